What follows belongs to an exercise in optimizing a design on an open flow for small area, a short achievable clock period and few clock cycles per item; a production flow would make more cautious choices.
Function was checked by simulation only, so behaviour that the tests miss may differ from the original.
Runs are listed by start time; runs that overlapped did not see each other's results, and the first one shown may already differ from the original design.
The series may have gaps, and a smaller design here may also do less where the tests do not look.
Power is estimated from default activity; no workload was simulated.

## flow/run.sh

```bash
#!/bin/bash
# synth_recipe.tcl (not shown) runs the flow's synth.tcl, then flattens the netlist and writes it again
# the make line also repeats each setting of config.mk as NAME=value (left out here)
make -C /OpenROAD-flow-scripts/flow DESIGN_CONFIG=/design/flow/config.mk WORK_HOME=/design/flow/orfs CLKGATE_MAP_FILE= SYNTH_SCRIPT=/design/flow/synth_recipe.tcl finish
```

## flow/config.mk

```make
export PLATFORM = sky130hd
export DESIGN_NAME = wfb_timing
export DESIGN_NICKNAME = wfb_timing
export VERILOG_FILES = /design/flow/design.v
export SDC_FILE = /design/flow/constraint.sdc
export NUM_CORES = 4
export LEC_CHECK = 0
export CAP_MARGIN = 20
export CORE_MARGIN = 2
export CORE_UTILIZATION = 40
export SLEW_MARGIN = 20
export SYNTH_MEMORY_MAX_BITS = 16384
```

## flow/constraint.sdc

```tcl
create_clock -name core_clock -period 11.0 [get_ports {clk}]
set_input_delay 2.2000 -clock core_clock [delete_from_list [all_inputs] [get_ports {clk}]]
set_output_delay 2.2000 -clock core_clock [all_outputs]
set_load 0.01 [all_outputs]
```

## flow/design.v

```verilog
module wfb_ucode (
    input  wire [7:0]  addr,
    output reg  [3:0]  op,
    output reg  [4:0]  src,
    output reg  [31:0] imm
);
    localparam [3:0] U_LN = 4'd0;
    localparam [3:0] U_MN = 4'd1;
    localparam [3:0] U_AN = 4'd2;
    localparam [3:0] U_SN = 4'd3;
    localparam [3:0] U_LD = 4'd4;
    localparam [3:0] U_MD = 4'd5;
    localparam [3:0] U_DV = 4'd6;
    localparam [3:0] U_ST = 4'd7;
    localparam [3:0] U_KCHK = 4'd8;
    localparam [3:0] U_TCHK = 4'd9;
    localparam [3:0] U_FATAL = 4'd10;
    localparam [3:0] U_CALL = 4'd11;
    localparam [3:0] U_RET = 4'd12;
    localparam [3:0] U_END = 4'd13;
    localparam [4:0] X_IMM = 5'd0;
    localparam [4:0] X_CBW = 5'd1;
    localparam [4:0] X_BW = 5'd2;
    localparam [4:0] X_FFT = 5'd3;
    localparam [4:0] X_GN = 5'd4;
    localparam [4:0] X_GD = 5'd5;
    localparam [4:0] X_GS = 5'd6;
    localparam [4:0] X_SN = 5'd7;
    localparam [4:0] X_SD = 5'd8;
    localparam [4:0] X_TF = 5'd9;
    localparam [4:0] X_A0 = 5'd10;
    localparam [4:0] X_BITS = 5'd11;
    localparam [4:0] X_BPS = 5'd12;
    localparam [4:0] X_PB = 5'd13;
    localparam [4:0] X_CB = 5'd14;
    localparam [4:0] X_PBM1 = 5'd15;
    localparam [4:0] X_BPSM1 = 5'd16;
    always @* begin
        op = U_END; src = X_IMM; imm = 32'd0;
        case (addr)
            8'd0  : begin op = U_LN; src = X_SN; imm = 32'd0; end
            8'd1  : begin op = U_MN; src = X_BW; imm = 32'd0; end
            8'd2  : begin op = U_LD; src = X_SD; imm = 32'd0; end
            8'd3  : begin op = U_DV; src = X_IMM; imm = 32'd0; end
            8'd4  : begin op = U_RET; src = X_IMM; imm = 32'd0; end
            8'd5  : begin op = U_LN; src = X_SN; imm = 32'd0; end
            8'd6  : begin op = U_MN; src = X_BW; imm = 32'd0; end
            8'd7  : begin op = U_LD; src = X_SD; imm = 32'd0; end
            8'd8  : begin op = U_MD; src = X_FFT; imm = 32'd0; end
            8'd9  : begin op = U_DV; src = X_IMM; imm = 32'd0; end
            8'd10 : begin op = U_RET; src = X_IMM; imm = 32'd0; end
            8'd11 : begin op = U_LN; src = X_IMM; imm = 32'd1000000000; end
            8'd12 : begin op = U_MN; src = X_FFT; imm = 32'd0; end
            8'd13 : begin op = U_MN; src = X_SD; imm = 32'd0; end
            8'd14 : begin op = U_LD; src = X_SN; imm = 32'd0; end
            8'd15 : begin op = U_MD; src = X_BW; imm = 32'd0; end
            8'd16 : begin op = U_DV; src = X_IMM; imm = 32'd0; end
            8'd17 : begin op = U_RET; src = X_IMM; imm = 32'd0; end
            8'd18 : begin op = U_LN; src = X_IMM; imm = 32'd1000000000; end
            8'd19 : begin op = U_MN; src = X_GN; imm = 32'd0; end
            8'd20 : begin op = U_MN; src = X_FFT; imm = 32'd0; end
            8'd21 : begin op = U_MN; src = X_SD; imm = 32'd0; end
            8'd22 : begin op = U_LD; src = X_GD; imm = 32'd0; end
            8'd23 : begin op = U_MD; src = X_SN; imm = 32'd0; end
            8'd24 : begin op = U_MD; src = X_BW; imm = 32'd0; end
            8'd25 : begin op = U_DV; src = X_IMM; imm = 32'd0; end
            8'd26 : begin op = U_RET; src = X_IMM; imm = 32'd0; end
            8'd27 : begin op = U_LN; src = X_IMM; imm = 32'd1000000000; end
            8'd28 : begin op = U_MN; src = X_GS; imm = 32'd0; end
            8'd29 : begin op = U_MN; src = X_FFT; imm = 32'd0; end
            8'd30 : begin op = U_MN; src = X_SD; imm = 32'd0; end
            8'd31 : begin op = U_LD; src = X_GD; imm = 32'd0; end
            8'd32 : begin op = U_MD; src = X_SN; imm = 32'd0; end
            8'd33 : begin op = U_MD; src = X_BW; imm = 32'd0; end
            8'd34 : begin op = U_DV; src = X_IMM; imm = 32'd0; end
            8'd35 : begin op = U_RET; src = X_IMM; imm = 32'd0; end
            8'd36 : begin op = U_LN; src = X_IMM; imm = 32'd1000000000; end
            8'd37 : begin op = U_MN; src = X_IMM; imm = 32'd4; end
            8'd38 : begin op = U_MN; src = X_SD; imm = 32'd0; end
            8'd39 : begin op = U_LD; src = X_SN; imm = 32'd0; end
            8'd40 : begin op = U_MD; src = X_BW; imm = 32'd0; end
            8'd41 : begin op = U_DV; src = X_IMM; imm = 32'd0; end
            8'd42 : begin op = U_RET; src = X_IMM; imm = 32'd0; end
            8'd43 : begin op = U_LN; src = X_GS; imm = 32'd0; end
            8'd44 : begin op = U_MN; src = X_FFT; imm = 32'd0; end
            8'd45 : begin op = U_LD; src = X_GD; imm = 32'd0; end
            8'd46 : begin op = U_MD; src = X_IMM; imm = 32'd4; end
            8'd47 : begin op = U_DV; src = X_IMM; imm = 32'd0; end
            8'd48 : begin op = U_RET; src = X_IMM; imm = 32'd0; end
            8'd49 : begin op = U_LN; src = X_TF; imm = 32'd0; end
            8'd50 : begin op = U_MN; src = X_IMM; imm = 32'd1000; end
            8'd51 : begin op = U_RET; src = X_IMM; imm = 32'd0; end
            8'd52 : begin op = U_LN; src = X_TF; imm = 32'd0; end
            8'd53 : begin op = U_MN; src = X_GD; imm = 32'd0; end
            8'd54 : begin op = U_MN; src = X_SN; imm = 32'd0; end
            8'd55 : begin op = U_MN; src = X_BW; imm = 32'd0; end
            8'd56 : begin op = U_LD; src = X_IMM; imm = 32'd1000000; end
            8'd57 : begin op = U_MD; src = X_GS; imm = 32'd0; end
            8'd58 : begin op = U_MD; src = X_FFT; imm = 32'd0; end
            8'd59 : begin op = U_MD; src = X_SD; imm = 32'd0; end
            8'd60 : begin op = U_DV; src = X_IMM; imm = 32'd0; end
            8'd61 : begin op = U_RET; src = X_IMM; imm = 32'd0; end
            8'd62 : begin op = U_LN; src = X_A0; imm = 32'd0; end
            8'd63 : begin op = U_MN; src = X_IMM; imm = 32'd8; end
            8'd64 : begin op = U_AN; src = X_PBM1; imm = 32'd0; end
            8'd65 : begin op = U_LD; src = X_PB; imm = 32'd0; end
            8'd66 : begin op = U_DV; src = X_IMM; imm = 32'd0; end
            8'd67 : begin op = U_RET; src = X_IMM; imm = 32'd0; end
            8'd68 : begin op = U_ST; src = X_IMM; imm = 32'd0; end
            8'd69 : begin op = U_END; src = X_IMM; imm = 32'd0; end
            8'd70 : begin op = U_LN; src = X_CBW; imm = 32'd0; end
            8'd71 : begin op = U_LD; src = X_IMM; imm = 32'd1750000; end
            8'd72 : begin op = U_DV; src = X_IMM; imm = 32'd0; end
            8'd73 : begin op = U_KCHK; src = X_IMM; imm = 32'd23296; end   
            8'd74 : begin op = U_LN; src = X_CBW; imm = 32'd0; end
            8'd75 : begin op = U_LD; src = X_IMM; imm = 32'd1500000; end
            8'd76 : begin op = U_DV; src = X_IMM; imm = 32'd0; end
            8'd77 : begin op = U_KCHK; src = X_IMM; imm = 32'd23297; end   
            8'd78 : begin op = U_LN; src = X_CBW; imm = 32'd0; end
            8'd79 : begin op = U_LD; src = X_IMM; imm = 32'd1250000; end
            8'd80 : begin op = U_DV; src = X_IMM; imm = 32'd0; end
            8'd81 : begin op = U_KCHK; src = X_IMM; imm = 32'd23298; end   
            8'd82 : begin op = U_LN; src = X_CBW; imm = 32'd0; end
            8'd83 : begin op = U_LD; src = X_IMM; imm = 32'd2750000; end
            8'd84 : begin op = U_DV; src = X_IMM; imm = 32'd0; end
            8'd85 : begin op = U_KCHK; src = X_IMM; imm = 32'd23299; end   
            8'd86 : begin op = U_LN; src = X_CBW; imm = 32'd0; end
            8'd87 : begin op = U_LD; src = X_IMM; imm = 32'd2000000; end
            8'd88 : begin op = U_DV; src = X_IMM; imm = 32'd0; end
            8'd89 : begin op = U_KCHK; src = X_IMM; imm = 32'd23300; end   
            8'd90 : begin op = U_FATAL; src = X_IMM; imm = 32'd3; end
            8'd91 : begin op = U_TCHK; src = X_IMM; imm = 32'd0; end
            8'd92 : begin op = U_CALL; src = X_IMM; imm = 32'd27; end   
            8'd93 : begin op = U_ST; src = X_IMM; imm = 32'd0; end
            8'd94 : begin op = U_CALL; src = X_IMM; imm = 32'd52; end   
            8'd95 : begin op = U_ST; src = X_IMM; imm = 32'd1; end
            8'd96 : begin op = U_CALL; src = X_IMM; imm = 32'd43; end   
            8'd97 : begin op = U_ST; src = X_IMM; imm = 32'd2; end
            8'd98 : begin op = U_CALL; src = X_IMM; imm = 32'd0; end   
            8'd99 : begin op = U_ST; src = X_IMM; imm = 32'd3; end
            8'd100: begin op = U_END; src = X_IMM; imm = 32'd0; end
            8'd101: begin op = U_LN; src = X_BPS; imm = 32'd0; end
            8'd102: begin op = U_MN; src = X_GD; imm = 32'd0; end
            8'd103: begin op = U_MN; src = X_SN; imm = 32'd0; end
            8'd104: begin op = U_MN; src = X_BW; imm = 32'd0; end
            8'd105: begin op = U_LD; src = X_GS; imm = 32'd0; end
            8'd106: begin op = U_MD; src = X_FFT; imm = 32'd0; end
            8'd107: begin op = U_MD; src = X_SD; imm = 32'd0; end
            8'd108: begin op = U_DV; src = X_IMM; imm = 32'd0; end
            8'd109: begin op = U_ST; src = X_IMM; imm = 32'd0; end
            8'd110: begin op = U_LN; src = X_BPS; imm = 32'd0; end
            8'd111: begin op = U_ST; src = X_IMM; imm = 32'd1; end
            8'd112: begin op = U_END; src = X_IMM; imm = 32'd0; end
            8'd113: begin op = U_LN; src = X_IMM; imm = 32'd1000000000; end
            8'd114: begin op = U_MN; src = X_CB; imm = 32'd0; end
            8'd115: begin op = U_MN; src = X_GS; imm = 32'd0; end
            8'd116: begin op = U_MN; src = X_FFT; imm = 32'd0; end
            8'd117: begin op = U_MN; src = X_SD; imm = 32'd0; end
            8'd118: begin op = U_LD; src = X_BPS; imm = 32'd0; end
            8'd119: begin op = U_MD; src = X_GD; imm = 32'd0; end
            8'd120: begin op = U_MD; src = X_SN; imm = 32'd0; end
            8'd121: begin op = U_MD; src = X_BW; imm = 32'd0; end
            8'd122: begin op = U_DV; src = X_IMM; imm = 32'd0; end
            8'd123: begin op = U_ST; src = X_IMM; imm = 32'd0; end
            8'd124: begin op = U_END; src = X_IMM; imm = 32'd0; end
            8'd125: begin op = U_CALL; src = X_IMM; imm = 32'd62; end   
            8'd126: begin op = U_ST; src = X_IMM; imm = 32'd2; end
            8'd127: begin op = U_MN; src = X_CB; imm = 32'd0; end
            8'd128: begin op = U_AN; src = X_BPSM1; imm = 32'd0; end
            8'd129: begin op = U_LD; src = X_BPS; imm = 32'd0; end
            8'd130: begin op = U_DV; src = X_IMM; imm = 32'd0; end
            8'd131: begin op = U_ST; src = X_IMM; imm = 32'd1; end
            8'd132: begin op = U_MN; src = X_IMM; imm = 32'd1000000000; end
            8'd133: begin op = U_MN; src = X_GS; imm = 32'd0; end
            8'd134: begin op = U_MN; src = X_FFT; imm = 32'd0; end
            8'd135: begin op = U_MN; src = X_SD; imm = 32'd0; end
            8'd136: begin op = U_LD; src = X_GD; imm = 32'd0; end
            8'd137: begin op = U_MD; src = X_SN; imm = 32'd0; end
            8'd138: begin op = U_MD; src = X_BW; imm = 32'd0; end
            8'd139: begin op = U_DV; src = X_IMM; imm = 32'd0; end
            8'd140: begin op = U_AN; src = X_IMM; imm = 32'd3; end
            8'd141: begin op = U_ST; src = X_IMM; imm = 32'd0; end
            8'd142: begin op = U_END; src = X_IMM; imm = 32'd0; end
            8'd143: begin op = U_CALL; src = X_IMM; imm = 32'd62; end   
            8'd144: begin op = U_ST; src = X_IMM; imm = 32'd1; end
            8'd145: begin op = U_MN; src = X_CB; imm = 32'd0; end
            8'd146: begin op = U_AN; src = X_BPSM1; imm = 32'd0; end
            8'd147: begin op = U_LD; src = X_BPS; imm = 32'd0; end
            8'd148: begin op = U_DV; src = X_IMM; imm = 32'd0; end
            8'd149: begin op = U_ST; src = X_IMM; imm = 32'd0; end
            8'd150: begin op = U_END; src = X_IMM; imm = 32'd0; end
            8'd151: begin op = U_LN; src = X_A0; imm = 32'd0; end
            8'd152: begin op = U_MN; src = X_BPS; imm = 32'd0; end
            8'd153: begin op = U_LD; src = X_IMM; imm = 32'd8; end
            8'd154: begin op = U_DV; src = X_IMM; imm = 32'd0; end
            8'd155: begin op = U_ST; src = X_IMM; imm = 32'd0; end
            8'd156: begin op = U_END; src = X_IMM; imm = 32'd0; end
            8'd157: begin op = U_LN; src = X_BITS; imm = 32'd0; end
            8'd158: begin op = U_ST; src = X_IMM; imm = 32'd3; end
            8'd159: begin op = U_AN; src = X_PBM1; imm = 32'd0; end
            8'd160: begin op = U_LD; src = X_PB; imm = 32'd0; end
            8'd161: begin op = U_DV; src = X_IMM; imm = 32'd0; end
            8'd162: begin op = U_ST; src = X_IMM; imm = 32'd1; end
            8'd163: begin op = U_MN; src = X_PB; imm = 32'd0; end
            8'd164: begin op = U_SN; src = X_BITS; imm = 32'd0; end
            8'd165: begin op = U_ST; src = X_IMM; imm = 32'd2; end
            8'd166: begin op = U_LN; src = X_PB; imm = 32'd0; end
            8'd167: begin op = U_ST; src = X_IMM; imm = 32'd0; end
            8'd168: begin op = U_END; src = X_IMM; imm = 32'd0; end
            default: begin op = U_END; src = X_IMM; imm = 32'd0; end
        endcase
    end
endmodule
module wfb_timing (
    input  wire        clk,
    input  wire        rst,         
    input  wire        cmd_valid,
    output wire        cmd_ready,
    input  wire [31:0] cmd,
    input  wire [31:0] a0,
    output reg         rsp_valid,
    output wire [31:0] rsp_status,
    output wire [63:0] rsp_r0,
    output wire [63:0] rsp_r1,
    output wire [63:0] rsp_r2,
    output wire [63:0] rsp_r3
);
    localparam NUM_W = 104;    
    localparam DEN_W = 72;     
    localparam [7:0] F_UNKNOWN_MCS     = 8'h01;
    localparam [7:0] F_BAD_BANDWIDTH   = 8'h03;
    localparam [7:0] F_BAD_FRAME_CODE  = 8'h04;
    localparam [7:0] F_ILLEGAL_COMMAND = 8'h05;
    localparam [7:0] F_NOT_CONFIGURED  = 8'h06;
    localparam [7:0] F_ILLEGAL_CONFIG  = 8'h07;
    localparam [7:0] E_OPERAND_RANGE   = 8'h08;
    localparam [7:0] OP_CFG_WR      = 8'h01;
    localparam [7:0] OP_CFG_RD      = 8'h02;
    localparam [7:0] OP_MCS_INFO    = 8'h10;
    localparam [7:0] OP_BLOCK_PLAN  = 8'h11;
    localparam [7:0] OP_TIMING_INIT = 8'h40;
    localparam [7:0] OP_DATA_RATE   = 8'h41;
    localparam [7:0] OP_BLOCK_TIME  = 8'h42;
    localparam [7:0] OP_BURST_TIME  = 8'h43;
    localparam [7:0] OP_NR_SYMBOLS  = 8'h44;
    localparam [7:0] OP_NR_BYTES    = 8'h45;
    localparam [3:0] U_LN = 4'd0, U_MN = 4'd1, U_AN = 4'd2, U_SN = 4'd3, U_LD = 4'd4,
                     U_MD = 4'd5, U_DV = 4'd6, U_ST = 4'd7, U_KCHK = 4'd8, U_TCHK = 4'd9,
                     U_FATAL = 4'd10, U_CALL = 4'd11, U_RET = 4'd12, U_END = 4'd13;
    localparam [4:0] X_IMM = 5'd0, X_CBW = 5'd1, X_BW = 5'd2, X_FFT = 5'd3, X_GN = 5'd4,
                     X_GD = 5'd5, X_GS = 5'd6, X_SN = 5'd7, X_SD = 5'd8, X_TF = 5'd9,
                     X_A0 = 5'd10, X_BITS = 5'd11, X_BPS = 5'd12, X_PB = 5'd13, X_CB = 5'd14,
                     X_PBM1 = 5'd15, X_BPSM1 = 5'd16;
    localparam [7:0] A_S_FS      = 8'd0;
    localparam [7:0] A_S_SPACING = 8'd5;
    localparam [7:0] A_S_TB      = 8'd11;
    localparam [7:0] A_S_TG      = 8'd18;
    localparam [7:0] A_S_TS      = 8'd27;
    localparam [7:0] A_S_PS      = 8'd36;
    localparam [7:0] A_S_PSPS    = 8'd43;
    localparam [7:0] A_S_FT      = 8'd49;
    localparam [7:0] A_S_SPF     = 8'd52;
    localparam [7:0] A_RD_TAIL   = 8'd68;
    localparam [7:0] A_P_TINIT   = 8'd70;
    localparam [7:0] A_P_RATE    = 8'd101;
    localparam [7:0] A_P_BLKT    = 8'd113;
    localparam [7:0] A_P_BURST   = 8'd125;
    localparam [7:0] A_P_NSYM    = 8'd143;
    localparam [7:0] A_P_NBYT    = 8'd151;
    localparam [7:0] A_P_PLAN    = 8'd157;
    localparam [1:0] S_IDLE = 2'd0, S_EXEC = 2'd1, S_MUL = 2'd2, S_DIV = 2'd3;
    reg [31:0] cfg_bw;
    reg [15:0] cfg_fft, cfg_gnum, cfg_gden;
    reg [7:0]  cfg_fc;
    reg [31:0] t_bw;
    reg [15:0] t_fft, t_gnum, t_gden;
    reg [7:0]  t_fc;
    reg [2:0]  t_sfi;           
    reg        tv;
    reg        halted;
    reg [7:0]  cerr, fcause;
    reg [63:0] r0, r1, r2, r3;
    wire [31:0] status = {8'd0, fcause, cerr, 6'd0, tv, halted};
    assign rsp_status = status;
    assign rsp_r0 = r0;
    assign rsp_r1 = r1;
    assign rsp_r2 = r2;
    assign rsp_r3 = r3;
    reg [1:0]        state;
    reg [7:0]        upc, ret_pc;
    reg [2:0]        mcs_q;
    reg [31:0]       a0_q;
    reg [2:0]        sfi_w;
    reg [NUM_W-1:0]  num;
    reg [DEN_W-1:0]  den;
    reg [DEN_W-1:0]  rem;
    reg [NUM_W-1:0]  mul_a, mul_acc;
    reg [31:0]       mul_b;
    reg              mul_to_den;
    reg [6:0]        cnt;
    assign cmd_ready = (state == S_IDLE);
    wire accept = cmd_valid && cmd_ready;
    function [15:0] mcs_bps;    
        input [2:0] m;
        case (m)
            3'd0: mcs_bps = 16'd96;   3'd1: mcs_bps = 16'd192;  3'd2: mcs_bps = 16'd288;
            3'd3: mcs_bps = 16'd384;  3'd4: mcs_bps = 16'd576;  3'd5: mcs_bps = 16'd768;
            default: mcs_bps = 16'd864;
        endcase
    endfunction
    function [7:0] mcs_payload_bytes;
        input [2:0] m;
        case (m)
            3'd0: mcs_payload_bytes = 8'd12;  3'd1: mcs_payload_bytes = 8'd24;
            3'd2: mcs_payload_bytes = 8'd36;  3'd3: mcs_payload_bytes = 8'd48;
            3'd4: mcs_payload_bytes = 8'd72;  3'd5: mcs_payload_bytes = 8'd96;
            default: mcs_payload_bytes = 8'd108;
        endcase
    endfunction
    function [7:0] mcs_coded_bytes;
        input [2:0] m;
        case (m)
            3'd0: mcs_coded_bytes = 8'd24;  3'd1, 3'd2: mcs_coded_bytes = 8'd48;
            3'd3, 3'd4: mcs_coded_bytes = 8'd96;
            default: mcs_coded_bytes = 8'd144;
        endcase
    endfunction
    function [7:0] mcs_bits_per_sym;
        input [2:0] m;
        case (m)
            3'd0: mcs_bits_per_sym = 8'd1;  3'd1, 3'd2: mcs_bits_per_sym = 8'd2;
            3'd3, 3'd4: mcs_bits_per_sym = 8'd4;
            default: mcs_bits_per_sym = 8'd6;
        endcase
    endfunction
    function [15:0] mcs_rate;   
        input [2:0] m;
        case (m)
            3'd0, 3'd1, 3'd3: mcs_rate = 16'h0102;
            3'd5: mcs_rate = 16'h0203;
            default: mcs_rate = 16'h0304;
        endcase
    endfunction
    function [15:0] sf_num;
        input [2:0] i;
        case (i)
            3'd0: sf_num = 16'd8;   3'd1: sf_num = 16'd86;  3'd2: sf_num = 16'd144;
            3'd3: sf_num = 16'd316; default: sf_num = 16'd57;
        endcase
    endfunction
    function [15:0] sf_den;
        input [2:0] i;
        case (i)
            3'd0: sf_den = 16'd7;   3'd1: sf_den = 16'd75;  3'd2: sf_den = 16'd125;
            3'd3: sf_den = 16'd275; default: sf_den = 16'd50;
        endcase
    endfunction
    function [15:0] frame_us;   
        input [7:0] c;
        case (c)
            8'd0: frame_us = 16'd2500;  8'd1: frame_us = 16'd4000;  8'd2: frame_us = 16'd5000;
            8'd3: frame_us = 16'd8000;  8'd4: frame_us = 16'd10000; 8'd5: frame_us = 16'd12500;
            default: frame_us = 16'd20000;
        endcase
    endfunction
    wire [7:0] c_opc = cmd[31:24];
    wire [2:0] c_mcs = cmd[18:16];
    wire [7:0] c_reg = cmd[7:0];
    wire       c_rsv_ok = (cmd[23:19] == 5'd0) && (cmd[15:8] == 8'd0);
    wire       c_reg_rw = (c_reg <= 8'h04);
    wire       c_reg_ok = c_reg_rw || (c_reg == 8'h10) || (c_reg == 8'h11) ||
                          (c_reg >= 8'h20 && c_reg <= 8'h2A);
    wire       c_class_m = (c_opc == OP_MCS_INFO) || (c_opc == OP_BLOCK_PLAN) ||
                           (c_opc >= OP_DATA_RATE && c_opc <= OP_NR_BYTES);
    wire       c_timing = (c_opc >= OP_DATA_RATE && c_opc <= OP_NR_BYTES);
    reg        c_legal;
    always @* begin
        c_legal = 1'b0;
        if (c_rsv_ok) begin
            if (c_class_m)
                c_legal = (c_reg == 8'd0);
            else if (c_opc == OP_CFG_WR)
                c_legal = (c_mcs == 3'd0) && c_reg_rw;
            else if (c_opc == OP_CFG_RD)
                c_legal = (c_mcs == 3'd0) && c_reg_ok;
            else if (c_opc == OP_TIMING_INIT)
                c_legal = (c_mcs == 3'd0) && (c_reg == 8'd0);
        end
    end
    reg c_wr_fits;
    always @* begin
        case (c_reg)
            8'h00:   c_wr_fits = 1'b1;
            8'h04:   c_wr_fits = (a0[31:8] == 24'd0);
            default: c_wr_fits = (a0[31:16] == 16'd0);
        endcase
    end
    wire cfg_bad = (cfg_bw == 32'd0) || (cfg_fft < 16'd256) || (cfg_fft > 16'd1024) ||
                   (cfg_gden == 16'd0) || (cfg_gnum > cfg_gden);
    reg [7:0] rd_entry;
    always @* begin
        case (c_reg)
            8'h22:   rd_entry = A_S_FS;
            8'h23:   rd_entry = A_S_SPACING;
            8'h24:   rd_entry = A_S_TB;
            8'h25:   rd_entry = A_S_TG;
            8'h26:   rd_entry = A_S_TS;
            8'h27:   rd_entry = A_S_PS;
            8'h28:   rd_entry = A_S_PSPS;
            8'h29:   rd_entry = A_S_FT;
            default: rd_entry = A_S_SPF;
        endcase
    end
    reg [63:0] rd_simple;
    always @* begin
        case (c_reg)
            8'h00:   rd_simple = {32'd0, cfg_bw};
            8'h01:   rd_simple = {48'd0, cfg_fft};
            8'h02:   rd_simple = {48'd0, cfg_gnum};
            8'h03:   rd_simple = {48'd0, cfg_gden};
            8'h04:   rd_simple = {56'd0, cfg_fc};
            8'h10:   rd_simple = {32'd0, status};
            8'h20:   rd_simple = tv ? {48'd0, sf_num(t_sfi)} : 64'd0;
            8'h21:   rd_simple = tv ? {48'd0, sf_den(t_sfi)} : 64'd0;
            default: rd_simple = 64'd0;    
        endcase
    end
    wire rd_needs_ucode = tv && (c_reg >= 8'h22) && (c_reg <= 8'h2A);
    wire [3:0]  u_op;
    wire [4:0]  u_src;
    wire [31:0] u_imm;
    wfb_ucode rom (.addr(upc), .op(u_op), .src(u_src), .imm(u_imm));
    reg [63:0] x;
    always @* begin
        case (u_src)
            X_IMM:   x = {32'd0, u_imm};
            X_CBW:   x = {32'd0, cfg_bw};
            X_BW:    x = {32'd0, t_bw};
            X_FFT:   x = {48'd0, t_fft};
            X_GN:    x = {48'd0, t_gnum};
            X_GD:    x = {48'd0, t_gden};
            X_GS:    x = {47'd0, {1'b0, t_gnum} + {1'b0, t_gden}};
            X_SN:    x = {48'd0, sf_num(t_sfi)};
            X_SD:    x = {48'd0, sf_den(t_sfi)};
            X_TF:    x = {48'd0, frame_us(t_fc)};
            X_A0:    x = {32'd0, a0_q};
            X_BITS:  x = {29'd0, a0_q, 3'b000};
            X_BPS:   x = {48'd0, mcs_bps(mcs_q)};
            X_PB:    x = {53'd0, mcs_payload_bytes(mcs_q), 3'b000};
            X_CB:    x = {53'd0, mcs_coded_bytes(mcs_q), 3'b000};
            X_PBM1:  x = {53'd0, mcs_payload_bytes(mcs_q), 3'b000} - 64'd1;
            X_BPSM1: x = {48'd0, mcs_bps(mcs_q)} - 64'd1;
            default: x = 64'd0;
        endcase
    end
    wire [DEN_W:0] div_try  = {rem, num[NUM_W-1]};
    wire           div_ge   = (div_try >= {1'b0, den});
    wire [DEN_W:0] div_diff = div_try - {1'b0, den};
    always @(posedge clk) begin
        if (rst) begin
            cfg_bw <= 32'd0; cfg_fft <= 16'd0; cfg_gnum <= 16'd0; cfg_gden <= 16'd0; cfg_fc <= 8'd0;
            t_bw <= 32'd0; t_fft <= 16'd0; t_gnum <= 16'd0; t_gden <= 16'd0; t_fc <= 8'd0;
            t_sfi <= 3'd0;
            tv <= 1'b0; halted <= 1'b0; cerr <= 8'd0; fcause <= 8'd0;
            r0 <= 64'd0; r1 <= 64'd0; r2 <= 64'd0; r3 <= 64'd0;
            state <= S_IDLE; rsp_valid <= 1'b0;
            upc <= 8'd0; ret_pc <= 8'd0; mcs_q <= 3'd0; a0_q <= 32'd0; sfi_w <= 3'd0;
            num <= {NUM_W{1'b0}}; den <= {DEN_W{1'b0}}; rem <= {DEN_W{1'b0}};
            mul_a <= {NUM_W{1'b0}}; mul_acc <= {NUM_W{1'b0}}; mul_b <= 32'd0;
            mul_to_den <= 1'b0; cnt <= 7'd0;
        end else begin
            rsp_valid <= 1'b0;
            case (state)
            S_IDLE: if (accept) begin
                mcs_q <= c_mcs;
                a0_q  <= a0;
                if (halted) begin
                    rsp_valid <= 1'b1;                        
                end else if (!c_legal) begin
                    halted <= 1'b1; fcause <= F_ILLEGAL_COMMAND; cerr <= 8'd0;
                    rsp_valid <= 1'b1;
                end else if (c_class_m && c_mcs == 3'd7) begin
                    halted <= 1'b1; fcause <= F_UNKNOWN_MCS; cerr <= 8'd0;
                    rsp_valid <= 1'b1;
                end else if (c_timing && !tv) begin
                    halted <= 1'b1; fcause <= F_NOT_CONFIGURED; cerr <= 8'd0;
                    rsp_valid <= 1'b1;
                end else begin
                    case (c_opc)
                    OP_CFG_WR: begin
                        if (!c_wr_fits) begin
                            cerr <= E_OPERAND_RANGE;
                        end else begin
                            case (c_reg)
                                8'h00:   cfg_bw   <= a0;
                                8'h01:   cfg_fft  <= a0[15:0];
                                8'h02:   cfg_gnum <= a0[15:0];
                                8'h03:   cfg_gden <= a0[15:0];
                                default: cfg_fc   <= a0[7:0];
                            endcase
                            tv <= 1'b0;
                            cerr <= 8'd0;
                        end
                        r0 <= 64'd0; r1 <= 64'd0; r2 <= 64'd0; r3 <= 64'd0;
                        rsp_valid <= 1'b1;
                    end
                    OP_CFG_RD: begin
                        r1 <= 64'd0; r2 <= 64'd0; r3 <= 64'd0;
                        if (rd_needs_ucode) begin
                            upc <= rd_entry; ret_pc <= A_RD_TAIL;
                            state <= S_EXEC;
                        end else begin
                            r0 <= rd_simple;
                            cerr <= 8'd0;
                            rsp_valid <= 1'b1;
                        end
                    end
                    OP_MCS_INFO: begin
                        r0 <= {56'd0, mcs_bits_per_sym(c_mcs)};
                        r1 <= {48'd0, mcs_rate(c_mcs)};
                        r2 <= {56'd0, mcs_payload_bytes(c_mcs)};
                        r3 <= {56'd0, mcs_coded_bytes(c_mcs)};
                        cerr <= 8'd0;
                        rsp_valid <= 1'b1;
                    end
                    OP_TIMING_INIT: begin
                        if (cfg_bad) begin
                            halted <= 1'b1; fcause <= F_ILLEGAL_CONFIG; cerr <= 8'd0;
                            rsp_valid <= 1'b1;
                        end else begin
                            upc <= A_P_TINIT;
                            state <= S_EXEC;
                        end
                    end
                    default: begin    
                        r0 <= 64'd0; r1 <= 64'd0; r2 <= 64'd0; r3 <= 64'd0;
                        case (c_opc)
                            OP_BLOCK_PLAN: upc <= A_P_PLAN;
                            OP_DATA_RATE:  upc <= A_P_RATE;
                            OP_BLOCK_TIME: upc <= A_P_BLKT;
                            OP_BURST_TIME: upc <= A_P_BURST;
                            OP_NR_SYMBOLS: upc <= A_P_NSYM;
                            default:       upc <= A_P_NBYT;
                        endcase
                        state <= S_EXEC;
                    end
                    endcase
                end
            end
            S_EXEC: begin
                upc <= upc + 8'd1;
                case (u_op)
                U_LN: num <= {{(NUM_W-64){1'b0}}, x};
                U_AN: num <= num + {{(NUM_W-64){1'b0}}, x};
                U_SN: num <= num - {{(NUM_W-64){1'b0}}, x};
                U_LD: den <= {{(DEN_W-64){1'b0}}, x};
                U_MN, U_MD: begin
                    mul_a      <= (u_op == U_MN) ? num : {{(NUM_W-DEN_W){1'b0}}, den};
                    mul_b      <= x[31:0];
                    mul_acc    <= {NUM_W{1'b0}};
                    mul_to_den <= (u_op == U_MD);
                    cnt        <= 7'd0;
                    state      <= S_MUL;
                end
                U_DV: begin
                    rem   <= {DEN_W{1'b0}};
                    cnt   <= 7'd0;
                    state <= S_DIV;
                end
                U_ST: case (u_imm[1:0])
                    2'd0: r0 <= num[63:0];
                    2'd1: r1 <= num[63:0];
                    2'd2: r2 <= num[63:0];
                    default: r3 <= num[63:0];
                endcase
                U_KCHK: if (rem == {DEN_W{1'b0}}) begin
                    sfi_w <= u_imm[2:0];
                    upc   <= u_imm[15:8];
                end
                U_TCHK: begin
                    if (cfg_fc > 8'd6) begin
                        halted <= 1'b1; fcause <= F_BAD_FRAME_CODE; cerr <= 8'd0;
                        rsp_valid <= 1'b1;
                        state <= S_IDLE;
                    end else begin
                        t_bw <= cfg_bw; t_fft <= cfg_fft; t_gnum <= cfg_gnum;
                        t_gden <= cfg_gden; t_fc <= cfg_fc; t_sfi <= sfi_w;
                        tv <= 1'b1;
                    end
                end
                U_FATAL: begin
                    halted <= 1'b1; fcause <= u_imm[7:0]; cerr <= 8'd0;
                    rsp_valid <= 1'b1;
                    state <= S_IDLE;
                end
                U_CALL: begin
                    ret_pc <= upc + 8'd1;
                    upc    <= u_imm[7:0];
                end
                U_RET: upc <= ret_pc;
                default: begin    
                    cerr <= 8'd0;
                    rsp_valid <= 1'b1;
                    state <= S_IDLE;
                end
                endcase
            end
            S_MUL: begin
                if (mul_b[0])
                    mul_acc <= mul_acc + mul_a;
                mul_a <= mul_a << 1;
                mul_b <= mul_b >> 1;
                cnt   <= cnt + 7'd1;
                if (cnt == 7'd31) begin
                    if (mul_to_den)
                        den <= mul_b[0] ? mul_acc[DEN_W-1:0] + mul_a[DEN_W-1:0] : mul_acc[DEN_W-1:0];
                    else
                        num <= mul_b[0] ? mul_acc + mul_a : mul_acc;
                    state <= S_EXEC;
                end
            end
            S_DIV: begin
                if (div_ge) begin
                    rem <= div_diff[DEN_W-1:0];
                    num <= {num[NUM_W-2:0], 1'b1};
                end else begin
                    rem <= div_try[DEN_W-1:0];
                    num <= {num[NUM_W-2:0], 1'b0};
                end
                cnt <= cnt + 7'd1;
                if (cnt == NUM_W - 1)
                    state <= S_EXEC;
            end
            default: state <= S_IDLE;
            endcase
        end
    end
endmodule
```

==> metrics.cfg, run 1 <==
[global_routing]
gr-usage-met1 = 0.427
grt_usage = 0.346
met3_usage = 0.0419
overflow = 0
grt_pass1_wl_mm = 446
grt_max_degree = 185
gr-usage-met2 = 0.571
grt-busiest-layer = met2
antenna_found_initial = 6
grt_pass1_vias = 65791

[synth]
synth-seq-cells = 1031
yosys-top-cells-area = dfxtp_1, a21oi_1, nand2_1, ha_1, nor2_1
synth_edf_count = 0
syn_area_um2 = 66300
yosysWarnings = 2
netlist_top_cells_count = nand2_1, a21oi_1, dfxtp_1
ys_async_sr_fraction = 0
ys_types = 94
synth_ff_type = dfxtp_1
seq_area_frac_synth = 0.311
syn_area_per_cell_um2 = 7.37
syn_inst = 8992
yosysMostFrequentCell = nand2_1
synth_top_area_share = 0.311
synth_area_leader_cell = dfxtp_1

[drt]
wl_per_cell_um = 27.2
dr.pass1.iters = 7
drt_wl_total_mm = 305
antenna_left = 0
drc = 0
drt_iter0_drc = 7204
via_per_inst = 6.28
vias = 70265

[sta]
rsz0062_at_grt = no
final.setup.worst_slack_ns = 1.62
final_hold_viol_count = 0
maxSlewHeadroom = 0.0525
final_max_slew_viol_count = 0
worst_pin_slew_ns = 1.41
setup_viol_count_final = 0
whs_ns = 0.451
tns_ns = 0
min_period_ns = 9.38
max_freq_ghz = 0.107
period_share = 0.853
fin_skew_ns = 0.102

[setup_path]
cpPeakStageDelay_ns = 0.84
worst_path_max_delay_cell = a221oi_1
cp-start-kind = flop
path_class = reg -> reg
arrival_ns = 10.03
r2r_setup_slack_ns = 1.62
critPathCaptureType = flop
critPathMaxFanout = 30
required_ns = 11.65

[clock_network]
cts_setup_buffers = 0
clkLatencyLatePin_ns = 0.82
cts_buffers = 118
path_clk_slew_ns = 0.06
h-tree-depth = 3
cts_sinks = 1031
cts_root_buffer = clkbuf_16
ctsResizeCount = 0
clock_path_buffers = 3
cts_tree = done
cts_hold_buffers = 0

[power]
p_leak_nw = 28.2
peakVddDrop_v = 0.000156
power_density_nw_per_um2 = 210

[job]
drv_cap = 0

[cells_and_area]
regArea_um2 = 20600
fin_nets = 9305
fillCellCount = 16711
multiInputGateArea_um2 = 42400
drive_gt1_frac = 0.0565
syn_to_final_growth_pct = 13.3

[floorplanning]
rows = 149
die_x_um = 411
die_area_um2 = 169000
fp.dieH_um = 411
io_pins = 357
start_util = 0.402
coreArea_um2 = 165000

[place]
place.gp.congestion = 1.01
io_buffers = 335
hpwl_mm = 229
place_ws_ns = 1.86

[status]
outcome = finished clean

[hold_path]
hp-class = reg -> reg

metrics by stage:
step	util	area [µm²]	instances	total power, mW
3_3_place_gp	0.431	71000	10969	11.6
2_1_floorplan	-	66300	9012	9.26
3_5_place_dp	0.431	71000	10971	11.5
4_1_cts	0.455	75000	11186	15.7
6_report	0.455	75100	11190	15.8
5_1_grt	0.455	75000	11186	16.6
critical path: cells and delay by family, from the launching register on:
kind / cells / cell delay [ns]
AOI/OAI and AO/OA: 10 / 3.32
xor gates and xnor gates: 1 / 0.10
adders and majority gates: 3 / 0.88
buffers and inverters: 4 / 1.05
DFF: 1 / 0.59
and+or+nand+nor: 14 / 3.23
flip-flops by register name, summed over array words and instances, names as in the netlist, 16 cells and up:
name	flops
t_bw	32
cfg_fft	16
cfg_bw	32
r1	64
r3	64
mul_a	104
t_fft	16
t_gnum	16
r0	64
mul_acc	104
r2	64
a0_q	32
mul_b	32
cfg_gden	16
u_imm	23
num	104
t_gden	16
den	72
rem	72
cfg_gnum	16
cell families (layout without fill, tap and decap cells):
group / Yosys count / count (layout) / share of synthesized area
multiplexers: 114 / 114 / 0.0195
flip-flops: 1031 / 1031 / 0.311
AND/OR/NAND/NOR: 3298 / 3298 / 0.222
other: 1 / 25 / 0.0000566
adder cells (fa/ha/maj): 336 / 336 / 0.0639
XOR/XNOR: 308 / 308 / 0.0407
buffers and inverters: 922 / 907 / 0.0541
AO/OA/AOI/OAI: 2982 / 2982 / 0.289
power breakdown:
group          total [mW]  switching, mW  leakage (nW)  internal [mW]
combinational        7.10           4.67          17.9           2.44
sequential           4.53          0.592          8.32           3.94
clock                4.13           1.79          1.94           2.34
total                15.8           7.05          28.2           8.72
layout by cell type, fill, tap and decap left out, drive strengths merged, types with 60 or more instances in the layout:
cell type      count
nand2b            83
a221oi           157
a21oi           1114
nor2             821
buf              134
nor4              60
o21bai            89
xor2             125
o21ai            470
nor3             239
ha               332
o211ai           120
dfxtp           1031
a31oi             72
a21o             205
inv              231
nand4            111
xnor2            183
a211oi           168
nand3            335
nand2           1350
a22oi             98
clkdlybuf4s50    333
clkbuf           162
layer usage:
layer | part of all wire | vias up
met1 | 0.40 | 34083
met3 | 0.062 | 743
met2 | 0.46 | 3013
met5 | 0.000046 | -
met4 | 0.071 | 2
li1 | - | 32424
final cells by class:
type / count / share of cell area
Antenna cell: 4 / 0.000133
Clock buffer: 162 / 0.0439
Clock inverter: 53 / 0.00932
Inverter: 225 / 0.0113
Multi-Input combinational cell: 7059 / 0.565
Sequential cell: 1031 / 0.275
Tap cell: 2189 / 0.0365
Timing Repair Buffer: 467 / 0.0586
final timing paths:
kind              depth (start not counted)                     to                  start
setup / recovery                         32  num[102]$_SDFFE_PP0P_  mcs_q[1]$_SDFFE_PP0P_
hold / removal                            2    r2[31]$_SDFFE_PP0P_    r2[31]$_SDFFE_PP0P_
setup reg to reg                         32  num[102]$_SDFFE_PP0P_  mcs_q[1]$_SDFFE_PP0P_
hold reg to reg                           2    r2[31]$_SDFFE_PP0P_    r2[31]$_SDFFE_PP0P_
Testbench counts, summed over its fixed seeds: cycles 936,279, commands 3,168.
==> run 2: changes to the inputs <==
==> flow/design.v (replaced) <==
module wfb_div3 #(parameter W = 30) (
    input  wire [W-1:0] u,
    output reg  [W-1:0] q,
    output wire [1:0]   r
);
    function [1:0] m3add;
        input [1:0] a, b;
        case ({a, b})
            4'b00_00: m3add = 2'd0; 4'b00_01: m3add = 2'd1; 4'b00_10: m3add = 2'd2;
            4'b01_00: m3add = 2'd1; 4'b01_01: m3add = 2'd2; 4'b01_10: m3add = 2'd0;
            4'b10_00: m3add = 2'd2; 4'b10_01: m3add = 2'd0; 4'b10_10: m3add = 2'd1;
            default:  m3add = 2'd0;
        endcase
    endfunction
    function [1:0] m3neg;
        input [1:0] a;
        m3neg = {a[0], a[1]};
    endfunction
    localparam L = 5;    
    reg [1:0] p [0:W-1];
    reg [1:0] rr [0:W];
    integer k, l, j;
    always @* begin
        for (k = 0; k < W; k = k + 1) begin
            j = W - 1 - k;
            p[k] = u[j] ? ((j % 2 == 0) ? 2'd1 : 2'd2) : 2'd0;
        end
        for (l = 0; l < L; l = l + 1)
            for (k = W - 1; k >= 0; k = k - 1)
                if ((k >> l) & 1)
                    p[k] = m3add(p[k], p[((k >> l) << l) - 1]);
        rr[W] = 2'd0;
        for (k = 0; k < W; k = k + 1) begin
            j = W - 1 - k;
            rr[j] = (j % 2 == 0) ? p[k] : m3neg(p[k]);
        end
        for (j = 0; j < W; j = j + 1)
            q[j] = (rr[j+1] == 2'd2) || (rr[j+1] == 2'd1 && u[j]);
    end
    assign r = rr[0];
endmodule
module wfb_timing (
    input  wire        clk,
    input  wire        rst,         
    input  wire        cmd_valid,
    output wire        cmd_ready,
    input  wire [31:0] cmd,
    input  wire [31:0] a0,
    output reg         rsp_valid,
    output wire [31:0] rsp_status,
    output wire [63:0] rsp_r0,
    output wire [63:0] rsp_r1,
    output wire [63:0] rsp_r2,
    output wire [63:0] rsp_r3
);
    localparam [7:0] F_UNKNOWN_MCS     = 8'h01;
    localparam [7:0] F_BAD_BANDWIDTH   = 8'h03;
    localparam [7:0] F_BAD_FRAME_CODE  = 8'h04;
    localparam [7:0] F_ILLEGAL_COMMAND = 8'h05;
    localparam [7:0] F_NOT_CONFIGURED  = 8'h06;
    localparam [7:0] F_ILLEGAL_CONFIG  = 8'h07;
    localparam [7:0] E_OPERAND_RANGE   = 8'h08;
    localparam [7:0] OP_CFG_WR      = 8'h01;
    localparam [7:0] OP_CFG_RD      = 8'h02;
    localparam [7:0] OP_MCS_INFO    = 8'h10;
    localparam [7:0] OP_BLOCK_PLAN  = 8'h11;
    localparam [7:0] OP_TIMING_INIT = 8'h40;
    localparam [7:0] OP_DATA_RATE   = 8'h41;
    localparam [7:0] OP_BLOCK_TIME  = 8'h42;
    localparam [7:0] OP_BURST_TIME  = 8'h43;
    localparam [7:0] OP_NR_SYMBOLS  = 8'h44;
    localparam [7:0] OP_NR_BYTES    = 8'h45;
    localparam [2:0] F_IDLE = 3'd0, F_MUL = 3'd1, F_WAIT = 3'd2, F_TINIT = 3'd3, F_TKEY = 3'd4,
                     F_CNT = 3'd5;
    localparam [1:0] K_BURST = 2'd0, K_BT = 2'd1, K_DR = 2'd2, K_RD = 2'd3;
    localparam [1:0] E_IDLE = 2'd0, E_KEY = 2'd1, E_TINIT = 2'd2, E_BG = 2'd3;
    reg [31:0] cfg_bw;
    reg [15:0] cfg_fft, cfg_gnum, cfg_gden;
    reg [7:0]  cfg_fc;
    reg        tv, halted;
    reg [7:0]  cerr, fcause;
    reg [50:0] r0;
    reg [29:0] r1;
    reg [28:0] r2;
    reg [34:0] r3;
    wire [31:0] status = {8'd0, fcause, cerr, 6'd0, tv, halted};
    assign rsp_status = status;
    assign rsp_r3 = {29'd0, r3};
    reg [10:0] t_fft;
    reg [15:0] t_gnum, t_gden;
    reg [2:0]  t_fc;
    reg [2:0]  t_key;
    reg        key_v, key_bad;
    reg [2:0]  key_idx;
    reg [18:0] y0_r;            
    reg [32:0] fs_r;            
    reg [14:0] w_r;             
    reg [18:0] kc_r;            
    reg [45:0] p_r;
    reg [34:0] y_r;             
    reg [27:0] gf_r;            
    reg [84:0] mhat;
    reg [20:0] ts_r;            
    reg [61:0] zq;
    reg [18:0] spf_r;
    reg [9:0]  psps_r;
    reg [24:0] spacing_r;
    reg [19:0] tb_r, tg_r;
    reg [11:0] ps_r;
    reg        mh_v, zq_v, sp_v, tb_v, tg_v, ps_v;
    function [9:0] bps_of;    
        input [2:0] m;
        case (m)
            3'd0: bps_of = 10'd96;  3'd1: bps_of = 10'd192; 3'd2: bps_of = 10'd288;
            3'd3: bps_of = 10'd384; 3'd4: bps_of = 10'd576; 3'd5: bps_of = 10'd768;
            default: bps_of = 10'd864;
        endcase
    endfunction
    function [6:0] pb_of;
        input [2:0] m;
        case (m)
            3'd0: pb_of = 7'd12; 3'd1: pb_of = 7'd24; 3'd2: pb_of = 7'd36; 3'd3: pb_of = 7'd48;
            3'd4: pb_of = 7'd72; 3'd5: pb_of = 7'd96; default: pb_of = 7'd108;
        endcase
    endfunction
    function [7:0] cb_of;
        input [2:0] m;
        case (m)
            3'd0: cb_of = 8'd24; 3'd1, 3'd2: cb_of = 8'd48; 3'd3, 3'd4: cb_of = 8'd96;
            default: cb_of = 8'd144;
        endcase
    endfunction
    function [2:0] bits_of;
        input [2:0] m;
        case (m)
            3'd0: bits_of = 3'd1; 3'd1, 3'd2: bits_of = 3'd2; 3'd3, 3'd4: bits_of = 3'd4;
            default: bits_of = 3'd6;
        endcase
    endfunction
    function [15:0] rate_of;
        input [2:0] m;
        case (m)
            3'd0, 3'd1, 3'd3: rate_of = 16'h0102;
            3'd5: rate_of = 16'h0203;
            default: rate_of = 16'h0304;
        endcase
    endfunction
    function [8:0] sn_of;
        input [2:0] i;
        case (i)
            3'd0: sn_of = 9'd8;   3'd1: sn_of = 9'd86;  3'd2: sn_of = 9'd144;
            3'd3: sn_of = 9'd316; default: sn_of = 9'd57;
        endcase
    endfunction
    function [8:0] sd_of;
        input [2:0] i;
        case (i)
            3'd0: sd_of = 9'd7;   3'd1: sd_of = 9'd75;  3'd2: sd_of = 9'd125;
            3'd3: sd_of = 9'd275; default: sd_of = 9'd50;
        endcase
    endfunction
    function [6:0] fk_of;       
        input [2:0] i;
        case (i)
            3'd0: fk_of = 7'd50; 3'd1: fk_of = 7'd43; 3'd2: fk_of = 7'd36;
            3'd3: fk_of = 7'd79; default: fk_of = 7'd57;
        endcase
    endfunction
    function [9:0] tf_of;       
        input [2:0] c;
        case (c)
            3'd0: tf_of = 10'd100; 3'd1: tf_of = 10'd160; 3'd2: tf_of = 10'd200;
            3'd3: tf_of = 10'd320; 3'd4: tf_of = 10'd400; 3'd5: tf_of = 10'd500;
            default: tf_of = 10'd800;
        endcase
    endfunction
    function [24:0] ft_of;      
        input [2:0] c;
        case (c)
            3'd0: ft_of = 25'd2500000;  3'd1: ft_of = 25'd4000000;  3'd2: ft_of = 25'd5000000;
            3'd3: ft_of = 25'd8000000;  3'd4: ft_of = 25'd10000000; 3'd5: ft_of = 25'd12500000;
            default: ft_of = 25'd20000000;
        endcase
    endfunction
    wire [7:0] c_opc = cmd[31:24];
    wire [2:0] c_mcs = cmd[18:16];
    wire [7:0] c_reg = cmd[7:0];
    wire       c_rsv_ok = (cmd[23:19] == 5'd0) && (cmd[15:8] == 8'd0);
    wire       c_reg_rw = (c_reg <= 8'h04);
    wire       c_reg_ok = c_reg_rw || (c_reg == 8'h10) || (c_reg == 8'h11) ||
                          (c_reg >= 8'h20 && c_reg <= 8'h2A);
    wire       c_class_m = (c_opc == OP_MCS_INFO) || (c_opc == OP_BLOCK_PLAN) ||
                           (c_opc >= OP_DATA_RATE && c_opc <= OP_NR_BYTES);
    wire       c_timing = (c_opc >= OP_DATA_RATE && c_opc <= OP_NR_BYTES);
    reg        c_legal;
    always @* begin
        c_legal = 1'b0;
        if (c_rsv_ok) begin
            if (c_class_m)
                c_legal = (c_reg == 8'd0);
            else if (c_opc == OP_CFG_WR)
                c_legal = (c_mcs == 3'd0) && c_reg_rw;
            else if (c_opc == OP_CFG_RD)
                c_legal = (c_mcs == 3'd0) && c_reg_ok;
            else if (c_opc == OP_TIMING_INIT)
                c_legal = (c_mcs == 3'd0) && (c_reg == 8'd0);
        end
    end
    reg c_wr_fits;
    always @* begin
        case (c_reg)
            8'h00:   c_wr_fits = 1'b1;
            8'h04:   c_wr_fits = (a0[31:8] == 24'd0);
            default: c_wr_fits = (a0[31:16] == 16'd0);
        endcase
    end
    wire cfg_bad = (cfg_bw == 32'd0) || (cfg_fft < 16'd256) || (cfg_fft > 16'd1024) ||
                   (cfg_gden == 16'd0) || (cfg_gnum > cfg_gden);
    reg [2:0]  fs;
    reg [1:0]  wkind;
    reg [7:0]  opc_q;
    reg [2:0]  mcs_q;
    reg [7:0]  reg_q;
    reg [1:0]  ci;              
    reg        first_chunk;
    reg [93:0] acc;             
    reg [1:0]  nl_r;            
    reg [45:0] eacc;            
    reg [29:0] cq, cq2;         
    reg [4:0]  c_r;             
    reg [4:0]  c_low;           
    reg        c_nz;            
    reg        c_t;             
    reg [2:0]  c_mcs3;          
    reg        c_st2;           
    reg        om_ns, om_nb, om_3, om_pad;
    assign cmd_ready = (fs == F_IDLE);
    wire accept = cmd_valid && (fs == F_IDLE);
    wire idle = (fs == F_IDLE);
    wire [2:0]  mcs_c = idle ? c_mcs : mcs_q;
    function [2:0] sha_of;
        input [2:0] m;
        case (m)
            3'd0, 3'd2, 3'd6: sha_of = 3'd2;
            3'd1, 3'd4:       sha_of = 3'd3;
            3'd3:             sha_of = 3'd4;
            default:          sha_of = 3'd5;
        endcase
    endfunction
    function [1:0] shb_of;
        input [2:0] m;
        case (m)
            3'd2, 3'd4: shb_of = 2'd2;
            3'd6:       shb_of = 2'd3;
            default:    shb_of = 2'd1;
        endcase
    endfunction
    wire [31:0] bb  = a0;
    wire [29:0] uu  = bb >> sha_of(c_mcs);
    reg  [4:0]  ulow;
    always @* begin
        case (sha_of(c_mcs))
            3'd2:    ulow = {3'd0, bb[1:0]};
            3'd3:    ulow = {2'd0, bb[2:0]};
            3'd4:    ulow = {1'd0, bb[3:0]};
            default: ulow = bb[4:0];
        endcase
    end
    wire [29:0] d1;
    wire [1:0]  rm1;
    wfb_div3 #(.W(30)) u_d1 (.u(uu), .q(d1), .r(rm1));
    wire [29:0] x1, x2;
    wire [1:0]  rx1, rx2;
    wfb_div3 #(.W(30)) u_x1 (.u(cq), .q(x1), .r(rx1));
    wfb_div3 #(.W(30)) u_x2 (.u(x1), .q(x2), .r(rx2));
    function [6:0] pad_of;
        input [2:0] m;
        input [4:0] um;      
        input [4:0] lo;      
        input       nz;
        reg   [6:0] bmod;
        begin
            case (sha_of(m))
                3'd2:    bmod = {um, lo[1:0]};
                3'd3:    bmod = {um[3:0], lo[2:0]};
                3'd4:    bmod = {um[2:0], lo[3:0]};
                default: bmod = {um[1:0], lo[4:0]};
            endcase
            pad_of = nz ? pb_of(m) - bmod : 7'd0;
        end
    endfunction
    wire       nz_a   = (ulow != 5'd0) || (rm1 != 2'd0);
    wire [4:0] um_s1  = c_r + {2'd0, rx1, 1'b0} + {3'd0, rx1};                        
    wire [4:0] um_s1b = um_s1 + {rx2, 3'd0} + {3'd0, rx2};                          
    wire       nz_s1  = c_nz || (rx1 != 2'd0);
    wire       nz_s1b = nz_s1 || (rx2 != 2'd0);
    wire [6:0] pad_o   = pad_of(c_mcs3, c_r, c_low, c_nz);
    wire        cm_x2  = (c_mcs3 == 3'd0) || (c_mcs3 == 3'd1) || (c_mcs3 == 3'd3);
    wire [29:0] q2sel  = cm_x2 ? cq : (c_mcs3 == 3'd5) ? {1'b0, cq[29:1]} : cq2;
    wire [1:0]  corr   = c_nz ? 2'd2 : cm_x2 ? 2'd0 : (c_mcs3 == 3'd5) ? {1'b0, cq[0]} : {1'b0, !c_t};
    wire [28:0] nb_o   = cq[28:0] + {28'd0, c_nz};
    wire [29:0] ns_o   = cq + q2sel + {28'd0, corr};
    reg  [50:0] acc_r0;
    always @* begin
        case (nl_r)
            2'd0:    acc_r0 = {21'd0, acc[93:64]};
            2'd1:    acc_r0 = {13'd0, acc[93:56]};
            2'd2:    acc_r0 = {5'd0, acc[93:48]};
            default: acc_r0 = acc[90:40];
        endcase
    end
    wire [50:0] burst_o = acc_r0 + 51'd3;
    assign rsp_r0 = om_ns ? {34'd0, ns_o} : om_3 ? {13'd0, burst_o} : {13'd0, r0};
    assign rsp_r1 = om_nb ? {35'd0, nb_o} : {34'd0, r1};
    assign rsp_r2 = om_pad ? {54'd0, pad_o, 3'd0} : {35'd0, r2};
    reg [36:0] nb3;
    always @* begin
        case (shb_of(c_mcs))
            2'd1:    nb3 = {5'd0, a0} + {4'd0, a0, 1'b0};
            2'd2:    nb3 = {5'd0, a0} + {2'd0, a0, 3'b0};
            default: nb3 = {1'b0, a0, 4'd0} + {2'd0, a0, 3'b0} + {4'd0, a0, 1'b0} + {5'd0, a0};
        endcase
    end
    wire [38:0] nbytes_c = {2'd0, nb3} << sha_of(c_mcs);
    wire [2:0] mcs_s = mcs_c;
    wire [7:0] reg_s = idle ? c_reg : reg_q;
    reg  [1:0] dr_mul;    
    reg  [1:0] dr_sh;
    always @* begin
        case (mcs_s)
            3'd0: begin dr_mul = 2'd0; dr_sh = 2'd0; end
            3'd1: begin dr_mul = 2'd0; dr_sh = 2'd1; end
            3'd2: begin dr_mul = 2'd1; dr_sh = 2'd0; end
            3'd3: begin dr_mul = 2'd0; dr_sh = 2'd2; end
            3'd4: begin dr_mul = 2'd1; dr_sh = 2'd1; end
            3'd5: begin dr_mul = 2'd0; dr_sh = 2'd3; end
            default: begin dr_mul = 2'd2; dr_sh = 2'd0; end
        endcase
    end
    wire [65:0] zq_m = {4'd0, zq} + ((dr_mul == 2'd1) ? {3'd0, zq, 1'b0} :
                                     (dr_mul == 2'd2) ? {1'b0, zq, 3'b0} : 66'd0);
    wire [68:0] zq_s = {3'd0, zq_m} << dr_sh;
    wire [33:0] dr_val = zq_s[64:31];
    wire [86:0] mh3 = {2'd0, mhat} + {1'b0, mhat, 1'b0};
    wire [22:0] bt43_q;
    wire [1:0]  bt43_r;
    wfb_div3 #(.W(23)) u_bt (.u(mhat[84:62]), .q(bt43_q), .r(bt43_r));
    reg  [21:0] bt_val;
    always @* begin
        case (mcs_s)
            3'd0, 3'd1, 3'd3: bt_val = mhat[84:63];
            3'd5:             bt_val = mh3[86:65];
            default:          bt_val = bt43_q[21:0];
        endcase
    end
    reg [32:0] rd_val;
    reg        rd_ok;     
    always @* begin
        rd_ok = 1'b1;
        case (reg_s)
            8'h20:   rd_val = {24'd0, sn_of(t_key)};
            8'h21:   rd_val = {24'd0, sd_of(t_key)};
            8'h22:   rd_val = fs_r;
            8'h23:   begin rd_val = {8'd0, spacing_r}; rd_ok = sp_v; end
            8'h24:   begin rd_val = {13'd0, tb_r}; rd_ok = tb_v; end
            8'h25:   begin rd_val = {13'd0, tg_r}; rd_ok = tg_v; end
            8'h26:   rd_val = {12'd0, ts_r};
            8'h27:   begin rd_val = {21'd0, ps_r}; rd_ok = ps_v; end
            8'h28:   rd_val = {23'd0, psps_r};
            8'h29:   rd_val = {8'd0, ft_of(t_fc)};
            default: rd_val = {14'd0, spf_r};
        endcase
    end
    reg [31:0] rd_simple;
    always @* begin
        case (c_reg)
            8'h00:   rd_simple = cfg_bw;
            8'h01:   rd_simple = {16'd0, cfg_fft};
            8'h02:   rd_simple = {16'd0, cfg_gnum};
            8'h03:   rd_simple = {16'd0, cfg_gden};
            8'h04:   rd_simple = {24'd0, cfg_fc};
            8'h10:   rd_simple = status;
            default: rd_simple = 32'd0;
        endcase
    end
    wire rd_derived = (c_reg[7:4] == 4'h2);
    reg  [7:0]  eng_a;
    reg  [84:0] eng_b;
    reg         eng_acc;     
    wire        fe_mul = (fs == F_MUL) && !first_chunk;
    wire [29:0] ns_m   = r1;
    wire [1:0]  ci_m   = ci;
    wire [7:0]  chunk0 = r1[7:0];
    wire [1:0]  nl_m   = (ns_m[29:24] != 6'd0) ? 2'd3 : (ns_m[23:16] != 8'd0) ? 2'd2 :
                         (ns_m[15:8] != 8'd0) ? 2'd1 : 2'd0;
    reg  [7:0]  ns_chunk;
    always @* begin
        case (ci_m)
            2'd0:    ns_chunk = chunk0;
            2'd1:    ns_chunk = r1[15:8];       
            2'd2:    ns_chunk = r1[23:16];
            default: ns_chunk = {2'd0, r1[29:24]};
        endcase
    end
    wire        m_last = (ci_m == nl_m);
    wire [7:0]  mul_a = fe_mul ? ns_chunk : eng_a;
    wire [84:0] mul_b = fe_mul ? mhat : eng_b;
    wire [93:0] mul_acc = fe_mul ? ((ci == 2'd0) ? 94'd0 : {8'd0, acc[93:8]}) :
                                   (eng_acc ? {40'd0, eacc, 8'd0} : 94'd0);
    wire [93:0] mul_sum = mul_acc + mul_a * mul_b;
    reg  [34:0] drem;
    reg  [87:0] dq;
    reg  [34:0] dd;
    reg  [36:0] dd3;
    reg  [4:0]  dcnt;
    reg  [34:0] dr_n [0:2];
    reg  [87:0] dq_n [0:2];
    reg  [37:0] dt, ds1, ds2, ds3;
    integer s;
    always @* begin
        dr_n[0] = drem;
        dq_n[0] = dq;
        for (s = 0; s < 2; s = s + 1) begin
            dt  = {1'b0, dr_n[s], dq_n[s][87:86]};
            ds1 = dt - {3'd0, dd};
            ds2 = dt - {2'd0, dd, 1'b0};
            ds3 = dt - {1'b0, dd3};
            if (!ds3[37])      begin dr_n[s+1] = ds3[34:0]; dq_n[s+1] = {dq_n[s][85:0], 2'd3}; end
            else if (!ds2[37]) begin dr_n[s+1] = ds2[34:0]; dq_n[s+1] = {dq_n[s][85:0], 2'd2}; end
            else if (!ds1[37]) begin dr_n[s+1] = ds1[34:0]; dq_n[s+1] = {dq_n[s][85:0], 2'd1}; end
            else               begin dr_n[s+1] = dt[34:0];  dq_n[s+1] = {dq_n[s][85:0], 2'd0}; end
        end
    end
    wire ddone = (dcnt == 5'd0);
    wire dlast = (dcnt == 5'd1);
    reg        dload;
    reg [34:0] dl_rem, dl_d;
    reg [87:0] dl_q;
    reg [4:0]  dl_cnt;
    reg  [15:0] pr_rem;
    reg  [11:0] pr_q;
    reg  [2:0]  pr_cnt;
    reg  [16:0] pt1, pt2, pd1, pd2;
    reg  [15:0] pr1;
    always @* begin
        pt1 = {pr_rem, pr_q[11]};
        pd1 = pt1 - {1'b0, t_gden};
        pr1 = pd1[16] ? pt1[15:0] : pd1[15:0];
        pt2 = {pr1, pr_q[10]};
        pd2 = pt2 - {1'b0, t_gden};
    end
    wire [14:0] wq = dq[14:0];
    wire [5:0]  s7a = wq[2:0] + wq[5:3] + wq[8:6] + wq[11:9] + wq[14:12];
    wire [3:0]  s7b = s7a[2:0] + s7a[5:3];
    wire        dv7 = (s7b == 4'd0) || (s7b == 4'd7);
    wire [4:0]  s3a = wq[1:0] + wq[3:2] + wq[5:4] + wq[7:6] + wq[9:8] + wq[11:10] + wq[13:12] + wq[14];
    wire [2:0]  s3b = s3a[1:0] + s3a[3:2] + s3a[4];
    wire        dv3 = (s3b == 3'd0) || (s3b == 3'd3) || (s3b == 3'd6);
    wire [5:0]  s5a = wq[3:0] + wq[7:4] + wq[11:8] + wq[14:12];
    wire [4:0]  s5b = s5a[3:0] + s5a[5:4];
    wire        dv5 = (s5b == 5'd0) || (s5b == 5'd5) || (s5b == 5'd10) || (s5b == 5'd15);
    wire [6:0]  s11 = {2'd0, wq[4:0]} + {2'd0, wq[14:10]} + 7'd33 - {2'd0, wq[9:5]};
    wire        dv11 = (s11 == 7'd11) || (s11 == 7'd22) || (s11 == 7'd33) || (s11 == 7'd44) ||
                       (s11 == 7'd55) || (s11 == 7'd66) || (s11 == 7'd77) || (s11 == 7'd88);
    wire        bw_250k = (cfg_bw[3:0] == 4'd0) && (drem == 35'd0);
    reg [1:0] es, es_nx;
    reg [4:0] est, est_nx;
    reg  [16:0] t_gs;           
    wire [34:0] y_m1 = y_r - 35'd1;
    wire [27:0] gf_m1 = gf_r - 28'd1;
    wire [9:0] tf_c = tf_of(t_fc);
    wire tinit_go;
    wire cfgwr_ok;
    wire cfgwr_bw;
    reg        sa_whi, sa_wlo, sa_fhi, sa_flo, sa_ghi, sa_glo, sa_thi, sa_tlo;
    reg  [7:0] ea_k;
    reg        sb_kc, sb_gs, sb_y0, sb_y, sb_gf, sb_fft, sb_gnum, sb_p;
    reg        eacc_r;
    always @* begin
        eng_a = ({8{sa_whi}} & {1'b0, w_r[14:8]}) | ({8{sa_wlo}} & w_r[7:0]) |
                ({8{sa_fhi}} & {5'd0, t_fft[10:8]}) | ({8{sa_flo}} & t_fft[7:0]) |
                ({8{sa_ghi}} & t_gden[15:8]) | ({8{sa_glo}} & t_gden[7:0]) |
                ({8{sa_thi}} & {6'd0, tf_c[9:8]}) | ({8{sa_tlo}} & tf_c[7:0]) | ea_k;
        eng_b = ({85{sb_kc}} & {66'd0, kc_r}) | ({85{sb_gs}} & {68'd0, t_gs}) |
                ({85{sb_y0}} & {66'd0, y0_r}) | ({85{sb_y}} & {50'd0, y_r}) |
                ({85{sb_gf}} & {57'd0, gf_r}) | ({85{sb_fft}} & {74'd0, t_fft}) |
                ({85{sb_gnum}} & {69'd0, t_gnum}) | ({85{sb_p}} & {39'd0, p_r});
        eng_acc = eacc_r;
    end
    always @* begin
        dload = 1'b0; dl_rem = 35'd0; dl_q = 88'd0; dl_d = 35'd0; dl_cnt = 5'd0;
        case (es)
            E_KEY: if (est == 5'd0) begin     
                dload = 1'b1; dl_rem = {23'd0, cfg_bw[31:20]}; dl_q = {cfg_bw[19:4], 72'd0};
                dl_d = 35'd15625; dl_cnt = 5'd4;
            end
            E_TINIT: begin
                if (est == 5'd6) begin           
                    dload = 1'b1; dl_rem = {10'd0, mul_sum[44:20]}; dl_q = {mul_sum[19:0], 68'd0};
                    dl_d = {7'd0, gf_r}; dl_cnt = 5'd5;
                end
                if (est == 5'd11 && dlast) begin  
                    dload = 1'b1; dl_rem = {14'd0, p_r[41:21]}; dl_q = {p_r[20:0], 32'd0, y_m1};
                    dl_d = y_r; dl_cnt = 5'd22;
                end
            end
            E_BG: case (est)
                5'd3: begin                       
                    dload = 1'b1; dl_rem = {15'd0, p_r[45:26]}; dl_q = {p_r[25:0], 14'd0, gf_m1, 20'd0};
                    dl_d = {7'd0, gf_r}; dl_cnt = 5'd17;
                end
                5'd5: begin                       
                    dload = 1'b1; dl_rem = {30'd0, fs_r[32:28]}; dl_q = {fs_r[27:0], 60'd0};
                    dl_d = {24'd0, t_fft}; dl_cnt = 5'd7;
                end
                5'd9: begin                       
                    dload = 1'b1; dl_rem = {30'd0, p_r[21:17]}; dl_q = {p_r[16:0], 3'd0, 68'd0};
                    dl_d = {16'd0, y0_r}; dl_cnt = 5'd5;
                end
                5'd15: begin                      
                    dload = 1'b1; dl_rem = {13'd0, p_r[38:17]}; dl_q = {p_r[16:0], 3'd0, 68'd0};
                    dl_d = y_r; dl_cnt = 5'd5;
                end
                5'd17: begin                      
                    dload = 1'b1; dl_rem = 35'd24; dl_q = {12'h6A0, 76'd0};
                    dl_d = {16'd0, y0_r}; dl_cnt = 5'd3;
                end
                default: ;
            endcase
            default: ;
        endcase
    end
    reg        e_adv;
    always @* begin
        e_adv = 1'b0;
        case (es)
            E_KEY:   e_adv = (est == 5'd1) ? ddone : 1'b1;
            E_TINIT: e_adv = (est == 5'd11) ? dlast : 1'b1;
            E_BG: case (est)
                5'd0, 5'd4, 5'd6, 5'd10, 5'd16, 5'd18: e_adv = ddone;
                5'd1, 5'd2, 5'd7, 5'd8, 5'd11, 5'd12, 5'd13, 5'd14: e_adv = !fe_mul;
                default: e_adv = 1'b1;
            endcase
            default: e_adv = 1'b0;
        endcase
    end
    always @* begin
        es_nx = es; est_nx = est;
        if (e_adv) est_nx = est + 5'd1;
        if (es == E_BG && fe_mul && (est == 5'd2 || est == 5'd8 || est == 5'd12 || est == 5'd14))
            est_nx = est - 5'd1;
        if (cfgwr_bw) begin
            es_nx = E_KEY; est_nx = 5'd0;
        end else if (cfgwr_ok && es == E_BG) begin
            es_nx = E_IDLE; est_nx = 5'd0;
        end else if (tinit_go) begin
            es_nx = E_TINIT; est_nx = 5'd1;
        end else begin
            case (es)
                E_KEY:   if (est == 5'd3) es_nx = E_IDLE;
                E_TINIT: if (est == 5'd18) begin es_nx = E_BG; est_nx = 5'd0; end
                E_BG:    if (est == 5'd18 && ddone) es_nx = E_IDLE;
                default: ;
            endcase
        end
    end
    always @(posedge clk) begin
        if (rst) begin
            es <= E_IDLE; est <= 5'd0;
        end else begin
            es <= es_nx; est <= est_nx;
        end
        {sa_whi, sa_wlo, sa_fhi, sa_flo, sa_ghi, sa_glo, sa_thi, sa_tlo} <= 8'd0;
        {sb_kc, sb_gs, sb_y0, sb_y, sb_gf, sb_fft, sb_gnum, sb_p} <= 8'd0;
        ea_k <= 8'd0;
        eacc_r <= 1'b0;
        case (es_nx)
            E_KEY: case (est_nx)
                5'd2:    begin sa_whi <= 1'b1; sb_kc <= 1'b1; end
                default: begin sa_wlo <= 1'b1; sb_kc <= 1'b1; eacc_r <= 1'b1; end
            endcase
            E_TINIT: case (est_nx)
                5'd1:  begin sa_fhi <= 1'b1; sb_gs <= 1'b1; end
                5'd2:  begin sa_flo <= 1'b1; sb_gs <= 1'b1; eacc_r <= 1'b1; end
                5'd3:  begin sa_ghi <= 1'b1; sb_y0 <= 1'b1; end
                5'd4:  begin sa_glo <= 1'b1; sb_y0 <= 1'b1; eacc_r <= 1'b1; end
                5'd5:  begin sa_thi <= 1'b1; sb_y <= 1'b1; end
                5'd6:  begin sa_tlo <= 1'b1; sb_y <= 1'b1; eacc_r <= 1'b1; end
                5'd7:  begin ea_k <= 8'd12; sb_gf <= 1'b1; end         
                5'd8:  begin ea_k <= 8'd53; sb_gf <= 1'b1; eacc_r <= 1'b1; end
                5'd9:  begin ea_k <= 8'd2; sb_y0 <= 1'b1; end          
                default: begin ea_k <= 8'd113; sb_y0 <= 1'b1; eacc_r <= 1'b1; end
            endcase
            E_BG: case (est_nx)
                5'd1:  begin ea_k <= 8'd7; sb_y <= 1'b1; end           
                5'd2:  begin ea_k <= 8'd83; sb_y <= 1'b1; eacc_r <= 1'b1; end
                5'd7:  begin ea_k <= 8'd12; sb_fft <= 1'b1; end
                5'd8:  begin ea_k <= 8'd53; sb_fft <= 1'b1; eacc_r <= 1'b1; end
                5'd11: begin sa_fhi <= 1'b1; sb_gnum <= 1'b1; end
                5'd12: begin sa_flo <= 1'b1; sb_gnum <= 1'b1; eacc_r <= 1'b1; end
                5'd13: begin ea_k <= 8'd12; sb_p <= 1'b1; end
                default: begin ea_k <= 8'd53; sb_p <= 1'b1; eacc_r <= 1'b1; end
            endcase
            default: ;
        endcase
    end
    wire tinit_resp = (es == E_TINIT) && (est == 5'd18);
    always @(posedge clk) begin
        if (rst) begin
            key_v <= 1'b0; key_bad <= 1'b0; key_idx <= 3'd0; y0_r <= 19'd0;
            fs_r <= 33'd0; w_r <= 15'd0; kc_r <= 19'd0;
            p_r <= 46'd0; y_r <= 35'd0; gf_r <= 28'd0;
            mhat <= 85'd0; zq <= 62'd0; spf_r <= 19'd0; psps_r <= 10'd0; spacing_r <= 25'd0;
            tb_r <= 20'd0; tg_r <= 20'd0; ps_r <= 12'd0;
            mh_v <= 1'b0; zq_v <= 1'b0; sp_v <= 1'b0; tb_v <= 1'b0; tg_v <= 1'b0; ps_v <= 1'b0;
            drem <= 35'd0; dq <= 88'd0; dd <= 35'd0; dd3 <= 37'd0; dcnt <= 5'd0;
            pr_rem <= 16'd0; pr_q <= 12'd0; pr_cnt <= 3'd0; ts_r <= 21'd0;
        end else begin
            if (dload) begin
                drem <= dl_rem; dq <= dl_q; dd <= dl_d; dcnt <= dl_cnt;
                dd3 <= {2'd0, dl_d} + {1'b0, dl_d, 1'b0};
            end else if (!ddone) begin
                drem <= dr_n[2]; dq <= dq_n[2]; dcnt <= dcnt - 5'd1;
            end
            if (pr_cnt != 3'd0) begin
                pr_rem <= pd2[16] ? pt2[15:0] : pd2[15:0];
                pr_q   <= {pr_q[9:0], ~pd1[16], ~pd2[16]};
                pr_cnt <= pr_cnt - 3'd1;
            end
            if (cfgwr_bw) begin
                key_v <= 1'b0; dcnt <= 5'd0;
            end else if (cfgwr_ok && es == E_BG) begin
                dcnt <= 5'd0;
            end else if (tinit_go) begin
                dcnt <= 5'd0;
                mh_v <= 1'b0; zq_v <= 1'b0; sp_v <= 1'b0; tb_v <= 1'b0; tg_v <= 1'b0; ps_v <= 1'b0;
            end else begin
                case (es)
                E_KEY: case (est)
                    5'd1: if (ddone) begin
                        key_bad <= 1'b0;
                        if (!bw_250k) key_bad <= 1'b1;
                        if (dv7)                  begin key_idx <= 3'd0; w_r <= wq;               kc_r <= 19'd224702; end
                        else if (!wq[0] && dv3)   begin key_idx <= 3'd1; w_r <= {1'b0, wq[14:1]}; kc_r <= 19'd174777; end
                        else if (dv5)             begin key_idx <= 3'd2; w_r <= wq;               kc_r <= 19'd314580; end
                        else if (dv11)            begin key_idx <= 3'd3; w_r <= wq;               kc_r <= 19'd333645; end
                        else if (wq[2:0] == 3'd0) begin key_idx <= 3'd4; w_r <= {3'd0, wq[14:3]}; kc_r <= 19'd57; end
                        else key_bad <= 1'b1;
                    end
                    5'd3: begin
                        y0_r <= mul_sum[18:0];
                        key_v <= 1'b1;
                    end
                    default: ;
                endcase
                E_TINIT: case (est)
                    5'd2: gf_r <= mul_sum[27:0];
                    5'd4: y_r <= mul_sum[34:0];
                    5'd3: begin pr_rem <= gf_r[27:12]; pr_q <= gf_r[11:0]; pr_cnt <= 3'd6; end
                    5'd8: p_r <= mul_sum[45:0];
                    5'd10: fs_r <= {mul_sum[26:0], 6'd0};
                    5'd11: if (dlast) spf_r <= dq_n[2][18:0];
                    5'd18: begin psps_r <= pr_q[11:2]; ts_r <= dq[20:0]; end
                    default: ;
                endcase
                E_BG: case (est)
                    5'd0:  if (ddone) begin mhat <= dq[84:0]; mh_v <= 1'b1; end
                    5'd2:  if (!fe_mul) p_r <= mul_sum[45:0];
                    5'd4:  if (ddone) begin zq <= dq[61:0]; zq_v <= 1'b1; end
                    5'd6:  if (ddone) begin spacing_r <= dq[24:0]; sp_v <= 1'b1; end
                    5'd8:  if (!fe_mul) p_r <= mul_sum[45:0];
                    5'd10: if (ddone) begin tb_r <= dq[19:0]; tb_v <= 1'b1; end
                    5'd12: if (!fe_mul) p_r <= mul_sum[45:0];
                    5'd14: if (!fe_mul) p_r <= mul_sum[45:0];
                    5'd16: if (ddone) begin tg_r <= dq[19:0]; tg_v <= 1'b1; end
                    5'd18: if (ddone) begin ps_r <= dq[11:0]; ps_v <= 1'b1; end
                    default: ;
                endcase
                default: ;
                endcase
            end
        end
    end
    always @(posedge clk) begin
        if (rst) begin
            acc <= 94'd0; eacc <= 46'd0; nl_r <= 2'd0;
        end else if (fe_mul) begin
            acc <= mul_sum;
            nl_r <= nl_m;
        end else begin
            eacc <= mul_sum[45:0];
        end
    end
    assign cfgwr_ok = accept && !halted && c_legal && (c_opc == OP_CFG_WR) && c_wr_fits;
    assign cfgwr_bw = cfgwr_ok && (c_reg == 8'h00);
    wire   ti_acc   = accept && !halted && c_legal && (c_opc == OP_TIMING_INIT) && !cfg_bad;
    wire   ti_dec   = ti_acc ? key_v : (fs == F_TKEY && key_v);
    assign tinit_go = ti_dec && !key_bad && (cfg_fc <= 8'd6);
    always @(posedge clk) begin
        if (rst) begin
            cfg_bw <= 32'd0; cfg_fft <= 16'd0; cfg_gnum <= 16'd0; cfg_gden <= 16'd0; cfg_fc <= 8'd0;
            t_fft <= 11'd0; t_gnum <= 16'd0; t_gden <= 16'd0; t_fc <= 3'd0; t_key <= 3'd0; t_gs <= 17'd0;
            tv <= 1'b0; halted <= 1'b0; cerr <= 8'd0; fcause <= 8'd0;
            r0 <= 51'd0; r1 <= 30'd0; r2 <= 29'd0; r3 <= 35'd0;
            fs <= F_IDLE; rsp_valid <= 1'b0;
            wkind <= 2'd0; opc_q <= 8'd0; mcs_q <= 3'd0; reg_q <= 8'd0; ci <= 2'd0;
            first_chunk <= 1'b0;
            cq <= 30'd0; cq2 <= 30'd0; c_r <= 5'd0; c_low <= 5'd0; c_nz <= 1'b0; c_t <= 1'b0;
            c_mcs3 <= 3'd0; c_st2 <= 1'b0; om_ns <= 1'b0; om_nb <= 1'b0; om_3 <= 1'b0; om_pad <= 1'b0;
        end else begin
            rsp_valid <= 1'b0;
            if (tinit_go) begin
                t_fft <= cfg_fft[10:0]; t_gnum <= cfg_gnum; t_gden <= cfg_gden;
                t_fc <= cfg_fc[2:0]; t_key <= key_idx;
                t_gs <= {1'b0, cfg_gnum} + {1'b0, cfg_gden};
            end
            case (fs)
            F_IDLE: if (accept) begin
                opc_q <= c_opc;
                mcs_q <= c_mcs;
                reg_q <= c_reg;
                if (halted) begin
                    rsp_valid <= 1'b1;
                end else if (!c_legal) begin
                    halted <= 1'b1; fcause <= F_ILLEGAL_COMMAND; cerr <= 8'd0; rsp_valid <= 1'b1;
                end else if (c_class_m && c_mcs == 3'd7) begin
                    halted <= 1'b1; fcause <= F_UNKNOWN_MCS; cerr <= 8'd0; rsp_valid <= 1'b1;
                end else if (c_timing && !tv) begin
                    halted <= 1'b1; fcause <= F_NOT_CONFIGURED; cerr <= 8'd0; rsp_valid <= 1'b1;
                end else begin
                    if (c_opc != OP_TIMING_INIT) begin om_ns <= 1'b0; om_nb <= 1'b0; om_3 <= 1'b0; om_pad <= 1'b0; end
                    case (c_opc)
                    OP_CFG_WR: begin
                        if (!c_wr_fits) begin
                            cerr <= E_OPERAND_RANGE;
                        end else begin
                            case (c_reg)
                                8'h00:   cfg_bw   <= a0;
                                8'h01:   cfg_fft  <= a0[15:0];
                                8'h02:   cfg_gnum <= a0[15:0];
                                8'h03:   cfg_gden <= a0[15:0];
                                default: cfg_fc   <= a0[7:0];
                            endcase
                            tv <= 1'b0;
                            cerr <= 8'd0;
                        end
                        r0 <= 51'd0; r1 <= 30'd0; r2 <= 29'd0; r3 <= 35'd0;
                        rsp_valid <= 1'b1;
                    end
                    OP_CFG_RD: begin
                        r1 <= 30'd0; r2 <= 29'd0; r3 <= 35'd0;
                        if (rd_derived && tv && !rd_ok) begin
                            wkind <= K_RD; fs <= F_WAIT;
                        end else begin
                            r0 <= rd_derived ? (tv ? {18'd0, rd_val} : 51'd0) : {19'd0, rd_simple};
                            cerr <= 8'd0;
                            rsp_valid <= 1'b1;
                        end
                    end
                    OP_MCS_INFO: begin
                        r0 <= {48'd0, bits_of(c_mcs)};
                        r1 <= {14'd0, rate_of(c_mcs)};
                        r2 <= {22'd0, pb_of(c_mcs)};
                        r3 <= {27'd0, cb_of(c_mcs)};
                        cerr <= 8'd0; rsp_valid <= 1'b1;
                    end
                    OP_BLOCK_PLAN, OP_NR_SYMBOLS, OP_BURST_TIME: begin
                        cq <= d1;
                        c_r <= {3'd0, rm1};
                        c_low <= ulow;
                        c_nz <= nz_a;
                        c_mcs3 <= c_mcs;
                        c_st2 <= (c_mcs == 3'd6);
                        first_chunk <= 1'b1;
                        om_ns <= 1'b0; om_nb <= 1'b0; om_3 <= 1'b0; om_pad <= 1'b0;
                        r0 <= (c_opc == OP_BLOCK_PLAN) ? {41'd0, pb_of(c_mcs), 3'd0} : 51'd0;
                        r1 <= 30'd0;
                        r2 <= 29'd0;
                        r3 <= (c_opc == OP_BLOCK_PLAN) ? {a0, 3'd0} : 35'd0;
                        if (shb_of(c_mcs) != 2'd1) begin
                            fs <= F_CNT;
                        end else if (c_opc == OP_BURST_TIME) begin
                            if (mh_v) fs <= F_MUL;
                            else begin wkind <= K_BURST; fs <= F_WAIT; end
                        end else begin
                            om_nb <= 1'b1;
                            om_ns <= (c_opc == OP_NR_SYMBOLS);
                            om_pad <= (c_opc == OP_BLOCK_PLAN);
                            cerr <= 8'd0; rsp_valid <= 1'b1;
                        end
                    end
                    OP_NR_BYTES: begin
                        r0 <= {12'd0, nbytes_c};
                        r1 <= 30'd0; r2 <= 29'd0; r3 <= 35'd0;
                        cerr <= 8'd0; rsp_valid <= 1'b1;
                    end
                    OP_DATA_RATE: begin
                        r1 <= {20'd0, bps_of(c_mcs)}; r2 <= 29'd0; r3 <= 35'd0;
                        if (zq_v) begin
                            r0 <= {17'd0, dr_val}; cerr <= 8'd0; rsp_valid <= 1'b1;
                        end else begin
                            wkind <= K_DR; fs <= F_WAIT;
                        end
                    end
                    OP_BLOCK_TIME: begin
                        r1 <= 30'd0; r2 <= 29'd0; r3 <= 35'd0;
                        if (mh_v) begin
                            r0 <= {29'd0, bt_val}; cerr <= 8'd0; rsp_valid <= 1'b1;
                        end else begin
                            wkind <= K_BT; fs <= F_WAIT;
                        end
                    end
                    default: begin    
                        if (cfg_bad) begin
                            halted <= 1'b1; fcause <= F_ILLEGAL_CONFIG; cerr <= 8'd0; rsp_valid <= 1'b1;
                        end else if (!key_v) begin
                            fs <= F_TKEY;
                        end else if (key_bad) begin
                            halted <= 1'b1; fcause <= F_BAD_BANDWIDTH; cerr <= 8'd0; rsp_valid <= 1'b1;
                        end else if (cfg_fc > 8'd6) begin
                            halted <= 1'b1; fcause <= F_BAD_FRAME_CODE; cerr <= 8'd0; rsp_valid <= 1'b1;
                        end else begin
                            fs <= F_TINIT;
                        end
                    end
                    endcase
                end
            end
            F_CNT: begin
                if (c_st2) begin                   
                    cq <= x2;
                    c_r <= um_s1b;
                    c_nz <= nz_s1b;
                    c_st2 <= 1'b0;
                end else begin                     
                    if (shb_of(mcs_q) == 2'd2) begin
                        cq <= x1; cq2 <= x2; c_nz <= nz_s1; c_t <= (rx2 == 2'd0); c_r <= um_s1;
                    end else begin
                        cq2 <= x1; c_t <= (rx1 == 2'd0);
                    end
                    if (opc_q == OP_BURST_TIME) begin
                        if (mh_v) fs <= F_MUL;
                        else begin wkind <= K_BURST; fs <= F_WAIT; end
                    end else begin
                        om_nb <= 1'b1;
                        om_ns <= (opc_q == OP_NR_SYMBOLS);
                        om_pad <= (opc_q == OP_BLOCK_PLAN);
                        cerr <= 8'd0; rsp_valid <= 1'b1;
                        fs <= F_IDLE;
                    end
                end
            end
            F_TKEY: if (key_v) begin
                if (key_bad) begin
                    halted <= 1'b1; fcause <= F_BAD_BANDWIDTH; cerr <= 8'd0; rsp_valid <= 1'b1;
                    fs <= F_IDLE;
                end else if (cfg_fc > 8'd6) begin
                    halted <= 1'b1; fcause <= F_BAD_FRAME_CODE; cerr <= 8'd0; rsp_valid <= 1'b1;
                    fs <= F_IDLE;
                end else begin
                    fs <= F_TINIT;
                end
            end
            F_TINIT: if (tinit_resp) begin
                r0 <= {30'd0, dq[20:0]};
                r1 <= {11'd0, spf_r};
                r2 <= {19'd0, pr_q[11:2]};
                r3 <= {2'd0, fs_r};
                tv <= 1'b1; cerr <= 8'd0; rsp_valid <= 1'b1;
                om_ns <= 1'b0; om_nb <= 1'b0; om_3 <= 1'b0; om_pad <= 1'b0;
                fs <= F_IDLE;
            end
            F_WAIT: case (wkind)
                K_BURST: if (mh_v) fs <= F_MUL;
                K_BT: if (mh_v) begin
                    r0 <= {29'd0, bt_val}; cerr <= 8'd0; rsp_valid <= 1'b1; fs <= F_IDLE;
                end
                K_DR: if (zq_v) begin
                    r0 <= {17'd0, dr_val}; cerr <= 8'd0; rsp_valid <= 1'b1; fs <= F_IDLE;
                end
                default: if (rd_ok) begin
                    r0 <= {18'd0, rd_val}; cerr <= 8'd0; rsp_valid <= 1'b1; fs <= F_IDLE;
                end
            endcase
            F_MUL: begin
                first_chunk <= 1'b0;
                if (first_chunk) begin
                    r1 <= ns_o;
                    r2 <= nb_o;
                    ci <= 2'd0;
                end else if (m_last) begin
                    om_3 <= 1'b1;
                    cerr <= 8'd0; rsp_valid <= 1'b1;
                    fs <= F_IDLE;
                end else begin
                    ci <= ci_m + 2'd1;
                end
            end
            default: fs <= F_IDLE;
            endcase
        end
    end
endmodule
--- a/flow/config.mk
+++ b/flow/config.mk
@@ -9,3 +9,4 @@
 export CORE_MARGIN = 2
-export CORE_UTILIZATION = 40
+export CORE_UTILIZATION = 50
+export SETUP_SLACK_MARGIN = 2.0
 export SLEW_MARGIN = 20
==> run 2 against run 1 <==
Worst setup slack gained 0.54 ns. Count of clock-buffer cells in the layout rose by 56. Critical path type unchanged. Critical path depth stayed put. Final cell count is 89% higher. Clock skew is 0.025 ns higher. Routed wire length rose by 99%. Maximum frequency rose by 6.1%. Utilization is 9.7 points higher. First-iteration DRC count grew to 2.7 times the previous value. Hold slack got worse by 0.00065 ns. Global-route usage increased by 9.2 points. Synthesized cell count up 98%.
==> metrics.cfg, run 2 <==
[status]
outcome = finished clean

[setup_path]
critPathMaxFanout = 23
r2r-start = t_fc[0]$_SDFFE_PP0P_
worst_path_max_delay_cell = nand4_1
cpPeakStageDelay_ns = 0.75
cp-start-kind = flop
r2r_setup_slack_ns = 2.16
crit_path_start = t_fc[0]$_SDFFE_PP0P_
cp_common_cell = fa_1
critPathCaptureType = flop
arrival_ns = 9.60
path_class = reg -> reg
rr_endpoint = acc[92]$_SDFFE_PP0P_
required_ns = 11.76
crit_end = acc[92]$_SDFFE_PP0P_
r2r_cells = 32

[global_routing]
antenna_found_initial = 62
gr-usage-met2 = 0.617
grt-busiest-layer = met2
grt_pass1_vias = 124228
gr-usage-met1 = 0.587
grt_max_degree = 188
grt_pass1_wl_mm = 872
grt_usage = 0.438
met3_usage = 0.124
overflow = 0

[clock_network]
h-tree-depth = 4
cts_hold_buffers = 0
path_clk_slew_ns = 0.07
cts_buffers = 163
cts_root_buffer = clkbuf_16
clock_path_buffers = 4
cts_tree = done
cts_sinks = 1281
clkLatencyLatePin_ns = 0.93

[synth]
synth_area_leader_cell = dfxtp_1
yosysWarnings = 9
netlist_top_cells_count = nand2_1, nor2_1, a21oi_1
syn_area_per_cell_um2 = 7.41
syn_inst = 17776
synth_ff_type = dfxtp_1
synth_edf_count = 0
seq_area_frac_synth = 0.195
ys_async_sr_fraction = 0
yosys-top-cells-area = dfxtp_1, fa_1, ha_1, nand2_1, a21oi_1
yosysMostFrequentCell = nand2_1
ys_types = 117
syn_area_um2 = 132000
synth_top_area_share = 0.195
synth-seq-cells = 1281

[sta]
final_max_slew_viol_count = 0
min_period_ns = 8.84
setup_viol_count_final = 0
worst_pin_slew_ns = 1.36
final_hold_viol_count = 0
fin_skew_ns = 0.128
max_freq_ghz = 0.113
maxSlewHeadroom = 0.0918
period_share = 0.804
tns_ns = 0
rsz0062_at_grt = no

[place]
hpwl_mm = 464
place_inst = 20817
place.gp.congestion = 1.08
io_buffers = 228

[cells_and_area]
regMostFlops = dq
utilization = 0.552
fin_nets = 19190
final_cell_mix = nand2_1, nor2_1, a21oi_1
syn_to_final_growth_pct = 9.88
fin_cells = 21203
mostFrequentLayoutCell = nand2_1
largest_reg_flops = 88
fillCellCount = 25800
drive_gt1_frac = 0.0733
top_regs = dq (88), acc (86), mhat (85)

[drt]
vias = 138108
drt_iter0_drc = 19726
drc = 0
wl_per_cell_um = 28.7
dr.pass1.iters = 12
antenna_left = 0
drt_wl_total_mm = 608
via_per_inst = 6.51

[power]
p_leak_nw = 58.8
power_density_nw_per_um2 = 204
peakVddDrop_v = 0.000381
p_total_mw = 29.5

[floorplanning]
die_area_um2 = 267000
io_pins = 357
rows = 188
start_util = 0.502
coreArea_um2 = 262000
fp.dieH_um = 517
die_x_um = 517

[job]
drv_cap = 0

[hold_path]
hp-class = reg -> reg

## run 2: routing by layer
layer / wire length [µm] / up-vias
met4: 46200 / 50
li1: - / 61886
met3: 75300 / 1885
met1: 243000 / 65859
met5: 429 / -
met2: 243000 / 8428
## run 2: area by class of cell
cell class / count / area, µm² / area share
clock inverters: 73 / 943 / 0.00652
inverters: 1107 / 4160 / 0.0288
clock buffers: 218 / 4590 / 0.0317
diodes: 29 / 72.6 / 0.000502
repair buffers: 719 / 6330 / 0.0437
well taps: 3515 / 4400 / 0.0304
multi-input cells: 14261 / 98400 / 0.681
flip-flops and latches: 1281 / 25700 / 0.178
## run 2: power by group
group | switching [mW] | internal [mW]
clock | 2.44 | 3.36
combinational | 11.2 | 7.27
sequential | 0.332 | 4.82
total | 14.0 | 15.5
## run 2: worst max-delay path, delay by kind of cell, from the launching register on
family / cells / cell delay (ns)
compound gates: 17 / 3.66
fa+ha+maj: 5 / 2.52
buf+inv: 5 / 0.67
simple gates: 5 / 1.30
flops: 1 / 0.45
## run 2: how the worst min path moves through the flow
stage	to	start	depth (start not counted)	slack, ns
global route	cq2[1]$_SDFFE_PP0P_	cq2[1]$_SDFFE_PP0P_	2	0.46
global placement	r0[48]$_SDFFE_PP0P_	r0[48]$_SDFFE_PP0P_	1	0.43
finish	eacc[43]$_SDFFE_PP0N_	eacc[43]$_SDFFE_PP0N_	2	0.45
detailed placement	r0[48]$_SDFFE_PP0P_	r0[48]$_SDFFE_PP0P_	1	0.44
CTS	tg_r[13]$_SDFFE_PP0P_	tg_r[13]$_SDFFE_PP0P_	2	0.45
floorplan	r0[47]$_SDFFE_PP0P_	r0[47]$_SDFFE_PP0P_	1	0.42
## run 2: per-stage QoR
stage,instance area (µm²),setup slack (ns),hold WS [ns]
final,145000,2.16,0.451
after global routing,145000,1.98,0.464
after CTS,144000,1.81,0.451
after detailed placement,137000,0.553,0.438
after global placement,137000,0.547,0.435
after floorplan,132000,2.41,0.421
## run 2: what timing repair did
| item | CTS | global route |
|---|---|---|
| endpoints found under the setup margin | 119 | 117 |
| setup buffers | 18 | 37 |
| pin swaps | 16 | 48 |
| resized for setup | 109 | 173 |
| cloned | 2 | 5 |
## run 2: cell families after synthesis
| family | count (synthesis) | share of synthesized area |
|---|---|---|
| xor gates and xnor gates | 628 | 0.0419 |
| DFF | 1281 | 0.195 |
| AOI/OAI and AO/OA | 5202 | 0.257 |
| buffers and inverters | 2364 | 0.0720 |
| other | 1 | 0.0000285 |
| and+or+nand+nor | 6246 | 0.206 |
| muxes | 458 | 0.0372 |
| adders and majority gates | 1596 | 0.191 |
Testbench counts for the RTL of run 2, summed over its fixed seeds: cycles 9,227, commands 3,168.
==> run 3: changes to the inputs <==
--- a/flow/design.v
+++ b/flow/design.v
@@ -168,8 +168,8 @@
     endfunction
-    function [9:0] tf_of;       
+    function [7:0] tf_of;       
         input [2:0] c;
         case (c)
-            3'd0: tf_of = 10'd100; 3'd1: tf_of = 10'd160; 3'd2: tf_of = 10'd200;
-            3'd3: tf_of = 10'd320; 3'd4: tf_of = 10'd400; 3'd5: tf_of = 10'd500;
-            default: tf_of = 10'd800;
+            3'd0: tf_of = 8'd25;  3'd1: tf_of = 8'd40;  3'd2: tf_of = 8'd50;
+            3'd3: tf_of = 8'd80;  3'd4: tf_of = 8'd100; 3'd5: tf_of = 8'd125;
+            default: tf_of = 8'd200;
         endcase
@@ -225,2 +225,4 @@
     reg        first_chunk;
+    reg        fx2;             
+    reg        x2_r;            
     reg [93:0] acc;             
@@ -301,2 +303,3 @@
     wire [28:0] nb_o   = cq[28:0] + {28'd0, c_nz};
+    wire [29:0] ns6    = cq + x1 + {28'd0, c_nz ? 2'd2 : {1'b0, rx1 != 2'd0}};
     wire [29:0] ns_o   = cq + q2sel + {28'd0, corr};
@@ -304,7 +307,11 @@
     always @* begin
-        case (nl_r)
-            2'd0:    acc_r0 = {21'd0, acc[93:64]};
-            2'd1:    acc_r0 = {13'd0, acc[93:56]};
-            2'd2:    acc_r0 = {5'd0, acc[93:48]};
-            default: acc_r0 = acc[90:40];
+        case ({x2_r, nl_r})
+            3'd0:    acc_r0 = {21'd0, acc[93:64]};
+            3'd1:    acc_r0 = {13'd0, acc[93:56]};
+            3'd2:    acc_r0 = {5'd0, acc[93:48]};
+            3'd3:    acc_r0 = acc[90:40];
+            3'd4:    acc_r0 = {20'd0, acc[93:63]};
+            3'd5:    acc_r0 = {12'd0, acc[93:55]};
+            3'd6:    acc_r0 = {4'd0, acc[93:47]};
+            default: acc_r0 = acc[89:39];
         endcase
@@ -389,6 +396,6 @@
     reg         eng_acc;     
-    wire        fe_mul = (fs == F_MUL) && !first_chunk;
-    wire [29:0] ns_m   = r1;
+    wire        fe_mul = (fs == F_MUL) && (!first_chunk || fx2);
+    wire [29:0] ns_m   = r1;               
     wire [1:0]  ci_m   = ci;
-    wire [7:0]  chunk0 = r1[7:0];
+    wire [7:0]  chunk0 = ns_m[7:0];
     wire [1:0]  nl_m   = (ns_m[29:24] != 6'd0) ? 2'd3 : (ns_m[23:16] != 8'd0) ? 2'd2 :
@@ -399,5 +406,5 @@
             2'd0:    ns_chunk = chunk0;
-            2'd1:    ns_chunk = r1[15:8];       
-            2'd2:    ns_chunk = r1[23:16];
-            default: ns_chunk = {2'd0, r1[29:24]};
+            2'd1:    ns_chunk = ns_m[15:8];
+            2'd2:    ns_chunk = ns_m[23:16];
+            default: ns_chunk = {2'd0, ns_m[29:24]};
         endcase
@@ -407,3 +414,3 @@
     wire [84:0] mul_b = fe_mul ? mhat : eng_b;
-    wire [93:0] mul_acc = fe_mul ? ((ci == 2'd0) ? 94'd0 : {8'd0, acc[93:8]}) :
+    wire [93:0] mul_acc = fe_mul ? ((ci == 2'd0) ? ((fx2 && c_nz) ? {9'd0, mhat} : 94'd0) : {8'd0, acc[93:8]}) :
                                    (eng_acc ? {40'd0, eacc, 8'd0} : 94'd0);
@@ -470,3 +477,3 @@
     wire [27:0] gf_m1 = gf_r - 28'd1;
-    wire [9:0] tf_c = tf_of(t_fc);
+    wire [7:0] tf_c = tf_of(t_fc);
     wire tinit_go;
@@ -474,3 +481,3 @@
     wire cfgwr_bw;
-    reg        sa_whi, sa_wlo, sa_fhi, sa_flo, sa_ghi, sa_glo, sa_thi, sa_tlo;
+    reg        sa_whi, sa_wlo, sa_fhi, sa_flo, sa_ghi, sa_glo, sa_tlo;
     reg  [7:0] ea_k;
@@ -482,3 +489,3 @@
                 ({8{sa_ghi}} & t_gden[15:8]) | ({8{sa_glo}} & t_gden[7:0]) |
-                ({8{sa_thi}} & {6'd0, tf_c[9:8]}) | ({8{sa_tlo}} & tf_c[7:0]) | ea_k;
+                ({8{sa_tlo}} & tf_c) | ea_k;
         eng_b = ({85{sb_kc}} & {66'd0, kc_r}) | ({85{sb_gs}} & {68'd0, t_gs}) |
@@ -497,7 +504,11 @@
             E_TINIT: begin
-                if (est == 5'd6) begin           
-                    dload = 1'b1; dl_rem = {10'd0, mul_sum[44:20]}; dl_q = {mul_sum[19:0], 68'd0};
+                if (est == 5'd1) begin           
+                    dload = 1'b1; dl_rem = 35'd24; dl_q = {12'h6A0, 76'd0};
+                    dl_d = {16'd0, y0_r}; dl_cnt = 5'd3;
+                end
+                if (est == 5'd5) begin           
+                    dload = 1'b1; dl_rem = {10'd0, mul_sum[42:18]}; dl_q = {mul_sum[17:0], 70'd0};
                     dl_d = {7'd0, gf_r}; dl_cnt = 5'd5;
                 end
-                if (est == 5'd11 && dlast) begin  
+                if (est == 5'd10 && dlast) begin  
                     dload = 1'b1; dl_rem = {14'd0, p_r[41:21]}; dl_q = {p_r[20:0], 32'd0, y_m1};
@@ -523,6 +534,2 @@
                 end
-                5'd17: begin                      
-                    dload = 1'b1; dl_rem = 35'd24; dl_q = {12'h6A0, 76'd0};
-                    dl_d = {16'd0, y0_r}; dl_cnt = 5'd3;
-                end
                 default: ;
@@ -537,5 +544,5 @@
             E_KEY:   e_adv = (est == 5'd1) ? ddone : 1'b1;
-            E_TINIT: e_adv = (est == 5'd11) ? dlast : 1'b1;
+            E_TINIT: e_adv = (est == 5'd10) ? dlast : 1'b1;
             E_BG: case (est)
-                5'd0, 5'd4, 5'd6, 5'd10, 5'd16, 5'd18: e_adv = ddone;
+                5'd0, 5'd4, 5'd6, 5'd10, 5'd16: e_adv = ddone;
                 5'd1, 5'd2, 5'd7, 5'd8, 5'd11, 5'd12, 5'd13, 5'd14: e_adv = !fe_mul;
@@ -560,4 +567,4 @@
                 E_KEY:   if (est == 5'd3) es_nx = E_IDLE;
-                E_TINIT: if (est == 5'd18) begin es_nx = E_BG; est_nx = 5'd0; end
-                E_BG:    if (est == 5'd18 && ddone) es_nx = E_IDLE;
+                E_TINIT: if (est == 5'd17) begin es_nx = E_BG; est_nx = 5'd0; end
+                E_BG:    if (est == 5'd16 && ddone) es_nx = E_IDLE;
                 default: ;
@@ -572,3 +579,3 @@
         end
-        {sa_whi, sa_wlo, sa_fhi, sa_flo, sa_ghi, sa_glo, sa_thi, sa_tlo} <= 8'd0;
+        {sa_whi, sa_wlo, sa_fhi, sa_flo, sa_ghi, sa_glo, sa_tlo} <= 7'd0;
         {sb_kc, sb_gs, sb_y0, sb_y, sb_gf, sb_fft, sb_gnum, sb_p} <= 8'd0;
@@ -586,7 +593,6 @@
                 5'd4:  begin sa_glo <= 1'b1; sb_y0 <= 1'b1; eacc_r <= 1'b1; end
-                5'd5:  begin sa_thi <= 1'b1; sb_y <= 1'b1; end
-                5'd6:  begin sa_tlo <= 1'b1; sb_y <= 1'b1; eacc_r <= 1'b1; end
-                5'd7:  begin ea_k <= 8'd12; sb_gf <= 1'b1; end         
-                5'd8:  begin ea_k <= 8'd53; sb_gf <= 1'b1; eacc_r <= 1'b1; end
-                5'd9:  begin ea_k <= 8'd2; sb_y0 <= 1'b1; end          
+                5'd5:  begin sa_tlo <= 1'b1; sb_y <= 1'b1; end
+                5'd6:  begin ea_k <= 8'd12; sb_gf <= 1'b1; end         
+                5'd7:  begin ea_k <= 8'd53; sb_gf <= 1'b1; eacc_r <= 1'b1; end
+                5'd8:  begin ea_k <= 8'd2; sb_y0 <= 1'b1; end          
                 default: begin ea_k <= 8'd113; sb_y0 <= 1'b1; eacc_r <= 1'b1; end
@@ -606,3 +612,3 @@
     end
-    wire tinit_resp = (es == E_TINIT) && (est == 5'd18);
+    wire tinit_resp = (es == E_TINIT) && (est == 5'd17);
     always @(posedge clk) begin
@@ -658,7 +664,8 @@
                     5'd4: y_r <= mul_sum[34:0];
+                    5'd5: begin ps_r <= dq[11:0]; ps_v <= 1'b1; end
                     5'd3: begin pr_rem <= gf_r[27:12]; pr_q <= gf_r[11:0]; pr_cnt <= 3'd6; end
-                    5'd8: p_r <= mul_sum[45:0];
-                    5'd10: fs_r <= {mul_sum[26:0], 6'd0};
-                    5'd11: if (dlast) spf_r <= dq_n[2][18:0];
-                    5'd18: begin psps_r <= pr_q[11:2]; ts_r <= dq[20:0]; end
+                    5'd7: p_r <= mul_sum[45:0];
+                    5'd9: fs_r <= {mul_sum[26:0], 6'd0};
+                    5'd10: if (dlast) spf_r <= dq_n[2][18:0];
+                    5'd17: begin psps_r <= pr_q[11:2]; ts_r <= dq[20:0]; end
                     default: ;
@@ -675,3 +682,2 @@
                     5'd16: if (ddone) begin tg_r <= dq[19:0]; tg_v <= 1'b1; end
-                    5'd18: if (ddone) begin ps_r <= dq[11:0]; ps_v <= 1'b1; end
                     default: ;
@@ -685,3 +691,3 @@
         if (rst) begin
-            acc <= 94'd0; eacc <= 46'd0; nl_r <= 2'd0;
+            acc <= 94'd0; eacc <= 46'd0; nl_r <= 2'd0; x2_r <= 1'b0;
         end else if (fe_mul) begin
@@ -689,2 +695,3 @@
             nl_r <= nl_m;
+            x2_r <= fx2;
         end else begin
@@ -706,3 +713,3 @@
             wkind <= 2'd0; opc_q <= 8'd0; mcs_q <= 3'd0; reg_q <= 8'd0; ci <= 2'd0;
-            first_chunk <= 1'b0;
+            first_chunk <= 1'b0; fx2 <= 1'b0;
             cq <= 30'd0; cq2 <= 30'd0; c_r <= 5'd0; c_low <= 5'd0; c_nz <= 1'b0; c_t <= 1'b0;
@@ -774,5 +781,7 @@
                         first_chunk <= 1'b1;
+                        ci <= 2'd0;
+                        fx2 <= (c_mcs == 3'd0) || (c_mcs == 3'd1) || (c_mcs == 3'd3);
                         om_ns <= 1'b0; om_nb <= 1'b0; om_3 <= 1'b0; om_pad <= 1'b0;
                         r0 <= (c_opc == OP_BLOCK_PLAN) ? {41'd0, pb_of(c_mcs), 3'd0} : 51'd0;
-                        r1 <= 30'd0;
+                        r1 <= d1;                
                         r2 <= 29'd0;
@@ -839,2 +848,7 @@
                         cq2 <= x1; c_t <= (rx1 == 2'd0);
+                        if (opc_q == OP_BURST_TIME) begin    
+                            r1 <= ns6;
+                            r2 <= cq[28:0] + {28'd0, c_nz};
+                            first_chunk <= 1'b0;
+                        end
                     end
@@ -886,5 +900,7 @@
                 first_chunk <= 1'b0;
-                if (first_chunk) begin
+                if ((first_chunk && !fx2) || (fx2 && m_last)) begin
                     r1 <= ns_o;
                     r2 <= nb_o;
+                end
+                if (first_chunk && !fx2) begin
                     ci <= 2'd0;
--- a/flow/config.mk
+++ b/flow/config.mk
@@ -9,4 +9,4 @@
 export CORE_MARGIN = 2
-export CORE_UTILIZATION = 50
-export SETUP_SLACK_MARGIN = 2.0
+export CORE_UTILIZATION = 45
+export SETUP_SLACK_MARGIN = 4.5
 export SLEW_MARGIN = 20
==> run 3 against run 2 <==
Clock power rose by 2%. Utilization rose by 1.5 points. Critical path type unchanged. Sequential share of layout area fell by 2.7 points. Maximum frequency rose by 1.5%. Worst setup slack improved by 0.13 ns. Count of clock-buffer cells in the layout rose by 8. Synthesized area rose by 3.6%. Synthesized cell count rose by 4.7%. Critical path depth fell by 2. Non-clock buffer count rose by 1092.
==> metrics.cfg, run 3 <==
[sta]
worst_pin_slew_ns = 1.43
maxSlewHeadroom = 0.0455
max_freq_ghz = 0.115
final_hold_viol_count = 0
fin_skew_ns = 0.0812
tns_ns = 0
final_max_slew_viol_count = 0
period_share = 0.792
min_period_ns = 8.71
rsz0062_at_grt = yes
setup_viol_count_final = 0

[setup_path]
worst_path_max_delay_cell = nand4_1
r2r_cells = 30
cpPeakStageDelay_ns = 0.91
path_class = reg -> reg
critPathMaxFanout = 7
cp-start-kind = flop
r2r_setup_slack_ns = 2.29
arrival_ns = 9.48
rr_endpoint = acc[88]$_SDFFE_PP0P_
crit_path_start = p_r[14]$_SDFFE_PP0P_
r2r-start = p_r[14]$_SDFFE_PP0P_
required_ns = 11.77
critPathCaptureType = flop
cp_common_cell = fa_1

[floorplanning]
die_x_um = 554
start_util = 0.451
coreArea_um2 = 302000
io_pins = 357
fp.dieH_um = 554
die_area_um2 = 307000
rows = 202

[drt]
drc = 0
dr.pass1.iters = 13
wl_per_cell_um = 29.9
via_per_inst = 6.52
drt_iter0_drc = 22838
vias = 153293
antenna_left = 0
drt_wl_total_mm = 702

[cells_and_area]
syn_to_final_growth_pct = 25.5
fillCellCount = 28150
final_cell_mix = nand2_1, nor2_1, a21oi_1
mostFrequentLayoutCell = nand2_1
drive_gt1_frac = 0.199
fin_nets = 21102
regMostFlops = dq
multiInputGateArea_um2 = 113000
regArea_um2 = 25900
top_regs = dq (88), acc (86), mhat (85)
largest_reg_flops = 88
utilization = 0.567

[place]
hpwl_mm = 504
io_buffers = 228
place.gp.congestion = 1.05

[clock_network]
path_clk_slew_ns = 0.06
cts_buffers = 165
clock_path_buffers = 4
cts_root_buffer = clkbuf_16
cts_sinks = 1282
h-tree-depth = 4
clkLatencyLatePin_ns = 0.90
cts_tree = done

[hold_path]
hp-class = reg -> reg
worstHoldStart = acc[92]$_SDFFE_PP0P_
worstHoldEndpoint = acc[92]$_SDFFE_PP0P_
min_path_cells = 2

[global_routing]
grt_max_degree = 201
grt_usage = 0.431
grt_pass1_wl_mm = 985
overflow = 0
antenna_found_initial = 58
grt_pass1_vias = 137272

[status]
outcome = finished clean

[synth]
synth-seq-cells = 1282
synth_top_area_share = 0.188
ys_async_sr_fraction = 0
synth_edf_count = 0
syn_area_per_cell_um2 = 7.33
yosysMostFrequentCell = nand2_1
syn_area_um2 = 136000
syn_inst = 18607
synth_ff_type = dfxtp_1
yosysWarnings = 9
ys_types = 117
seq_area_frac_synth = 0.188
yosys-top-cells-area = dfxtp_1, fa_1, ha_1, nand2_1, a21oi_1
netlist_top_cells_count = nand2_1, nor2_1, a21oi_1
synth_area_leader_cell = dfxtp_1

[power]
power_density_nw_per_um2 = 214
p_total_mw = 36.7
p_leak_nw = 70.1
peakVddDrop_v = 0.000474

[job]
drv_cap = 0

-- run 3: cell count changes in the layout (fill, tap and decap cells not counted), sizes merged, moves of 60 or more --
cell    before   now
nor2      1897  1986
nand2b     158   227
a22oi      282   186
o22ai      136   196
a31oi      114   177
buf        490  1593
nor2b      151   224
mux2       133    73
o21ai      899  1027
a21oi     1767  1964
-- run 3: power breakdown --
| part | switching (mW) | internal, mW | leakage, nW | total (mW) |
|---|---|---|---|---|
| logic | 14.9 | 10.8 | 56.9 | 25.7 |
| registers | 0.285 | 4.80 | 10.4 | 5.08 |
| clock network | 2.46 | 3.45 | 2.74 | 5.91 |
-- run 3: what timing repair did --
action | in CTS | in global routing
pin swaps | 733 | 742
resized for setup | 1703 | 1053
setup buffers | 746 | 357
hold buffers | 0 | 0
cloned | 47 | 7
setup endpoints to repair | 973 | 842
-- run 3: layout make-up --
| cell class | instances | area share |
|---|---|---|
| antenna | 26 | 0.000380 |
| clock inverter | 62 | 0.00485 |
| multi-input combinational | 15009 | 0.658 |
| sequential | 1282 | 0.151 |
| clock buffer | 226 | 0.0278 |
| inverter | 1120 | 0.0253 |
| timing repair inverter | 1 | 0.0000439 |
| tap | 3978 | 0.0291 |
| timing repair buffer | 1811 | 0.103 |
-- run 3: how the worst max path moves through the flow --
| stage | cells past startpoint | slack (ns) | endpoint |
|---|---|---|---|
| final | 30 | 2.29 | acc[88]$_SDFFE_PP0P_ |
| after floorplan | 41 | 3.92 | drem[22]$_SDFFE_PP0P_ |
| after CTS | 29 | 2.39 | rsp_r0[29] |
| after global placement | 31 | 0.76 | drem[23]$_SDFFE_PP0P_ |
| after detailed placement | 31 | 0.70 | drem[23]$_SDFFE_PP0P_ |
| after global routing | 30 | 2.21 | rsp_r0[27] |
-- run 3: logic make-up after synthesis --
kind of cell	Yosys count	synth area share
AO/OA/AOI/OAI	5567	0.262
multiplexers	442	0.0359
other	1	0.0000275
AND/OR/NAND/NOR	6544	0.210
XOR/XNOR	655	0.0421
buffers and inverters	2462	0.0724
adder cells (fa/ha/maj)	1654	0.190
flip-flops	1282	0.188
-- run 3: per-stage QoR --
stage / cell area (µm²) / worst slack (ns) / hold WS (ns) / instances
2_1_floorplan: 140000 / 3.92 / 0.424 / 18734
5_1_grt: 171000 / 2.21 / 0.466 / 23490
3_3_place_gp: 144000 / 0.762 / 0.437 / 22040
4_1_cts: 164000 / 2.39 / 0.449 / 23122
3_5_place_dp: 144000 / 0.696 / 0.442 / 22041
6_report: 171000 / 2.29 / 0.448 / 23515
-- run 3: worst max-delay path: cells and delay by family, from the launching register on --
| kind | cells | cell delay (ns) |
|---|---|---|
| AOI/OAI and AO/OA | 16 | 4.18 |
| adders and majority gates | 5 | 2.13 |
| and+or+nand+nor | 4 | 1.19 |
| DFF | 1 | 0.51 |
| buffers and inverters | 4 | 0.35 |
| xor gates and xnor gates | 1 | 0.16 |
-- run 3: routing by layer --
| metal | vias up | share of wire | GRT usage |
|---|---|---|---|
| li1 | 67036 | - | - |
| met1 | 74048 | 0.40 | 0.587 |
| met2 | 10112 | 0.39 | 0.590 |
| met3 | 2057 | 0.14 | 0.154 |
| met4 | 40 | 0.067 | 0.226 |
| met5 | - | 0.00063 | 0 |
Testbench counts for the RTL of run 3, summed over its fixed seeds: cycles 8,667, commands 3,168.

## separate check: timing with driven ports
How much do the figures lean on ideal ports? The routed layouts below were timed once more, with nothing changed but the port constraints. Step 1 sets driving cells, clkbuf_16 on the clock port and buf_2 on the other inputs (assumed; they add their load-dependent delay and slew). Step 2 times the ports against the registers' clock, not the clock port: input delays grow and output delays shrink by t, the midpoint of the rising clock arrivals with the driver on. Slacks: no drivers / after step 1 / after step 2; pairs: no drivers / after step 1.
run	shift t [ns]	setup slack, ns	worst setup path after step 2	clock arrival spread, ns
run 1	0.860	1.622 / 1.622 / 1.622	register to register	0.102 / 0.102
run 2	0.980	2.159 / 2.159 / 1.460	input to register	0.129 / 0.129
run 3	0.976	2.289 / 2.216 / 2.289	register to register	0.083 / 0.083
After both steps setup and hold are still met in every run listed. The setup slack of run 2, which loses most, moves by 0.000 ns with the drivers and by -0.699 ns with both steps.
